Background: an optimization exercise with open tools, aiming at small area. Do not read the settings as production practice. Only simulation tests tie the RTL to the original design; equivalence was not proved. The runs stand in the order in which they began. Some may have run side by side, so a run need not build on the results above it, and the first need not be the original design. Not every run is shown, and edits may drop behaviour that the tests do not exercise. Power and IR drop assume default switching activity.

<file path="design.v">
module emu16_core (
    input  wire        clk,
    input  wire        rst,
    input  wire [15:0] boot_offset,
    input  wire [15:0] boot_start,
    input  wire [16:0] boot_len,
    output wire [15:0] boot_addr,
    input  wire [7:0]  boot_data,
    output reg         mem_req,
    output reg         mem_we,
    output reg  [15:0] mem_addr,
    output reg  [7:0]  mem_wdata,
    input  wire        mem_gnt,
    input  wire        mem_rvalid,
    input  wire [7:0]  mem_rdata,
    output wire        bus_out_valid,
    output wire [1:0]  bus_out_chan,
    output wire [15:0] bus_out_data,
    input  wire        bus_out_ready,
    input  wire [2:0]  bus_in_valid,
    input  wire [15:0] bus_in_data0,
    input  wire [15:0] bus_in_data1,
    input  wire [15:0] bus_in_data2,
    output wire [2:0]  bus_in_ready,
    input  wire        irq,
    output wire        halted,
    output wire        boot_failed,
    output reg         fault_valid,
    output reg         fault_kind,       
    output reg         fault_has_op,
    output reg  [3:0]  fault_op,
    output reg  [15:0] fault_ip,
    output reg  [15:0] fault_base,
    output reg  [15:0] fault_offset,
    input  wire [3:0]  dbg_sel,
    output wire [15:0] dbg_data
);
    localparam [4:0] S_BOOT = 5'd0,
                     S_BINC = 5'd1,
                     S_F0   = 5'd2,    
                     S_F0W  = 5'd3,
                     S_F1   = 5'd4,    
                     S_F1W  = 5'd5,
                     S_E1   = 5'd6,    
                     S_E2   = 5'd7,    
                     S_SH   = 5'd8,    
                     S_J    = 5'd9,    
                     S_L1   = 5'd10,   
                     S_L1W  = 5'd11,
                     S_L2   = 5'd12,   
                     S_L2W  = 5'd13,
                     S_LB   = 5'd14,   
                     S_LBW  = 5'd15,
                     S_S1   = 5'd16,   
                     S_S2   = 5'd17,   
                     S_BO   = 5'd18,   
                     S_BI   = 5'd19,   
                     S_ADV  = 5'd20,   
                     S_ADVF = 5'd21,   
                     S_HALT = 5'd22;
    localparam [3:0] OP_LOAD = 4'h0, OP_STORE = 4'h1, OP_SET = 4'h2,
                     OP_WBUS = 4'h3, OP_SBUS = 4'h4, OP_RBUS = 4'h5,
                     OP_LJUMP = 4'h6, OP_EJUMP = 4'h7,
                     OP_ADD = 4'h8, OP_SUB = 4'h9, OP_SHL = 4'hA, OP_SHR = 4'hB,
                     OP_AND = 4'hC, OP_OR = 4'hD, OP_NOT = 4'hE, OP_XOR = 4'hF;
    localparam [2:0] X_ZERO = 3'd0, X_T = 3'd1, X_BOFF = 3'd2, X_BSTART = 3'd3,
                     X_BUS = 3'd4, X_CONST = 3'd5;
    localparam [1:0] F_ADD = 2'd0, F_AND = 2'd1, F_OR = 2'd2, F_XOR = 2'd3;
    reg [4:0]  state;
    reg [15:0] ir;
    reg [15:0] t;
    reg        irq_pend;
    reg        boot_fail_r;
    reg [15:0] x [0:15];
    wire [15:0] r15 = x[15];
    wire [3:0] op = ir[15:12];
    wire [3:0] fa = ir[11:8];
    wire [3:0] fb = ir[7:4];
    wire [3:0] fc = ir[3:0];
    reg  [3:0] raddr;
    reg  [2:0] xsel;
    reg  [8:0] xconst;
    reg        ypass;      
    reg        yinv;       
    reg        cin;
    reg  [1:0] fsel;
    reg        wen;
    reg  [3:0] waddr;
    reg        w_hi_ir;    
    reg        w_lo_rd;    
    reg        w_zero;
    reg        tload;
    reg  [4:0] nstate;
    reg        ir_hi_ld, ir_lo_ld, ir_cnt_ld, ir_cnt_step;
    wire [15:0] p = x[raddr];
    wire [15:0] bus_word = (t[9:8] == 2'd0) ? bus_in_data0 :
                           (t[9:8] == 2'd1) ? bus_in_data1 : bus_in_data2;
    reg [15:0] xv;
    always @* begin
        case (xsel)
            X_T:      xv = t;
            X_BOFF:   xv = boot_offset;
            X_BSTART: xv = boot_start;
            X_BUS:    xv = bus_word;
            X_CONST:  xv = {7'd0, xconst};
            default:  xv = 16'd0;
        endcase
    end
    wire [15:0] yv = (ypass ? p : 16'd0) ^ {16{yinv}};
    wire [16:0] sum = {1'b0, xv} + {1'b0, yv} + {16'd0, cin};
    reg [15:0] f;
    always @* begin
        case (fsel)
            F_AND:   f = xv & yv;
            F_OR:    f = xv | yv;
            F_XOR:   f = xv ^ yv;
            default: f = sum[15:0];
        endcase
    end
    wire oob      = sum[16] | sum[15] | sum[14];
    wire f_zero   = (sum[15:0] == 16'd0);
    wire chan_bad = (p[15:8] > 8'd2);
    wire boot_done = ({1'b0, r15} == boot_len);
    wire [15:0] w = w_zero ? 16'd0 :
                    {w_hi_ir ? ir[7:0] : f[15:8], w_lo_rd ? mem_rdata : f[7:0]};
    wire is_ldst = (op == OP_LOAD) || (op == OP_STORE);
    wire is_bus2 = (op == OP_SBUS) || (op == OP_RBUS);
    wire word    = (fc == 4'd0);
    wire halt_next = irq_pend | irq;
    wire [1:0] width = (op == OP_SET) ? 2'd3 :
                       (op == OP_WBUS || is_bus2) ? 2'd1 : 2'd2;
    wire [15:0] wbus_val = bus_in_valid[0] ? 16'h0000 :
                           bus_in_valid[1] ? 16'h0001 :
                           bus_in_valid[2] ? 16'h0002 : 16'h0100;
    always @* begin
        raddr    = fa;
        xsel     = X_ZERO;
        xconst   = 9'd0;
        ypass    = 1'b1;
        yinv     = 1'b0;
        cin      = 1'b0;
        fsel     = F_ADD;
        wen      = 1'b0;
        waddr    = fa;
        w_hi_ir  = 1'b0;
        w_lo_rd  = 1'b0;
        w_zero   = 1'b0;
        tload    = 1'b0;
        nstate   = state;
        ir_hi_ld = 1'b0;
        ir_lo_ld = 1'b0;
        ir_cnt_ld = 1'b0;
        ir_cnt_step = 1'b0;
        mem_req  = 1'b0;
        mem_we   = 1'b0;
        fault_valid = 1'b0;
        case (state)
            S_BOOT: begin
                raddr = 4'd15;
                waddr = 4'd15;
                if (boot_done) begin
                    xsel   = X_BSTART;
                    ypass  = 1'b0;
                    wen    = 1'b1;
                    nstate = S_F0;
                end else begin
                    xsel = X_BOFF;
                    if (oob) begin
                        wen    = 1'b1;
                        w_zero = 1'b1;
                        nstate = S_HALT;
                    end else begin
                        mem_req = 1'b1;
                        mem_we  = 1'b1;
                        if (mem_gnt) nstate = S_BINC;
                    end
                end
            end
            S_BINC: begin
                raddr  = 4'd15;
                waddr  = 4'd15;
                cin    = 1'b1;
                wen    = 1'b1;
                nstate = S_BOOT;
            end
            S_F0: begin
                raddr = 4'd15;
                cin   = 1'b1;
                if (oob) begin
                    fault_valid = 1'b1;
                    nstate      = S_ADVF;
                end else begin
                    mem_req = 1'b1;
                    if (mem_gnt) nstate = S_F0W;
                end
            end
            S_F0W: if (mem_rvalid) begin
                ir_lo_ld = 1'b1;
                nstate   = S_F1;
            end
            S_F1: begin
                raddr   = 4'd15;
                mem_req = 1'b1;
                if (mem_gnt) nstate = S_F1W;
            end
            S_F1W: if (mem_rvalid) begin
                ir_hi_ld = 1'b1;
                nstate   = S_E1;
            end
            S_E1: begin
                tload = 1'b1;
                case (op)
                    OP_LOAD, OP_STORE: begin
                        raddr = fb;
                        cin   = word;
                        if (oob) begin
                            fault_valid = 1'b1;
                            nstate      = S_ADV;
                        end else if (op == OP_LOAD)
                            nstate = word ? S_L1 : S_LB;
                        else
                            nstate = word ? S_S1 : S_S2;
                    end
                    OP_SET: begin
                        raddr  = 4'd15;
                        xsel   = X_CONST;
                        xconst = 9'd2;
                        if (oob) begin
                            fault_valid = 1'b1;
                            nstate      = S_ADV;
                        end else
                            nstate = S_L2;
                    end
                    OP_SBUS, OP_RBUS: begin
                        if (chan_bad) begin
                            fault_valid = 1'b1;
                            nstate      = S_ADV;
                        end else
                            nstate = (op == OP_SBUS) ? S_BO : S_BI;
                    end
                    OP_WBUS, OP_LJUMP, OP_EJUMP: nstate = S_E2;
                    default: begin
                        raddr  = fb;
                        nstate = S_E2;
                    end
                endcase
            end
            S_E2: begin
                raddr = fc;
                xsel  = X_T;
                case (op)
                    OP_WBUS: begin
                        xsel   = X_CONST;
                        xconst = wbus_val[8:0];
                        ypass  = 1'b0;
                        waddr  = t[3:0];
                        wen    = 1'b1;
                        nstate = S_ADV;
                    end
                    OP_LJUMP, OP_EJUMP: begin
                        raddr = fb;
                        yinv  = 1'b1;
                        cin   = 1'b1;
                        if (op == OP_LJUMP ? !sum[16] : f_zero)
                            nstate = S_J;
                        else
                            nstate = S_ADV;
                    end
                    OP_SUB: begin
                        yinv   = 1'b1;
                        cin    = 1'b1;
                        wen    = 1'b1;
                        nstate = S_ADV;
                    end
                    OP_SHL, OP_SHR: begin
                        if (p[15:4] != 12'd0) begin
                            xsel   = X_ZERO;
                            ypass  = 1'b0;
                            wen    = 1'b1;
                            nstate = S_ADV;
                        end else begin
                            ir_cnt_ld = 1'b1;
                            nstate    = S_SH;
                        end
                    end
                    OP_AND: begin fsel = F_AND; wen = 1'b1; nstate = S_ADV; end
                    OP_OR:  begin fsel = F_OR;  wen = 1'b1; nstate = S_ADV; end
                    OP_XOR: begin fsel = F_XOR; wen = 1'b1; nstate = S_ADV; end
                    OP_NOT: begin
                        fsel   = F_XOR;
                        ypass  = 1'b0;
                        yinv   = 1'b1;
                        wen    = 1'b1;
                        nstate = S_ADV;
                    end
                    default: begin    
                        wen    = 1'b1;
                        nstate = S_ADV;
                    end
                endcase
            end
            S_SH: begin
                xsel  = X_T;
                ypass = 1'b0;
                if (fc == 4'd0) begin
                    wen    = 1'b1;
                    nstate = S_ADV;
                end else
                    ir_cnt_step = 1'b1;
            end
            S_J: begin
                raddr  = fc;
                waddr  = 4'd15;
                wen    = 1'b1;
                nstate = halt_next ? S_HALT : S_F0;
            end
            S_L1: begin
                xsel    = X_T;
                ypass   = 1'b0;
                yinv    = 1'b1;       
                mem_req = 1'b1;
                if (mem_gnt) nstate = S_L1W;
            end
            S_L1W: if (mem_rvalid) begin
                ir_lo_ld = 1'b1;
                nstate   = S_L2;
            end
            S_L2, S_LB: begin
                xsel    = X_T;
                ypass   = 1'b0;
                mem_req = 1'b1;
                if (mem_gnt) nstate = (state == S_L2) ? S_L2W : S_LBW;
            end
            S_L2W: if (mem_rvalid) begin
                w_hi_ir = 1'b1;
                w_lo_rd = 1'b1;
                wen     = 1'b1;
                nstate  = S_ADV;
            end
            S_LBW: if (mem_rvalid) begin
                w_lo_rd = 1'b1;
                wen     = 1'b1;
                nstate  = S_ADV;
            end
            S_S1: begin
                xsel    = X_T;
                ypass   = 1'b0;
                yinv    = 1'b1;       
                mem_req = 1'b1;
                mem_we  = 1'b1;
                if (mem_gnt) nstate = S_S2;
            end
            S_S2: begin
                xsel    = X_T;
                ypass   = 1'b0;
                mem_req = 1'b1;
                mem_we  = 1'b1;
                if (mem_gnt) nstate = S_ADV;
            end
            S_BO: begin
                raddr = t[3:0];
                if (bus_out_ready) nstate = S_ADV;
            end
            S_BI: begin
                xsel  = X_BUS;
                ypass = 1'b0;
                waddr = t[3:0];
                if (bus_in_valid[t[9:8]]) begin
                    wen    = 1'b1;
                    nstate = S_ADV;
                end
            end
            S_ADV, S_ADVF: begin
                raddr  = 4'd15;
                waddr  = 4'd15;
                xsel   = X_CONST;
                xconst = {7'd0, (state == S_ADVF) ? 2'd2 : width};
                wen    = 1'b1;
                nstate = halt_next ? S_HALT : S_F0;
            end
            S_HALT: raddr = dbg_sel;
            default: nstate = S_HALT;
        endcase
    end
    assign boot_addr     = r15;
    assign bus_out_valid = (state == S_BO);
    assign bus_out_chan  = t[9:8];
    assign bus_out_data  = p;
    assign bus_in_ready  = (state == S_BI) ? (3'b001 << t[9:8]) : 3'b000;
    assign halted        = (state == S_HALT);
    assign boot_failed   = boot_fail_r;
    assign dbg_data      = p;
    always @* begin
        mem_addr  = sum[15:0];
        mem_wdata = (state == S_BOOT) ? boot_data :
                    (state == S_S1)   ? p[15:8] : p[7:0];
        fault_has_op = (state != S_F0);
        fault_kind   = fault_has_op && is_bus2;
        fault_op     = op;
        fault_ip     = r15;
        fault_base   = fault_kind ? {8'd0, p[15:8]} : p;
        fault_offset = {15'd0, fault_has_op && (op == OP_SET)};
    end
    integer i;
    always @(posedge clk) begin
        for (i = 0; i < 16; i = i + 1)
            if (rst || (wen && waddr == i))
                x[i] <= rst ? 16'd0 : w;
    end
    always @(posedge clk) begin
        if (rst) begin
            state       <= S_BOOT;
            irq_pend    <= 1'b0;
            boot_fail_r <= 1'b0;
        end else begin
            state <= nstate;
            if (irq)
                irq_pend <= 1'b1;
            if (state == S_BOOT && !boot_done && oob)
                boot_fail_r <= 1'b1;
        end
    end
    always @(posedge clk) begin
        if (ir_hi_ld)
            ir[15:8] <= mem_rdata;
        if (ir_lo_ld)
            ir[7:0] <= mem_rdata;
        else if (ir_cnt_ld)
            ir[3:0] <= p[3:0];
        else if (ir_cnt_step) begin
            if (ir[3:2] != 2'd0)
                ir[3:2] <= ir[3:2] - 2'd1;
            else
                ir[1:0] <= ir[1:0] - 2'd1;
        end
    end
    always @(posedge clk) begin
        if (tload)
            t <= f;
        else if (ir_cnt_step) begin
            if (ir[3:2] != 2'd0)
                t <= op[0] ? {4'd0, t[15:4]} : {t[11:0], 4'd0};
            else
                t <= op[0] ? {1'd0, t[15:1]} : {t[14:0], 1'd0};
        end
    end
endmodule
</file>
<file path="run.sh">
#!/bin/bash
# synth_recipe.tcl (not shown) runs the flow's synth.tcl, then flattens the netlist and writes it again
# the make line also repeats each setting of config.mk as NAME=value (left out here)
make -C /OpenROAD-flow-scripts/flow DESIGN_CONFIG=/design/flow/config.mk WORK_HOME=/design/flow/orfs CLKGATE_MAP_FILE= SYNTH_SCRIPT=/design/flow/synth_recipe.tcl finish
</file>
<file path="config.mk">
export PLATFORM = sky130hd
export DESIGN_NAME = emu16_core
export DESIGN_NICKNAME = emu16_core
export VERILOG_FILES = /design/flow/design.v
export SDC_FILE = /design/flow/constraint.sdc
export NUM_CORES = 4
export LEC_CHECK = 0
export CAP_MARGIN = 20
export CORE_MARGIN = 2
export CORE_UTILIZATION = 40
export PLACE_DENSITY = 0.6
export SLEW_MARGIN = 20
</file>
<file path="constraint.sdc">
create_clock -name core_clock -period 8.0 [get_ports {clk}]
set_input_delay 1.6000 -clock core_clock [delete_from_list [all_inputs] [get_ports {clk}]]
set_output_delay 1.6000 -clock core_clock [all_outputs]
set_load 0.01 [all_outputs]
</file>
==> results of run 1 <==
[synthesized netlist by cell type (all sizes together) (6+ instances only)]
cell	n	share of area [%]
a21o	27	1.1
ha	34	2.4
and3	11	0.39
a22oi	18	0.76
mux2i	73	4.1
inv	47	1.0
nand2b	11	0.39
nor2b	21	0.74
and4	6	0.30
nand2	121	2.6
o21ai	75	2.2
mux2	19	1.2
a21oi	106	3.0
xnor2	19	0.94
xor2	30	1.5
o211ai	11	0.47
and2	16	0.56
a31o	20	0.99
a32oi	16	0.79
clkbuf	57	1.2
nand4	9	0.32
nand3	57	1.6
o31ai	9	0.38
o22ai	29	1.0
buf	101	3.8
or3	7	0.25
edfxtp	288	49
o32a	7	0.40
a31oi	19	0.84
mux4	8	1.0
a22o	18	0.89
o221ai	8	0.40
dfxtp	7	0.79
a221o	10	0.56
nor3	32	1.0
nand3b	7	0.30
o21a	6	0.25
o32ai	8	0.69
a211oi	20	0.85
nor2	171	3.7
a221oi	13	0.75
nor4	14	0.53
a32o	7	0.40
[per-layer routing]
layer  wire length, um  track usage [%]  vias to the layer above
met2             33700            48.83                     1092
met5                 0                0                        -
met4              3417            13.13                        0
met1             31380            44.79                     8342
met3              8594            8.156                      185
li1                  -                -                     7531
[worst paths after layout]
kind / startpoint / to / slack (ns) / cells after the start
worst max register to register: state[2]$_SDFFE_PP0P_ / x[4][13]$_DFFE_PP_ / -0.88 / 45
worst min-delay path: boot_fail_r$_SDFFE_PP0P_ / boot_fail_r$_SDFFE_PP0P_ / 0.48 / 2
worst min register to register: boot_fail_r$_SDFFE_PP0P_ / boot_fail_r$_SDFFE_PP0P_ / 0.48 / 2
worst max-delay path: boot_len[1] / fault_valid / -1.15 / 28
[logic make-up (layout without fill, tap and decap cells)]
family          Yosys count  count (layout)  share of synthesized area (%)
compound gates          474             475                          19.20
xor+xnor                 49              49                          2.422
fa+ha+maj                36              36                          2.627
buf+inv                 207             827                          6.030
flops                   295             295                          49.59
mux                     100             100                          6.347
other cells               1              15                        0.02116
simple gates            505             505                          13.75
[sequential cells by signal, summed over array words and instances, names as in the netlist]
register and count:
ir 16, state 5, boot_fail_r 1, t 16
x 256, irq_pend 1
[critical path, cell delays in order]
cell             delay (ns)
clkdlybuf4s50_1        0.47
xor2_1                 0.16
nor4_2                 0.39
buf_4                  0.17
nand3_1                0.15
or4_1                  0.49
buf_4                  0.20
nor2b_1                0.15
inv_1                  0.10
o21ai_0                0.27
o21bai_2               0.33
and2_4                 0.16
xor2_4                 0.15
fa_2                   0.40
inv_2                  0.07
fa_2                   0.20
nor2b_1                0.05
o21ai_1                0.18
a21boi_1               0.11
o21a_1                 0.24
a211oi_4               0.33
o31ai_2                0.11
a21o_1                 0.22
o22ai_4                0.25
nand2_4                0.10
a32oi_2                0.24
o22ai_2                0.09
buf_2                  0.15
[area by class of cell]
cell class	count	area [sq um]
clock inverters	22	185.2
multi-input cells	1180	8710
repair buffers	717	6585
fillers	3775	17860
flip-flops and latches	295	8788
clock buffers	39	879.6
well taps	592	740.7
inverters	49	186.4
[stage by stage]
stage               TNS, ns  cell area [sq um]
floorplan           -0.6629              17900
global placement    -524.84              23780
detailed placement  -532.63              23780
CTS                  -9.536              25560
global route        -310.79              26080
finish              -244.01              26080
[timing repair]
item	in CTS	in global routing
resized for setup	171	75
hold endpoints to repair	0	0
hold buffers	0	0
pin swaps	54	50
endpoints found under the setup margin	537	519
cloned	1	2
setup buffers	42	31
==> flow_metrics.tcl, run 1 <==
set metrics [dict create \
    overflow 0 \
    fin_skew_ns 0.02112 \
    drtPass1Iterations 7 \
    grt_pass1_wl_mm 110.5 \
    drcViolationCount 0 \
    synth_flop_cell "edfxtp_1" \
    worst-setup-path-type "primary input to primary output" \
    hold_ws_ns 0.4761 \
    fp.coreArea_sq_um 43930 \
    hp-class "register to register" \
    drtIter0Drc 2032 \
    final_nets 2439 \
    yosys_warnings 2 \
    postSynthAreaPerCell_sq_um 10.63 \
    cp.arrival_ns 7.55 \
    grt_usage_pct 32.44 \
    cts_root_buffer "clkbuf_16" \
    rows 77 \
    crit_fanout 4 \
    path_clk_slew_ns 0.06 \
    io_pins 263 \
    clkLatencyLatePin_ns 0.53 \
    tritoncts "done" \
    drv_slew 0 \
    setup_violations 275 \
    place.gp.congestion 0.9966 \
    slew_headroom_pct 32.78 \
    grt_max_degree 67 \
    fin_util_pct 59.35 \
    dpl.hpwl_mm 56.37 \
    layout_common_cells "buf_4, edfxtp_1, clkdlybuf4s50_1" \
    grt_pass1_vias 16440 \
    place_inst 2772 \
    yosysSeqAreaShare_pct 49.59 \
    crit_path_start_kind "primary input" \
    hold_viol 0 \
    ys_async_sr_fraction_pct 0 \
    antenna_found_initial 0 \
    cts_max_path_buffers 3 \
    max_cap_viol_count 0 \
    worst_slew_pin_slew_ns 1.005 \
    wl_per_cell_um 26.64 \
    rsz0062_at_grt "true" \
    failed_checks "setup timing" \
    drive_above_1_share_pct 31.06 \
    fin_ws_ns -1.150 \
    outcome "complete, but fails checks" \
    wl_mm 77.09 \
    netlist_area_sq_um 17720 \
    antenna_left 0 \
    num_vias 17150 \
    period_share_pct 114.4 \
    worstSetupEndpointType "primary output" \
    dp_slack_ns -2.061 \
    start_util_pct 40.34 \
    viasPerCell 5.926 \
    period_needed_ns 9.150 \
    die_w_um 214.5 \
    antennaDiodeCount 0 \
    max_freq_ghz 0.1093 \
    cts.sinks 295 \
    dieArea_sq_um 46000 \
    layout_commonest_cell "buf_4" \
    cp.required_ns 6.40 \
    ys_ff_latch 295 \
    synthToLayoutAreaGrowth_pct 47.14 \
    synthCells 1667 \
    htree_levels 2 \
    die_h_um 214.5 \
    cts_buffers 34 \
    portBuffers 247 \
    final_cell_count_no_fill 2894 \
    synth.distinct_cells 97 \
    synth_edf_count 288 \
]
Power of run 1 is not shown: the default activity estimate is doubtful for this run.
==> run 2: changes to the inputs <==
==> design.v (replaced) <==
module emu16_core (
    input  wire        clk,
    input  wire        rst,
    input  wire [15:0] boot_offset,
    input  wire [15:0] boot_start,
    input  wire [16:0] boot_len,
    output wire [15:0] boot_addr,
    input  wire [7:0]  boot_data,
    output reg         mem_req,
    output reg         mem_we,
    output reg  [15:0] mem_addr,
    output reg  [7:0]  mem_wdata,
    input  wire        mem_gnt,
    input  wire        mem_rvalid,
    input  wire [7:0]  mem_rdata,
    output wire        bus_out_valid,
    output wire [1:0]  bus_out_chan,
    output wire [15:0] bus_out_data,
    input  wire        bus_out_ready,
    input  wire [2:0]  bus_in_valid,
    input  wire [15:0] bus_in_data0,
    input  wire [15:0] bus_in_data1,
    input  wire [15:0] bus_in_data2,
    output wire [2:0]  bus_in_ready,
    input  wire        irq,
    output wire        halted,
    output wire        boot_failed,
    output reg         fault_valid,
    output reg         fault_kind,       
    output reg         fault_has_op,
    output reg  [3:0]  fault_op,
    output reg  [15:0] fault_ip,
    output reg  [15:0] fault_base,
    output reg  [15:0] fault_offset,
    input  wire [3:0]  dbg_sel,
    output wire [15:0] dbg_data
);
    localparam [4:0] S_BADD  = 5'd0,    
                     S_BWR   = 5'd1,    
                     S_BINC  = 5'd2,    
                     S_BINC2 = 5'd3,    
                     S_BST   = 5'd4,    
                     S_BFAIL = 5'd5,    
                     S_F0    = 5'd6,    
                     S_F0W   = 5'd7,
                     S_F1    = 5'd8,    
                     S_F1W   = 5'd9,
                     S_E1    = 5'd10,   
                     S_E2    = 5'd11,   
                     S_SH    = 5'd12,   
                     S_JD    = 5'd13,   
                     S_L1    = 5'd14,   
                     S_L1W   = 5'd15,
                     S_L2    = 5'd16,   
                     S_L2W   = 5'd17,
                     S_LB    = 5'd18,   
                     S_LBW   = 5'd19,
                     S_S1    = 5'd20,   
                     S_S2    = 5'd21,   
                     S_BO    = 5'd22,   
                     S_BI    = 5'd23,   
                     S_WR    = 5'd24,   
                     S_ADV   = 5'd25,   
                     S_ADV2  = 5'd26,   
                     S_FLT   = 5'd27,   
                     S_FLTF  = 5'd28,   
                     S_HALT  = 5'd29;
    localparam [3:0] OP_LOAD = 4'h0, OP_STORE = 4'h1, OP_SET = 4'h2,
                     OP_WBUS = 4'h3, OP_SBUS = 4'h4, OP_RBUS = 4'h5,
                     OP_LJUMP = 4'h6, OP_EJUMP = 4'h7,
                     OP_ADD = 4'h8, OP_SUB = 4'h9, OP_SHL = 4'hA, OP_SHR = 4'hB,
                     OP_AND = 4'hC, OP_OR = 4'hD, OP_NOT = 4'hE, OP_XOR = 4'hF;
    localparam [2:0] X_ZERO = 3'd0, X_T = 3'd1, X_BOFF = 3'd2, X_BSTART = 3'd3,
                     X_BUS = 3'd4, X_CONST = 3'd5, X_MEMW = 3'd6, X_MEMB = 3'd7;
    localparam [1:0] F_ADD = 2'd0, F_AND = 2'd1, F_OR = 2'd2, F_XOR = 2'd3;
    reg [4:0]  state;
    reg [15:0] ir;
    reg [15:0] t;           
    reg        irq_pend;
    reg        boot_fail_r;
    reg [15:0] x [0:15];
    wire [15:0] r15 = x[15];
    wire [3:0] op = ir[15:12];
    wire [3:0] fa = ir[11:8];
    wire [3:0] fb = ir[7:4];
    wire [3:0] fc = ir[3:0];
    reg  [3:0] raddr;
    reg  [2:0] xsel;
    reg  [8:0] xconst;
    reg        ypass_hi;   
    reg        ypass_lo;   
    reg        yinv;       
    reg        cin;
    reg  [1:0] fsel;
    reg        wen;
    reg        w15;        
    reg        wzero;      
    reg        tload;
    reg  [4:0] nstate;
    reg        ir_hi_ld, ir_lo_ld, ir_cnt_ld, ir_cnt_bus, ir_cnt_step, ir_cond_ld,
               ir_k_ld, ir_oob_ld;
    wire [15:0] p = x[raddr];
    wire [15:0] bus_word = (t[9:8] == 2'd0) ? bus_in_data0 :
                           (t[9:8] == 2'd1) ? bus_in_data1 : bus_in_data2;
    reg [15:0] xv;
    always @* begin
        case (xsel)
            X_T:      xv = t;
            X_BOFF:   xv = boot_offset;
            X_BSTART: xv = boot_start;
            X_BUS:    xv = bus_word;
            X_CONST:  xv = {7'd0, xconst};
            X_MEMW:   xv = {ir[7:0], mem_rdata};
            X_MEMB:   xv = {8'd0, mem_rdata};
            default:  xv = 16'd0;
        endcase
    end
    wire [15:0] yv = {ypass_hi ? p[15:8] : 8'd0, ypass_lo ? p[7:0] : 8'd0} ^ {16{yinv}};
    wire [16:0] sum = {1'b0, xv} + {1'b0, yv} + {16'd0, cin};
    reg [15:0] f;
    always @* begin
        case (fsel)
            F_AND:   f = xv & yv;
            F_OR:    f = xv | yv;
            F_XOR:   f = xv ^ yv;
            default: f = sum[15:0];
        endcase
    end
    wire ge4000    = p[15] | p[14];
    wire ge3fff    = ge4000 | (&p[13:0]);
    wire ge3ffe    = ge4000 | (&p[13:1]);
    wire fetch_bad = t[15] | t[14] | (&t[13:0]);
    wire boot_oob  = sum[16] | sum[15] | sum[14];
    wire jump_cond = op[0] ? (sum[15:0] == 16'd0) : !sum[16];
    wire chan_bad  = (p[15:8] > 8'd2);
    wire boot_done = ({1'b0, r15} == boot_len);
    wire is_ldst = (op == OP_LOAD) || (op == OP_STORE);
    wire is_bus2 = (op == OP_SBUS) || (op == OP_RBUS);
    wire word    = (fc == 4'd0);
    wire halt_next = irq_pend | irq;
    wire shr = op[0] | ~op[3];
    wire [1:0] width = (op == OP_SET) ? 2'd3 :
                       (op == OP_WBUS || is_bus2) ? 2'd1 : 2'd2;
    wire [8:0] wbus_val = bus_in_valid[0] ? 9'h000 :
                          bus_in_valid[1] ? 9'h001 :
                          bus_in_valid[2] ? 9'h002 : 9'h100;
    always @* begin
        raddr    = fa;
        xsel     = X_ZERO;
        xconst   = 9'd0;
        ypass_hi = 1'b1;
        ypass_lo = 1'b1;
        yinv     = 1'b0;
        cin      = 1'b0;
        fsel     = F_ADD;
        wen      = 1'b0;
        w15      = 1'b0;
        wzero    = 1'b0;
        tload    = 1'b0;
        nstate   = state;
        ir_hi_ld = 1'b0;
        ir_lo_ld = 1'b0;
        ir_cnt_ld = 1'b0;
        ir_cnt_bus = 1'b0;
        ir_cnt_step = 1'b0;
        ir_cond_ld = 1'b0;
        ir_k_ld  = 1'b0;
        ir_oob_ld = 1'b0;
        mem_req  = 1'b0;
        mem_we   = 1'b0;
        case (state)
            S_BADD: begin
                raddr = 4'd15;
                tload = 1'b1;
                if (boot_done) begin
                    xsel     = X_BSTART;
                    ypass_hi = 1'b0;
                    ypass_lo = 1'b0;
                    nstate   = S_BST;
                end else begin
                    xsel      = X_BOFF;
                    ir_oob_ld = 1'b1;
                    nstate    = S_BWR;
                end
            end
            S_BWR: begin
                if (ir[0])
                    nstate = S_BFAIL;
                else begin
                    mem_req = 1'b1;
                    mem_we  = 1'b1;
                    if (mem_gnt) nstate = S_BINC;
                end
            end
            S_BINC: begin
                raddr  = 4'd15;
                cin    = 1'b1;
                tload  = 1'b1;
                nstate = S_BINC2;
            end
            S_BINC2: begin
                wen    = 1'b1;
                w15    = 1'b1;
                nstate = S_BADD;
            end
            S_BST: begin
                wen    = 1'b1;
                w15    = 1'b1;
                nstate = S_F0;
            end
            S_BFAIL: begin
                wen    = 1'b1;
                w15    = 1'b1;
                wzero  = 1'b1;
                nstate = S_HALT;
            end
            S_F0: begin
                if (fetch_bad)
                    nstate = S_FLTF;
                else begin
                    mem_req = 1'b1;
                    if (mem_gnt) nstate = S_F0W;
                end
            end
            S_F0W: begin
                xsel     = X_T;
                ypass_hi = 1'b0;
                ypass_lo = 1'b0;
                cin      = 1'b1;
                if (mem_rvalid) begin
                    ir_hi_ld = 1'b1;
                    tload    = 1'b1;
                    nstate   = S_F1;
                end
            end
            S_F1: begin
                mem_req = 1'b1;
                if (mem_gnt) nstate = S_F1W;
            end
            S_F1W: if (mem_rvalid) begin
                ir_lo_ld = 1'b1;
                nstate   = S_E1;
            end
            S_E1: begin
                tload = 1'b1;
                case (op)
                    OP_LOAD, OP_STORE: begin
                        raddr = fb;
                        if (word ? ge3fff : ge4000)
                            nstate = S_FLT;
                        else if (op == OP_LOAD)
                            nstate = word ? S_L1 : S_LB;
                        else
                            nstate = word ? S_S1 : S_S2;
                    end
                    OP_SET: begin
                        raddr  = 4'd15;
                        xsel   = X_CONST;
                        xconst = ge3ffe ? 9'd0 : 9'd2;
                        nstate = ge3ffe ? S_FLT : S_L2;
                    end
                    OP_SBUS, OP_RBUS: begin
                        ir_k_ld = 1'b1;
                        if (chan_bad) begin
                            ir_cnt_bus = 1'b1;
                            nstate     = S_SH;
                        end else
                            nstate = (op == OP_SBUS) ? S_BO : S_BI;
                    end
                    OP_WBUS: begin
                        ir_k_ld  = 1'b1;
                        xsel     = X_CONST;
                        xconst   = wbus_val;
                        ypass_hi = 1'b0;
                        ypass_lo = 1'b0;
                        nstate   = S_WR;
                    end
                    OP_LJUMP, OP_EJUMP: nstate = S_E2;
                    default: begin
                        raddr  = fb;
                        nstate = S_E2;
                    end
                endcase
            end
            S_E2: begin
                raddr = fc;
                xsel  = X_T;
                tload = 1'b1;
                case (op)
                    OP_LJUMP, OP_EJUMP: begin
                        raddr      = fb;
                        yinv       = 1'b1;
                        cin        = 1'b1;
                        tload      = 1'b0;
                        ir_cond_ld = 1'b1;
                        nstate     = S_JD;
                    end
                    OP_SUB: begin
                        yinv   = 1'b1;
                        cin    = 1'b1;
                        nstate = S_WR;
                    end
                    OP_SHL, OP_SHR: begin
                        if (p[15:4] != 12'd0) begin
                            xsel     = X_ZERO;
                            ypass_hi = 1'b0;
                            ypass_lo = 1'b0;
                            nstate   = S_WR;
                        end else begin
                            tload     = 1'b0;
                            ir_cnt_ld = 1'b1;
                            nstate    = S_SH;
                        end
                    end
                    OP_AND: begin fsel = F_AND; nstate = S_WR; end
                    OP_OR:  begin fsel = F_OR;  nstate = S_WR; end
                    OP_XOR: begin fsel = F_XOR; nstate = S_WR; end
                    OP_NOT: begin
                        fsel     = F_XOR;
                        ypass_hi = 1'b0;
                        ypass_lo = 1'b0;
                        yinv     = 1'b1;
                        nstate   = S_WR;
                    end
                    default: nstate = S_WR;    
                endcase
            end
            S_SH: begin
                if (fc != 4'd0)
                    ir_cnt_step = 1'b1;
                else
                    nstate = is_bus2 ? S_FLT : S_WR;
            end
            S_JD: begin
                tload = 1'b1;
                if (ir[4])
                    raddr = fc;
                else begin
                    raddr  = 4'd15;
                    xsel   = X_CONST;
                    xconst = 9'd2;
                end
                nstate = S_ADV2;
            end
            S_L1, S_S1: begin
                xsel     = X_T;
                ypass_hi = 1'b0;
                ypass_lo = 1'b0;
                cin      = 1'b1;
                mem_req  = 1'b1;
                if (state == S_S1) begin
                    mem_we = 1'b1;
                    if (mem_gnt) begin
                        tload  = 1'b1;
                        nstate = S_S2;
                    end
                end else if (mem_gnt)
                    nstate = S_L1W;
            end
            S_L1W: begin
                xsel     = X_T;
                ypass_hi = 1'b0;
                ypass_lo = 1'b0;
                cin      = 1'b1;
                if (mem_rvalid) begin
                    ir_lo_ld = 1'b1;
                    tload    = 1'b1;
                    nstate   = S_L2;
                end
            end
            S_L2, S_LB: begin
                mem_req = 1'b1;
                if (mem_gnt) nstate = (state == S_L2) ? S_L2W : S_LBW;
            end
            S_L2W: begin
                xsel     = X_MEMW;
                ypass_hi = 1'b0;
                ypass_lo = 1'b0;
                if (mem_rvalid) begin
                    tload  = 1'b1;
                    nstate = S_WR;
                end
            end
            S_LBW: begin
                xsel     = X_MEMB;
                ypass_lo = 1'b0;
                if (mem_rvalid) begin
                    tload  = 1'b1;
                    nstate = S_WR;
                end
            end
            S_S2: begin
                mem_req = 1'b1;
                mem_we  = 1'b1;
                if (mem_gnt) nstate = S_ADV;
            end
            S_BO: if (bus_out_ready) nstate = S_ADV;
            S_BI: begin
                xsel     = X_BUS;
                ypass_hi = 1'b0;
                ypass_lo = 1'b0;
                if (bus_in_valid[t[9:8]]) begin
                    tload  = 1'b1;
                    nstate = S_WR;
                end
            end
            S_WR: begin
                wen    = 1'b1;
                nstate = S_ADV;
            end
            S_ADV, S_FLT, S_FLTF: begin
                raddr  = 4'd15;
                xsel   = X_CONST;
                xconst = {7'd0, (state == S_FLTF) ? 2'd2 : width};
                tload  = 1'b1;
                nstate = S_ADV2;
            end
            S_ADV2: begin
                wen    = 1'b1;
                w15    = 1'b1;
                nstate = halt_next ? S_HALT : S_F0;
            end
            S_HALT: raddr = dbg_sel;
            default: nstate = S_HALT;
        endcase
    end
    assign boot_addr     = r15;
    assign bus_out_valid = (state == S_BO);
    assign bus_out_chan  = t[9:8];
    assign bus_out_data  = p;
    assign bus_in_ready  = (state == S_BI) ? (3'b001 << t[9:8]) : 3'b000;
    assign halted        = (state == S_HALT);
    assign boot_failed   = boot_fail_r;
    assign dbg_data      = p;
    always @* begin
        mem_addr  = t;
        mem_wdata = (state == S_BWR) ? boot_data :
                    (state == S_S1)  ? p[15:8] : p[7:0];
        fault_valid  = (state == S_FLT) || (state == S_FLTF);
        fault_has_op = (state != S_FLTF);
        fault_kind   = fault_has_op && is_bus2;
        fault_op     = op;
        fault_ip     = r15;
        fault_base   = t;
        fault_offset = {15'd0, fault_has_op && (op == OP_SET)};
    end
    wire [3:0]  waddr = w15 ? 4'd15 : fa;
    wire [15:0] w     = (rst | wzero) ? 16'd0 : t;
    integer i;
    always @(posedge clk) begin
        for (i = 0; i < 16; i = i + 1)
            if (rst || (wen && waddr == i))
                x[i] <= w;
    end
    always @(posedge clk) begin
        if (rst) begin
            state       <= S_BADD;
            irq_pend    <= 1'b0;
            boot_fail_r <= 1'b0;
        end else begin
            state <= nstate;
            if (irq)
                irq_pend <= 1'b1;
            if (state == S_BFAIL)
                boot_fail_r <= 1'b1;
        end
    end
    always @(posedge clk) begin
        if (ir_hi_ld)
            ir[15:8] <= mem_rdata;
        else if (ir_k_ld)
            ir[11:8] <= p[3:0];
        if (ir_cond_ld)
            ir[4] <= jump_cond;
        if (ir_oob_ld)
            ir[0] <= boot_oob;
        else if (ir_lo_ld)
            ir[7:0] <= mem_rdata;
        else if (ir_cnt_ld)
            ir[3:0] <= p[3:0];
        else if (ir_cnt_bus)
            ir[3:0] <= 4'd8;
        else if (ir_cnt_step) begin
            if (ir[3:2] != 2'd0)
                ir[3:2] <= ir[3:2] - 2'd1;
            else
                ir[1:0] <= ir[1:0] - 2'd1;
        end
    end
    always @(posedge clk) begin
        if (tload)
            t <= f;
        else if (ir_cnt_step) begin
            if (ir[3:2] != 2'd0)
                t <= shr ? {4'd0, t[15:4]} : {t[11:0], 4'd0};
            else
                t <= shr ? {1'd0, t[15:1]} : {t[14:0], 1'd0};
        end
    end
endmodule
==> run 2 against run 1 <==
- now clean on timing, DRC and antenna
- fmax grew 17%
- cell count is 6.7% lower
- via count fell by 4.1%
- clock skew down 0.0079 ns
- register-to-register slack improved by 1.3 ns
- first-iteration DRC count increased by 6.3%
- clock-buffer cell count is 4 lower
- non-clock buffer count fell by 221
- sequential share of layout area rose by 3.4 points
- global-route usage fell by 1.8 points
- synthesized cell count is 2.9% higher
- critical path type is now primary input to register
==> flow_metrics.tcl, run 2 <==
set metrics [dict create \
    cts_max_path_buffers 3 \
    grt_pass1_wl_mm 106.2 \
    die_w_um 216.9 \
    hold_start "irq_pend$_SDFFE_PP0P_" \
    seqCellArea_sq_um 8780 \
    synth_comb_area_leader "compound AO/OA/AOI/OAI gates" \
    path_delay_family "compound AO/OA/AOI/OAI gates" \
    num_vias 16440 \
    overflow 0 \
    netlist.area_leader.share_pct 47.51 \
    slew_headroom_pct 27.84 \
    crit_path_start_kind "primary input" \
    setup_tns_ns 0 \
    synth.distinct_cells 105 \
    synth.area.top_cells "edfxtp_1, a21oi_1, mux2i_1" \
    cp.arrival_ns 8.14 \
    fin_skew_ns 0.01324 \
    reg2reg_depth 32 \
    synth_edf_count 287 \
    synthCells 1715 \
    worst-setup-path-type "primary input to register" \
    dieArea_sq_um 47070 \
    largest_register "x" \
    cp.required_ns 8.35 \
    worst_slew_pin_slew_ns 1.077 \
    period_needed_ns 7.796 \
    synth.area.mux_share_pct 6.332 \
    crit_buf_inv 6 \
    drtPass1Iterations 5 \
    largestRegisters "x x256, ir x16, t x16" \
    yosysTopAreaCell "edfxtp_1" \
    max_cap_viol_count 0 \
    yosys_warnings 2 \
    ys_async_sr_fraction_pct 0 \
    ir_drop_v 0.0002425 \
    antenna_found_initial 2 \
    cts_buffers 31 \
    wl_mm 74.20 \
    rows 78 \
    yosys.area_share.simple_pct 14.39 \
    cp-startpoint "dbg_sel[3]" \
    hold_ws_ns 0.5296 \
    drcViolationCount 0 \
    outcome "finished clean" \
    grt_usage_pct 30.62 \
    endpoint "ir[0]$_DFFE_PP_" \
    drive_above_1_share_pct 19.71 \
    synthTopCellsByCount "edfxtp_1, nor2_1, a21oi_1" \
    dp_slack_ns -0.4863 \
    power_density_nw_per_um2 469.0 \
    start_util_pct 40.23 \
    io_pins 263 \
    viasPerCell 6.088 \
    worst-path-stages 31 \
    synth_compound_area_share_pct 20.00 \
    dpl.hpwl_mm 53.72 \
    drtIter0Drc 2160 \
    power_mw 11.10 \
    wl_per_cell_um 27.47 \
    htree_levels 1 \
    antenna_left 0 \
    die_h_um 216.9 \
    postSynthAreaPerCell_sq_um 10.58 \
    fin_area_sq_um 23660 \
    dpl-instance-area_sq_um 22350 \
    cpPeakStageDelay_ns 0.41 \
    slowest_stage "clkdlybuf4s50_1" \
    synth_flop_cell "edfxtp_1" \
    setup_violations 0 \
    crit_fanout 12 \
    synthAdderAreaFrac_pct 2.566 \
    hold_viol 0 \
    yosysMostFrequentCell "edfxtp_1" \
    synthToLayoutAreaGrowth_pct 30.42 \
    worstSetupEndpointType "register" \
    fp.coreArea_sq_um 45090 \
    layout_commonest_cell "edfxtp_1" \
    layout_common_cells "edfxtp_1, clkdlybuf4s50_1, buf_4" \
    grt_max_degree 48 \
    hp-class "register to register" \
    period_share_pct 97.45 \
    rrSetupSlack_ns 0.40 \
    ys_ff_latch 295 \
    place.gp.congestion 0.9607 \
    yosysSeqAreaShare_pct 48.40 \
    drv_slew 0 \
    fill_cells 4058 \
    path_clk_slew_ns 0.07 \
    portBuffers 247 \
    multi_input_area_sq_um 8399 \
    largest_reg_flops 256 \
    r2r_start "state[0]$_SDFFE_PP0P_" \
    grt_pass1_vias 15900 \
    cts.sinks 295 \
    p_leak_nw 8.919 \
    cts_root_buffer "clkbuf_16" \
    netlist_area_sq_um 18140 \
    final_nets 2237 \
    clkLatencyLatePin_ns 0.60 \
    fin_ws_ns 0.2043 \
    max_freq_ghz 0.1283 \
    synth-xor-area-share_pct 1.835 \
    tritoncts "done" \
    rr_endpoint "ir[0]$_DFFE_PP_" \
    cp_common_cell "buf_4" \
]
-- run 2: logic make-up (layout without fill, tap and decap cells) --
kind of cell               count (synthesis)  in the layout
DFF                                      295            295
and+or+nand+nor                          530            530
AOI/OAI and AO/OA                        503            503
xor gates and xnor gates                  38             38
muxes                                    100            100
adders and majority gates                 36             36
other                                      1             16
buffers and inverters                    212            583
-- run 2: worst min path at each step --
stage / to / slack (ns) / cells after the start
finish: irq_pend$_SDFFE_PP0P_ / 0.53 / 2
detailed placement: boot_fail_r$_SDFFE_PP0P_ / 0.52 / 2
CTS: irq_pend$_SDFFE_PP0P_ / 0.53 / 2
global placement: irq_pend$_SDFFE_PP0P_ / 0.49 / 2
floorplan: irq_pend$_SDFFE_PP0P_ / 0.45 / 2
global route: irq_pend$_SDFFE_PP0P_ / 0.57 / 2
-- run 2: power by group --
part / switching [mW] / internal, mW / total, mW / leakage (nW)
clock: 0.654 / 0.919 / 1.57 / 0.536
sequential: 0.353 / 2.23 / 2.59 / 2.98
combinational: 3.78 / 3.16 / 6.94 / 5.40
-- run 2: per-stage QoR --
stage / utilization (%) / cells
finish: 52.47 / 2701
global route: 52.46 / 2700
CTS: 52.02 / 2691
detailed placement: 49.58 / 2633
global placement: 49.52 / 2632
floorplan: - / 1729
-- run 2: worst reg2reg max path, delay by kind of cell (launching register included) --
family                     cells  cell delay, ns
AOI/OAI and AO/OA             18            3.41
adders and majority gates      1            0.38
buffers and inverters          6            0.97
DFF                            1            0.45
and+or+nand+nor                7            2.14
-- run 2: cell type report --
cell class,instances,area share (%)
repair buffers,496,19.07
inverters,29,0.4601
clock buffers,35,3.343
flip-flops and latches,295,37.11
multi-input cells,1222,35.51
well taps,600,3.173
diodes,1,0.01058
clock inverters,23,1.322
-- run 2: metal layers --
metal / track usage (%) / share of wire, % / vias up
met1: 42.71 / 42 / 8038
met3: 7.310 / 11 / 163
met5: 0 / 0.036 / -
met2: 46.50 / 44 / 983
met4: 10.94 / 3.8 / 4
li1: - / - / 7256
-- run 2: repair_timing --
action                                  CTS  global route
endpoints found under the setup margin    0             4
hold buffers                              0             0
setup buffers                             0             8
resized for setup                         0            20
==> run 3: changes to the inputs <==
--- a/config.mk
+++ b/config.mk
@@ -5,8 +5,10 @@
 export SDC_FILE = /design/flow/constraint.sdc
 export NUM_CORES = 4
 export LEC_CHECK = 0
+export ABC_AREA = 1
 export CAP_MARGIN = 20
 export CORE_MARGIN = 2
 export CORE_UTILIZATION = 40
+export GPL_TIMING_DRIVEN = 0
 export PLACE_DENSITY = 0.6
 export SLEW_MARGIN = 20
==> run 3 against run 2 <==
- highest routed layer is now met4
- global-route usage shrank 2.4 points
- die area shrank 2.1%
- flip-flop and latch count is the same
- utilization shrank 1.0 points
- register-to-register slack gained 0.19 ns
- cell count grew 12%
- sequential share of layout area grew 1.6 points
- non-clock buffer count shrank 82
- first-iteration DRC count shrank 31%
==> flow_metrics.tcl, run 3 <==
set metrics [dict create \
    outcome "finished clean" \
    drive_above_1_share_pct 14.16 \
    crit_path_start_kind "primary input" \
    synth_edf_count 287 \
    cpPeakStageDelay_ns 0.54 \
    largest_register "x" \
    grt_pass1_vias 15640 \
    worst-setup-path-type "primary input to register" \
    largest_reg_flops 256 \
    grt_usage_pct 28.24 \
    postSynthAreaPerCell_sq_um 8.505 \
    period_needed_ns 7.585 \
    drtPass1Iterations 6 \
    max_freq_ghz 0.1318 \
    antenna_found_initial 0 \
    antennaDiodeCount 0 \
    fp.coreArea_sq_um 44030 \
    period_share_pct 94.82 \
    cts_buffers 34 \
    seqCellArea_sq_um 8778 \
    crit_buf_inv 7 \
    num_vias 16070 \
    wl_mm 66.74 \
    wl_per_cell_um 22.13 \
    htree_levels 2 \
    synth_flop_cell "edfxtp_1" \
    synthTopCellsByCount "nand2_1, edfxtp_1, nand3_1" \
    drtIter0Drc 1496 \
    synth.distinct_cells 62 \
    yosysSeqAreaShare_pct 49.48 \
    netlist_area_sq_um 17740 \
    yosysTopAreaCell "edfxtp_1" \
    final_nets 2567 \
    die_w_um 214.6 \
    io_pins 263 \
    clkLatencyLatePin_ns 0.53 \
    crit_fanout 10 \
    ys_ff_latch 295 \
    synthCells 2086 \
    synth.area.top_cells "edfxtp_1, nand2_1, nand3_1" \
    layout_commonest_cell "nand2_1" \
    dieArea_sq_um 46060 \
    dp_slack_ns -0.9150 \
    die_h_um 214.6 \
    rows 77 \
    path_clk_slew_ns 0.06 \
    slowest_stage "or3b_2" \
    netlist.area_leader.share_pct 48.58 \
    cp.arrival_ns 8.05 \
    cts.sinks 295 \
    ys_async_sr_fraction_pct 0 \
    yosys_warnings 2 \
    yosysMostFrequentCell "nand2_1" \
    hp-class "register to register" \
    fin_skew_ns 0.01536 \
    overflow 0 \
    worst_slew_pin_slew_ns 1.127 \
    portBuffers 247 \
    largestRegisters "x x256, ir x16, t x16" \
    synthToLayoutAreaGrowth_pct 27.71 \
    viasPerCell 5.329 \
    tritoncts "done" \
    cts_hold_buf 0 \
    rsz0062_at_grt "false" \
    multi_input_area_sq_um 7596 \
    max_cap_viol_count 0 \
    hold_viol 0 \
    drv_slew 0 \
    hold_ws_ns 0.4818 \
    cts_root_buffer "clkbuf_16" \
    grt_pass1_wl_mm 97.72 \
    grt_max_degree 17 \
    fill_cells 4196 \
    cp_common_cell "nand2_1" \
    antenna_left 0 \
    drcViolationCount 0 \
    slew_headroom_pct 24.58 \
    start_util_pct 40.30 \
    setup_violations 0 \
    layout_common_cells "nand2_1, edfxtp_1, nand3_1" \
    worstSetupEndpointType "register" \
    path_delay_family "simple AND/OR/NAND/NOR gates" \
    fin_ws_ns 0.4148 \
    dpl.hpwl_mm 52.25 \
    cp.required_ns 8.46 \
    cts_max_path_buffers 3 \
    place.gp.congestion 0.9284 \
]
run 3: per-layer routing:
metal / part of all wire [%] / vias to the layer above / track usage, %
li1: - / 7646 / -
met1: 40 / 7569 / 35.16
met2: 49 / 739 / 49.10
met3: 7.6 / 113 / 4.950
met4: 3.6 / 0 / 10.39
met5: 0 / - / 0
run 3: cells by family (layout without fill, tap and decap cells):
group / Yosys count / after routing / share of synthesized area, %
compound gates: 230 / 230 / 7.757
xor+xnor: 21 / 21 / 1.037
flops: 295 / 295 / 49.48
buf+inv: 346 / 668 / 9.802
simple gates: 1157 / 1158 / 29.28
other cells: 1 / 15 / 0.02114
fa+ha+maj: 36 / 36 / 2.623
run 3: path summary, 6_finish.rpt:
check,startpoint,to,slack [ns],depth (start not counted)
worst max register to register,ir[12]$_DFFE_PP_,ir[4]$_DFF_P_,0.59,41
worst max-delay path,dbg_sel[2],ir[4]$_DFF_P_,0.41,40
worst min-delay path,boot_fail_r$_SDFFE_PP0P_,boot_fail_r$_SDFFE_PP0P_,0.48,2
worst min register to register,boot_fail_r$_SDFFE_PP0P_,boot_fail_r$_SDFFE_PP0P_,0.48,2
run 3: final cells by class:
class | instances | area share [%]
well taps | 592 | 3.269
clock inverters | 14 | 0.9001
plain buffers | 146 | 4.362
clock buffers | 40 | 3.948
inverters | 200 | 3.335
repair buffers | 268 | 11.92
flip-flops and latches | 295 | 38.74
multi-input cells | 1460 | 33.52
run 3: per-stage QoR:
| step | util, % | instances | setup TNS [ns] | area (sq um) |
|---|---|---|---|---|
| after floorplan | - | 2100 | 0 | 17790 |
| after global placement | 47.71 | 2939 | -2.800 | 21010 |
| after detailed placement | 48.43 | 2954 | -3.148 | 21320 |
| after CTS | 51.10 | 3011 | 0 | 22500 |
| after global routing | 51.46 | 3015 | 0 | 22660 |
| final | 51.46 | 3015 | 0 | 22660 |
run 3: timing repair:
action                                  4_1_cts  5_1_grt
endpoints found under the setup margin        3        5
gates cloned                                  0        1
setup buffers                                 3        3
pin swaps                                     1        9
resized for setup                            12       33
run 3: worst min-delay path, stage by stage, from the launching register on:
cell,delay [ns]
dfxtp_1,0.33
nor2_1,0.05
nor2_1,0.07
Power of run 3 is not shown: the default activity estimate is doubtful for this run.
==> run 4: changes to the inputs <==
--- a/design.v
+++ b/design.v
@@ -116,16 +116,21 @@
         endcase
     end
     wire [15:0] yv = {ypass_hi ? p[15:8] : 8'd0, ypass_lo ? p[7:0] : 8'd0} ^ {16{yinv}};
-    wire [16:0] sum = {1'b0, xv} + {1'b0, yv} + {16'd0, cin};
-    reg [15:0] f;
-    always @* begin
-        case (fsel)
-            F_AND:   f = xv & yv;
-            F_OR:    f = xv | yv;
-            F_XOR:   f = xv ^ yv;
-            default: f = sum[15:0];
-        endcase
-    end
+    wire [15:0] g  = xv & yv;
+    wire [15:0] pp = xv ^ yv;
+    wire [16:0] c;
+    assign c[0] = cin;
+    genvar gi;
+    generate
+        for (gi = 0; gi < 16; gi = gi + 1) begin : g_carry
+            assign c[gi + 1] = g[gi] | (pp[gi] & c[gi]);
+        end
+    endgenerate
+    wire [15:0] k = (c[15:0] & {16{fsel == F_ADD}}) |
+                    (g & {16{fsel == F_OR}}) |
+                    ((xv | yv) & {16{fsel == F_AND}});
+    wire [15:0] f = pp ^ k;
+    wire [16:0] sum = {c[16], f};
     wire ge4000    = p[15] | p[14];
     wire ge3fff    = ge4000 | (&p[13:0]);
     wire ge3ffe    = ge4000 | (&p[13:1]);
==> flow/run.sh (new file) <==
#!/bin/bash
# The standard layout, with the smallest buffer on every input and output port
# (instead of the delay buffer buffer_ports picks by default).
set -euo pipefail
bash standard.sh "BUFFER_PORTS_ARGS=-buffer_cell sky130_fd_sc_hd__buf_1" finish > standard_flow.log 2>&1
==> standard.sh (new file) <==
#!/bin/bash
# synth_recipe.tcl (not shown) runs the flow's synth.tcl, then flattens the netlist and writes it again
# the make line also repeats each setting of config.mk as NAME=value (left out here)
make -C /OpenROAD-flow-scripts/flow DESIGN_CONFIG=/design/flow/config.mk WORK_HOME=/design/flow/orfs CLKGATE_MAP_FILE= SYNTH_SCRIPT=/design/flow/synth_recipe.tcl "${@:-finish}"
--- a/config.mk
+++ b/config.mk
@@ -9,6 +9,5 @@
 export CAP_MARGIN = 20
 export CORE_MARGIN = 2
 export CORE_UTILIZATION = 40
-export GPL_TIMING_DRIVEN = 0
 export PLACE_DENSITY = 0.6
 export SLEW_MARGIN = 20
removed: run.sh
==> run 4 against run 3 <==
- global-route usage decreased by 1.1 points
- critical path type unchanged
- wire length decreased by 10%
- clock-buffer cell count decreased by 2
- largest cell class unchanged
==> flow_metrics.tcl, run 4 <==
set metrics [dict create \
    outcome "finished clean" \
    place_inst 2580 \
    max_freq_ghz 0.1364 \
    fin_area_sq_um 19170 \
    crit_path_start_kind "primary input" \
    portBuffers 247 \
    yosysTopAreaCell "edfxtp_1" \
    period_share_pct 91.65 \
    antenna_left 0 \
    synth_edf_count 287 \
    hold_viol 0 \
    worstSetupEndpointType "register" \
    grt_pass1_vias 13520 \
    cts_max_path_buffers 3 \
    netlist_area_sq_um 16490 \
    cts.sinks 295 \
    wl_per_cell_um 22.63 \
    slowest_stage "nor4_2" \
    layout_commonest_cell "nand2_1" \
    synthToLayoutAreaGrowth_pct 16.26 \
    seqCellArea_sq_um 8786 \
    postSynthAreaPerCell_sq_um 9.049 \
    setup_violations 0 \
    ys_ff_latch 295 \
    largest_register "x" \
    place.gp.congestion 0.9778 \
    multi_input_area_sq_um 6355 \
    cp_common_cell "nand2_1" \
    drtPass1Iterations 6 \
    viasPerCell 5.464 \
    synth.area.top_cells "edfxtp_1, nand2_1, inv_1" \
    final_cell_count_no_fill 2644 \
    use_met1_pct 38.22 \
    antenna_found_initial 4 \
    yosysMostFrequentCell "nand2_1" \
    yosys_warnings 2 \
    fin_skew_ns 0.02832 \
    final_nets 2251 \
    start_util_pct 40.47 \
    cpPeakStageDelay_ns 0.33 \
    ys_async_sr_fraction_pct 0 \
    htree_levels 1 \
    fill_cells 3919 \
    overflow 0 \
    busiest_layer "met2" \
    die_w_um 207.0 \
    synthTopCellsByCount "nand2_1, edfxtp_1, inv_1" \
    crit_fanout 15 \
    synthCells 1822 \
    cp.arrival_ns 7.68 \
    grt_max_degree 28 \
    grt_pass1_wl_mm 87.19 \
    worst_slew_pin_slew_ns 1.051 \
    cts_hold_buf 0 \
    dieArea_sq_um 42860 \
    slew_headroom_pct 29.69 \
    period_needed_ns 7.332 \
    drv_slew 0 \
    use_met3_pct 4.639 \
    largest_reg_flops 256 \
    grt_usage_pct 27.11 \
    hp-class "register to register" \
    yosysSeqAreaShare_pct 53.24 \
    worst-setup-path-type "primary input to register" \
    io_pins 263 \
    wl_mm 59.83 \
    drive_above_1_share_pct 12.51 \
    fp.coreArea_sq_um 40740 \
    cts_root_buffer "clkbuf_16" \
    num_vias 14450 \
    die_h_um 207.0 \
    dpl-instance-area_sq_um 18060 \
    largestRegisters "x x256, ir x16, t x16" \
    drtIter0Drc 1561 \
    netlist.area_leader.share_pct 52.27 \
    fin_util_pct 47.05 \
    clkLatencyLatePin_ns 0.61 \
    rows 74 \
    cp.required_ns 8.35 \
    dpl.hpwl_mm 45.30 \
    synth.distinct_cells 63 \
    synth_flop_cell "edfxtp_1" \
    tritoncts "done" \
    use_met2_pct 41.94 \
    max_cap_viol_count 0 \
    layout_common_cells "nand2_1, edfxtp_1, buf_1" \
    path_clk_slew_ns 0.07 \
    cts_buffers 30 \
    drcViolationCount 0 \
]
## run 4: cell types whose count changed after synthesis, sizes merged, moves of 10 or more
cell	change
nor2	-62
buf	-30
nor3	+13
nand3	-196
inv	+15
nand4	+14
o211ai	+10
a21oi	-12
nand2	-40
## run 4: per-layer routing
metal	vias to the layer above	share of wire, %
met2	703	45
met5	-	0.075
met1	6898	43
li1	6712	-
met4	8	3.6
met3	126	8.3
## run 4: critical path: cells and delay by family
family / cells / cell delay (ns)
compound gates: 4 / 0.45
fa+ha+maj: 1 / 0.30
simple gates: 51 / 4.48
buf+inv: 8 / 0.81
## run 4: path summary, 6_finish.rpt
check | slack [ns] | from | depth (start not counted) | to
worst min-delay path | 0.49 | boot_fail_r$_SDFFE_PP0P_ | 2 | boot_fail_r$_SDFFE_PP0P_
worst max-delay path | 0.67 | dbg_sel[2] | 64 | ir[0]$_DFFE_PP_
worst min register to register | 0.49 | boot_fail_r$_SDFFE_PP0P_ | 2 | boot_fail_r$_SDFFE_PP0P_
worst max register to register | 0.72 | ir[14]$_DFFE_PP_ | 68 | ir[0]$_DFFE_PP_
## run 4: kinds of logic (layout without fill, tap and decap cells)
family,count (synthesis),in the layout,share of synthesized area (%)
xor+xnor,20,20,1.062
fa+ha+maj,34,34,2.580
buf+inv,331,606,9.433
compound gates,261,261,10.55
other cells,1,16,0.02275
simple gates,880,880,23.11
flops,295,295,53.24
## run 4: layout make-up
type                    instances  share of cell area [%]
diodes                          1                 0.01306
clock buffers                  38                   4.073
clock inverters                14                  0.5483
inverters                     216                   4.282
multi-input cells            1210                   33.15
flip-flops and latches        295                   45.84
well taps                     532                   3.473
repair buffers                338                   8.617
## run 4: what timing repair did
item | in CTS | in global routing
setup endpoints to repair | 0 | 4
setup buffers | 0 | 10
gates resized for setup | 0 | 31
## run 4: metrics by stage
step | setup TNS [ns] | hold slack (ns) | setup WS (ns)
6_report | 0 | 0.4913 | 0.6681
5_1_grt | -0.03231 | 0.5319 | -0.03231
4_1_cts | 0 | 0.4876 | 0.5316
3_5_place_dp | 0 | 0.4730 | 0.08417
3_3_place_gp | 0 | 0.4539 | 0.05922
2_1_floorplan | 0 | 0.4359 | 1.008
Power of run 4 is not shown: the default activity estimate is doubtful for this run.
==> run 5: changes to the inputs <==
--- a/design.v
+++ b/design.v
@@ -39,9 +39,9 @@
                      S_BWR   = 5'd1,    
                      S_BINC  = 5'd2,    
                      S_BINC2 = 5'd3,    
-                     S_BST   = 5'd4,    
-                     S_BFAIL = 5'd5,    
-                     S_F0    = 5'd6,    
+                     S_BFAIL = 5'd4,    
+                     S_F0    = 5'd5,    
+                     S_F0A   = 5'd6,    
                      S_F0W   = 5'd7,
                      S_F1    = 5'd8,    
                      S_F1W   = 5'd9,
@@ -61,10 +61,9 @@
                      S_BI    = 5'd23,   
                      S_WR    = 5'd24,   
                      S_ADV   = 5'd25,   
-                     S_ADV2  = 5'd26,   
-                     S_FLT   = 5'd27,   
-                     S_FLTF  = 5'd28,   
-                     S_HALT  = 5'd29;
+                     S_FLT   = 5'd26,   
+                     S_FLTF  = 5'd27,   
+                     S_HALT  = 5'd28;
     localparam [3:0] OP_LOAD = 4'h0, OP_STORE = 4'h1, OP_SET = 4'h2,
                      OP_WBUS = 4'h3, OP_SBUS = 4'h4, OP_RBUS = 4'h5,
                      OP_LJUMP = 4'h6, OP_EJUMP = 4'h7,
@@ -78,8 +77,10 @@
     reg [15:0] t;           
     reg        irq_pend;
     reg        boot_fail_r;
-    reg [15:0] x [0:15];
-    wire [15:0] r15 = x[15];
+    reg [15:0] r15;
+    reg [15:0] ring [0:14];
+    reg [3:0]  ph;
+    wire [3:0] ph1 = (ph == 4'd14) ? 4'd0 : ph + 4'd1;
     wire [3:0] op = ir[15:12];
     wire [3:0] fa = ir[11:8];
     wire [3:0] fb = ir[7:4];
@@ -92,14 +93,15 @@
     reg        yinv;       
     reg        cin;
     reg  [1:0] fsel;
-    reg        wen;
+    reg        wen;        
     reg        w15;        
-    reg        wzero;      
     reg        tload;
     reg  [4:0] nstate;
     reg        ir_hi_ld, ir_lo_ld, ir_cnt_ld, ir_cnt_bus, ir_cnt_step, ir_cond_ld,
-               ir_k_ld, ir_oob_ld;
-    wire [15:0] p = x[raddr];
+               ir_k_ld;
+    wire [4:0]  rsum = {1'b0, raddr} + {1'b0, ph};
+    wire [3:0]  ridx = (rsum >= 5'd15) ? rsum[3:0] + 4'd1 : rsum[3:0];
+    wire [15:0] p    = (raddr == 4'd15) ? r15 : ring[ridx];
     wire [15:0] bus_word = (t[9:8] == 2'd0) ? bus_in_data0 :
                            (t[9:8] == 2'd1) ? bus_in_data1 : bus_in_data2;
     reg [15:0] xv;
@@ -135,7 +137,6 @@
     wire ge3fff    = ge4000 | (&p[13:0]);
     wire ge3ffe    = ge4000 | (&p[13:1]);
     wire fetch_bad = t[15] | t[14] | (&t[13:0]);
-    wire boot_oob  = sum[16] | sum[15] | sum[14];
     wire jump_cond = op[0] ? (sum[15:0] == 16'd0) : !sum[16];
     wire chan_bad  = (p[15:8] > 8'd2);
     wire boot_done = ({1'b0, r15} == boot_len);
@@ -160,7 +161,6 @@
         fsel     = F_ADD;
         wen      = 1'b0;
         w15      = 1'b0;
-        wzero    = 1'b0;
         tload    = 1'b0;
         nstate   = state;
         ir_hi_ld = 1'b0;
@@ -170,7 +170,6 @@
         ir_cnt_step = 1'b0;
         ir_cond_ld = 1'b0;
         ir_k_ld  = 1'b0;
-        ir_oob_ld = 1'b0;
         mem_req  = 1'b0;
         mem_we   = 1'b0;
         case (state)
@@ -181,15 +180,14 @@
                     xsel     = X_BSTART;
                     ypass_hi = 1'b0;
                     ypass_lo = 1'b0;
-                    nstate   = S_BST;
+                    nstate   = S_F0;
                 end else begin
                     xsel      = X_BOFF;
-                    ir_oob_ld = 1'b1;
                     nstate    = S_BWR;
                 end
             end
             S_BWR: begin
-                if (ir[0])
+                if (t[15] | t[14])
                     nstate = S_BFAIL;
                 else begin
                     mem_req = 1'b1;
@@ -204,27 +202,22 @@
                 nstate = S_BINC2;
             end
             S_BINC2: begin
-                wen    = 1'b1;
                 w15    = 1'b1;
                 nstate = S_BADD;
             end
-            S_BST: begin
-                wen    = 1'b1;
-                w15    = 1'b1;
-                nstate = S_F0;
-            end
             S_BFAIL: begin
-                wen    = 1'b1;
                 w15    = 1'b1;
-                wzero  = 1'b1;
                 nstate = S_HALT;
             end
-            S_F0: begin
-                if (fetch_bad)
+            S_F0, S_F0A: begin
+                w15 = 1'b1;
+                if (state == S_F0A && halt_next)
+                    nstate = S_HALT;
+                else if (fetch_bad)
                     nstate = S_FLTF;
                 else begin
                     mem_req = 1'b1;
-                    if (mem_gnt) nstate = S_F0W;
+                    nstate  = mem_gnt ? S_F0W : S_F0;
                 end
             end
             S_F0W: begin
@@ -333,8 +326,12 @@
             S_SH: begin
                 if (fc != 4'd0)
                     ir_cnt_step = 1'b1;
-                else
-                    nstate = is_bus2 ? S_FLT : S_WR;
+                else if (is_bus2)
+                    nstate = S_FLT;
+                else begin
+                    wen = 1'b1;
+                    if (wdone) nstate = S_ADV;
+                end
             end
             S_JD: begin
                 tload = 1'b1;
@@ -345,7 +342,7 @@
                     xsel   = X_CONST;
                     xconst = 9'd2;
                 end
-                nstate = S_ADV2;
+                nstate = S_F0A;
             end
             S_L1, S_S1: begin
                 xsel     = X_T;
@@ -410,20 +407,15 @@
                 end
             end
             S_WR: begin
-                wen    = 1'b1;
-                nstate = S_ADV;
+                wen = 1'b1;
+                if (wdone) nstate = S_ADV;
             end
             S_ADV, S_FLT, S_FLTF: begin
                 raddr  = 4'd15;
                 xsel   = X_CONST;
                 xconst = {7'd0, (state == S_FLTF) ? 2'd2 : width};
                 tload  = 1'b1;
-                nstate = S_ADV2;
-            end
-            S_ADV2: begin
-                wen    = 1'b1;
-                w15    = 1'b1;
-                nstate = halt_next ? S_HALT : S_F0;
+                nstate = S_F0A;
             end
             S_HALT: raddr = dbg_sel;
             default: nstate = S_HALT;
@@ -449,15 +441,37 @@
         fault_base   = t;
         fault_offset = {15'd0, fault_has_op && (op == OP_SET)};
     end
-    wire [3:0]  waddr = w15 ? 4'd15 : fa;
-    wire [15:0] w     = (rst | wzero) ? 16'd0 : t;
-    integer i;
+    wire boot_phase = (state == S_BADD) || (state == S_BWR) || (state == S_BINC) ||
+                      (state == S_BINC2) || (state == S_BFAIL);
+    wire clr     = rst | boot_phase;
+    wire wring   = wen && (fa != 4'd15);
+    wire [4:0] wp = {ridx == 4'd11, ridx == 4'd8, ridx == 4'd5, ridx == 4'd2, ridx == 4'd14};
+    wire wdone   = (fa == 4'd15) || (|wp);
+    wire [15:0] wring_d = clr ? 16'd0 : t;
+    wire [15:0] w15_d   = (rst || state == S_BFAIL) ? 16'd0 : t;
     always @(posedge clk) begin
-        for (i = 0; i < 16; i = i + 1)
-            if (rst || (wen && waddr == i))
-                x[i] <= w;
+        if (rst || w15 || (wen && fa == 4'd15))
+            r15 <= w15_d;
     end
     always @(posedge clk) begin
+        if (rst)
+            ph <= 4'd0;
+        else
+            ph <= ph1;
+    end
+    genvar q;
+    generate
+        for (q = 0; q < 15; q = q + 1) begin : g_ring
+            if (q % 3 == 0) begin : g_wp
+                always @(posedge clk)
+                    ring[q] <= (clr || (wring && wp[q / 3])) ? wring_d : ring[(q + 14) % 15];
+            end else begin : g_sh
+                always @(posedge clk)
+                    ring[q] <= ring[q - 1];
+            end
+        end
+    endgenerate
+    always @(posedge clk) begin
         if (rst) begin
             state       <= S_BADD;
             irq_pend    <= 1'b0;
@@ -477,9 +491,7 @@
             ir[11:8] <= p[3:0];
         if (ir_cond_ld)
             ir[4] <= jump_cond;
-        if (ir_oob_ld)
-            ir[0] <= boot_oob;
-        else if (ir_lo_ld)
+        if (ir_lo_ld)
             ir[7:0] <= mem_rdata;
         else if (ir_cnt_ld)
             ir[3:0] <= p[3:0];
==> run 5 against run 4 <==
- now fails the layout checks on setup timing
- fmax shrank 12%
- cell count grew 19%
- critical path type is now register to register
- first-iteration DRC count shrank 27%
- synthesized cell count grew 19%
- highest routed layer is now met4
- largest cell class is now multi-input combinational cells
- hold slack lost 0.14 ns
- utilization grew 5.2 points
- die area shrank 1.8%
==> flow_metrics.tcl, run 5 <==
set metrics [dict create \
    rows 73 \
    outcome "complete, but fails checks" \
    drive_above_1_share_pct 20.91 \
    rrSetupSlack_ns -0.35 \
    hp-class "register to register" \
    crit_fanout 6 \
    yosysMostFrequentCell "nand2_1" \
    cts_root_buffer "clkbuf_16" \
    hold_ws_ns 0.3478 \
    dieArea_sq_um 42090 \
    cts_buffers 34 \
    cts_max_path_buffers 3 \
    antenna_found_initial 0 \
    netlist_area_sq_um 16190 \
    synthCells 2177 \
    cts.sinks 299 \
    max_freq_ghz 0.1197 \
    fin_skew_ns 0.02252 \
    fin_ws_ns -0.3547 \
    tritoncts "done" \
    dpl.hpwl_mm 49.86 \
    rr_endpoint "ir[4]$_DFFE_PP_" \
    hold_start "ring[10][9]$_DFF_P_" \
    portBuffers 247 \
    die_w_um 205.2 \
    layout_common_cells "nand2_1, buf_1, dfxtp_1" \
    rsz0062_at_grt "true" \
    path_clk_slew_ns 0.06 \
    viasPerCell 5.303 \
    yosysTopAreaCell "dfxtp_1" \
    worst_slew_pin_slew_ns 1.101 \
    setup_violations 5 \
    postSynthAreaPerCell_sq_um 7.435 \
    grt_max_degree 34 \
    hold_path_end "ring[11][9]$_DFF_P_" \
    place.gp.congestion 1.013 \
    grt_usage_pct 30.06 \
    worstSetupEndpointType "register" \
    layout_commonest_cell "nand2_1" \
    cpPeakStageDelay_ns 0.53 \
    fill_cells 4003 \
    synthToLayoutAreaGrowth_pct 28.59 \
    fin_util_pct 52.27 \
    hold_viol 0 \
    grt_pass1_wl_mm 94.79 \
    clkLatencyLatePin_ns 0.54 \
    period_share_pct 104.4 \
    yosysSeqAreaShare_pct 39.95 \
    grt_pass1_vias 16230 \
    yosys_warnings 2 \
    ys_ff_latch 299 \
    r2r_start "state[3]$_SDFFE_PP0P_" \
    largest_reg_flops 240 \
    start_util_pct 40.64 \
    failed_checks "setup timing" \
    overflow 0 \
    antenna_left 0 \
    drtPass1Iterations 5 \
    slowest_stage "fa_1" \
    ys_async_sr_fraction_pct 0 \
    synth.area.top_cells "dfxtp_1, nand2_1, edfxtp_1" \
    num_vias 16710 \
    drv_slew 0 \
    cts_hold_buf 0 \
    die_h_um 205.2 \
    slew_headroom_pct 26.61 \
    max_cap_viol_count 0 \
    htree_levels 2 \
    netlist.area_leader.share_pct 31.05 \
    hold_depth 0 \
    wl_per_cell_um 20.46 \
    cp_common_cell "nand2_1" \
    fp.coreArea_sq_um 39820 \
    largest_register "ring" \
    antennaDiodeCount 0 \
    drcViolationCount 0 \
    cp.required_ns 8.27 \
    synthTopCellsByCount "nand2_1, dfxtp_1, inv_1" \
    worst-setup-path-type "register to register" \
    final_nets 2769 \
    synth_flop_cell "dfxtp_1" \
    synth_edf_count 48 \
    drtIter0Drc 1141 \
    io_pins 263 \
    cp.arrival_ns 8.62 \
    wl_mm 64.46 \
    synth.distinct_cells 66 \
    reg2reg_depth 76 \
    crit_path_start_kind "register" \
    period_needed_ns 8.355 \
]
-- run 5: changes by cell type after synthesis, sizes merged, moves of 22 or more --
cell	change
nor2	+22
nand2	+66
inv	+61
edfxtp	-239
nand3	+33
dfxtp	+243
o21ai	+94
-- run 5: through the flow --
stage	setup slack, ns	setup TNS (ns)	instance area (sq um)	std cells
after detailed placement	-0.7971	-4.569	18680	3043
after floorplan	0.007196	0	16250	2191
after global routing	-0.9293	-5.325	20810	3151
after CTS	-0.1106	-0.1957	20200	3118
after global placement	-0.6672	-3.385	18680	3043
final	-0.3547	-1.148	20810	3151
-- run 5: cells by family (layout without fill, tap and decap cells) --
kind of cell	count (synthesis)	after routing	share of synthesized area (%)
and+or+nand+nor	1001	1001	27.58
buffers and inverters	422	857	12.13
AOI/OAI and AO/OA	387	387	15.28
DFF	299	299	39.95
adders and majority gates	42	42	3.293
xor gates and xnor gates	25	25	1.747
other	1	15	0.02317
-- run 5: worst max-delay path, delay by kind of cell (launching register included) --
family / cells / cell delay, ns
simple gates: 56 / 4.60
buf+inv: 10 / 1.00
fa+ha+maj: 3 / 0.99
compound gates: 6 / 0.85
flops: 1 / 0.37
xor+xnor: 1 / 0.26
-- run 5: repair_timing --
item	4_1_cts	5_1_grt
gates resized for setup	46	93
gates cloned	0	1
setup buffers	14	30
setup endpoints to repair	7	12
pin swaps	8	41
-- run 5: final cells by class --
| cell class | instances | area, sq um | share of cell area [%] |
|---|---|---|---|
| Clock buffer | 48 | 1026 | 4.929 |
| Clock inverter | 13 | 241.5 | 1.160 |
| Inverter | 281 | 1092 | 5.248 |
| Multi-Input combinational cell | 1470 | 8179 | 39.30 |
| Sequential cell | 299 | 6480 | 31.13 |
| Tap cell | 525 | 656.9 | 3.156 |
| Timing Repair Buffer | 515 | 3138 | 15.08 |
-- run 5: per-layer routing --
metal  part of all wire (%)  up-vias  wire length [um]  track usage [%]
met1                     40     7897             25480            36.13
met3                    6.5      162              4188            3.977
li1                       -     7954                 -                -
met5                      0        -                 0                0
met2                     48      697             30830            51.62
met4                    6.2        0              3966            17.06
-- run 5: how the worst max path moves through the flow --
stage                               start              end  slack [ns]  cells after the start
CTS                      ir[14]$_DFFE_PP_  ir[4]$_DFFE_PP_       -0.11                     74
global route        state[3]$_SDFFE_PP0P_  ir[4]$_DFFE_PP_       -0.93                     76
floorplan                      dbg_sel[0]  ir[4]$_DFFE_PP_       0.007                     69
global placement               dbg_sel[0]  ir[4]$_DFFE_PP_       -0.67                     72
detailed placement             dbg_sel[0]  ir[4]$_DFFE_PP_       -0.80                     72
finish              state[3]$_SDFFE_PP0P_  ir[4]$_DFFE_PP_       -0.35                     76
Power of run 5 is not shown: default switching activity piles up to over one toggle a cycle in this logic, so the estimate is an artifact.
==> run 6: changes to the inputs <==
--- a/design.v
+++ b/design.v
@@ -42,9 +42,8 @@
                      S_BFAIL = 5'd4,    
                      S_F0    = 5'd5,    
                      S_F0A   = 5'd6,    
-                     S_F0W   = 5'd7,
                      S_F1    = 5'd8,    
-                     S_F1W   = 5'd9,
+                     S_F1W   = 5'd9,    
                      S_E1    = 5'd10,   
                      S_E2    = 5'd11,   
                      S_SH    = 5'd12,   
@@ -77,6 +76,7 @@
     reg [15:0] t;           
     reg        irq_pend;
     reg        boot_fail_r;
+    reg        got0;        
     reg [15:0] r15;
     reg [15:0] ring [0:14];
     reg [3:0]  ph;
@@ -137,7 +137,7 @@
     wire ge3fff    = ge4000 | (&p[13:0]);
     wire ge3ffe    = ge4000 | (&p[13:1]);
     wire fetch_bad = t[15] | t[14] | (&t[13:0]);
-    wire jump_cond = op[0] ? (sum[15:0] == 16'd0) : !sum[16];
+    wire jump_take = op[0] ? (t == 16'd0) : !ir[4];
     wire chan_bad  = (p[15:8] > 8'd2);
     wire boot_done = ({1'b0, r15} == boot_len);
     wire is_ldst = (op == OP_LOAD) || (op == OP_STORE);
@@ -210,34 +210,32 @@
                 nstate = S_HALT;
             end
             S_F0, S_F0A: begin
-                w15 = 1'b1;
+                w15      = 1'b1;
+                xsel     = X_T;
+                ypass_hi = 1'b0;
+                ypass_lo = 1'b0;
+                cin      = 1'b1;
                 if (state == S_F0A && halt_next)
                     nstate = S_HALT;
                 else if (fetch_bad)
                     nstate = S_FLTF;
                 else begin
                     mem_req = 1'b1;
-                    nstate  = mem_gnt ? S_F0W : S_F0;
-                end
-            end
-            S_F0W: begin
-                xsel     = X_T;
-                ypass_hi = 1'b0;
-                ypass_lo = 1'b0;
-                cin      = 1'b1;
-                if (mem_rvalid) begin
-                    ir_hi_ld = 1'b1;
-                    tload    = 1'b1;
-                    nstate   = S_F1;
+                    tload   = mem_gnt;
+                    nstate  = mem_gnt ? S_F1 : S_F0;
                 end
             end
             S_F1: begin
-                mem_req = 1'b1;
+                ir_hi_ld = mem_rvalid;
+                mem_req  = 1'b1;
                 if (mem_gnt) nstate = S_F1W;
             end
             S_F1W: if (mem_rvalid) begin
-                ir_lo_ld = 1'b1;
-                nstate   = S_E1;
+                if (got0) begin
+                    ir_lo_ld = 1'b1;
+                    nstate   = S_E1;
+                end else
+                    ir_hi_ld = 1'b1;
             end
             S_E1: begin
                 tload = 1'b1;
@@ -289,7 +287,6 @@
                         raddr      = fb;
                         yinv       = 1'b1;
                         cin        = 1'b1;
-                        tload      = 1'b0;
                         ir_cond_ld = 1'b1;
                         nstate     = S_JD;
                     end
@@ -335,7 +332,7 @@
             end
             S_JD: begin
                 tload = 1'b1;
-                if (ir[4])
+                if (jump_take)
                     raddr = fc;
                 else begin
                     raddr  = 4'd15;
@@ -485,12 +482,18 @@
         end
     end
     always @(posedge clk) begin
+        if (state == S_F0 || state == S_F0A)
+            got0 <= 1'b0;
+        else if (ir_hi_ld)
+            got0 <= 1'b1;
+    end
+    always @(posedge clk) begin
         if (ir_hi_ld)
             ir[15:8] <= mem_rdata;
         else if (ir_k_ld)
             ir[11:8] <= p[3:0];
         if (ir_cond_ld)
-            ir[4] <= jump_cond;
+            ir[4] <= sum[16];
         if (ir_lo_ld)
             ir[7:0] <= mem_rdata;
         else if (ir_cnt_ld)
==> run 6 against run 5 <==
- the layout still fails its checks (setup timing)
- clock skew fell by 0.00066 ns
- wire length rose by 2.2%
- register-to-register slack got worse by 0.07 ns
- cell count rose by 0.86%
- highest routed layer unchanged
==> flow_metrics.tcl, run 6 <==
set metrics [dict create \
    outcome "complete, but fails checks" \
    cp.required_ns 8.31 \
    period_share_pct 105.3 \
    viasPerCell 5.374 \
    yosysTopAreaCell "dfxtp_1" \
    layout_commonest_cell "nand2_1" \
    start_util_pct 40.67 \
    final_nets 2803 \
    synth.area.top_cells "dfxtp_1, nand2_1, edfxtp_1" \
    cts_max_path_buffers 3 \
    rsz0062_at_grt "true" \
    cp-startpoint "ir[15]$_DFFE_PP_" \
    cts.sinks 300 \
    largest_reg_flops 240 \
    drtIter0Drc 1736 \
    fp.coreArea_sq_um 38740 \
    yosysSeqAreaShare_pct 41.18 \
    grt_max_degree 33 \
    slowest_stage "edfxtp_1" \
    rrSetupSlack_ns -0.43 \
    antennaDiodeCount 0 \
    period_needed_ns 8.427 \
    hold_viol 0 \
    fin_skew_ns 0.02186 \
    synthTopCellsByCount "nand2_1, dfxtp_1, inv_1" \
    drcViolationCount 0 \
    grt_pass1_vias 16250 \
    postSynthAreaPerCell_sq_um 7.286 \
    worst-setup-path-type "register to register" \
    overflow 0 \
    antenna_left 0 \
    dpl.hpwl_mm 48.51 \
    largest_register "ring" \
    cp.arrival_ns 8.74 \
    portBuffers 247 \
    crit_path_start_kind "register" \
    ys_ff_latch 300 \
    tritoncts "done" \
    slew_headroom_pct 26.42 \
    synth_flop_cell "dfxtp_1" \
    cp_common_cell "buf_4" \
    failed_checks "setup timing" \
    endpoint "t[15]$_DFFE_PP_" \
    fin_area_sq_um 20650 \
    fin_ws_ns -0.4270 \
    yosysMostFrequentCell "nand2_1" \
    rows 72 \
    synthToLayoutAreaGrowth_pct 31.09 \
    antenna_found_initial 0 \
    netlist.area_leader.share_pct 32.03 \
    synth_edf_count 48 \
    rr_endpoint "t[15]$_DFFE_PP_" \
    drive_above_1_share_pct 21.20 \
    path_clk_slew_ns 0.06 \
    die_w_um 202.4 \
    worstSetupEndpointType "register" \
    yosys_warnings 2 \
    cpPeakStageDelay_ns 0.40 \
    synth.distinct_cells 69 \
    cts_hold_buf 0 \
    wl_mm 65.86 \
    hold_ws_ns 0.3411 \
    num_vias 17080 \
    grt_usage_pct 31.30 \
    grt_pass1_wl_mm 97.55 \
    cts_root_buffer "clkbuf_16" \
    place_inst 3036 \
    fill_cells 3757 \
    final_cell_count_no_fill 3178 \
    layout_common_cells "nand2_1, buf_4, dfxtp_1" \
    drv_slew 0 \
    htree_levels 2 \
    worst_slew_pin_slew_ns 1.102 \
    hp-class "register to register" \
    netlist_area_sq_um 15750 \
    max_cap_viol_count 0 \
    wl_per_cell_um 20.72 \
    place.gp.congestion 1.029 \
    die_h_um 202.4 \
    crit_fanout 2 \
    setup_violations 7 \
    max_freq_ghz 0.1187 \
    drtPass1Iterations 6 \
    synthCells 2162 \
    ys_async_sr_fraction_pct 0 \
    io_pins 263 \
    reg2reg_depth 78 \
    dieArea_sq_um 40980 \
    cts_buffers 35 \
    r2r_start "ir[15]$_DFFE_PP_" \
    dpl-instance-area_sq_um 18370 \
    clkLatencyLatePin_ns 0.56 \
]
run 6: cell count changes in the layout (fill, tap and decap cells not counted), moves of 9 or more:
| cell | change |
|---|---|
| nor2_4 | -11 |
| nand3_1 | +43 |
| nand2_4 | -9 |
| a221oi_1 | -11 |
| nand2_2 | -12 |
| buf_4 | +61 |
| a21oi_1 | -13 |
| a22o_1 | -9 |
| nand2_1 | +52 |
| inv_1 | -51 |
run 6: final cells by class:
type                       instances  area, sq um  area share, %
timing repair buffer             567         3426          16.59
clock inverter                    11        81.33         0.3938
inverter                         223        864.6          4.187
clock buffer                      51         1027          4.975
timing repair inverter             1        7.507        0.03635
tap                              518        648.1          3.139
multi-input combinational       1507         8108          39.26
sequential                       300         6487          31.42
run 6: how the worst min path moves through the flow:
stage,cells after the start,endpoint,startpoint,slack (ns)
after floorplan,0,ring[1][0]$_DFF_P_,ring[0][0]$_DFF_P_,0.33
after global placement,0,ring[1][14]$_DFF_P_,ring[0][14]$_DFF_P_,0.33
after detailed placement,0,ring[1][5]$_DFF_P_,ring[0][5]$_DFF_P_,0.33
after CTS,0,ring[4][15]$_DFF_P_,ring[3][15]$_DFF_P_,0.33
after global routing,0,ring[4][15]$_DFF_P_,ring[3][15]$_DFF_P_,0.34
final,0,ring[4][15]$_DFF_P_,ring[3][15]$_DFF_P_,0.34
run 6: per-stage QoR:
step | TNS, ns | setup slack (ns) | utilization, %
after global routing | -5.482 | -0.9289 | 53.31
after detailed placement | -7.003 | -1.037 | 47.43
after floorplan | 0 | 0.01975 | -
final | -1.777 | -0.4270 | 53.31
after CTS | -0.2149 | -0.1255 | 51.95
after global placement | -5.279 | -0.8675 | 47.43
run 6: worst max-delay path, delay by kind of cell (launching register included):
kind / cells / cell delay [ns]
simple gates: 40 / 2.91
compound gates: 1 / 0.16
flops: 1 / 0.40
fa+ha+maj: 1 / 0.34
buf+inv: 36 / 4.40
run 6: per-layer routing:
| layer | track usage, % | up-vias | part of all wire, % |
|---|---|---|---|
| li1 | - | 8004 | - |
| met4 | 18.93 | 0 | 6.8 |
| met2 | 51.14 | 912 | 46 |
| met5 | 0 | - | 0 |
| met3 | 5.144 | 229 | 7.8 |
| met1 | 38.77 | 7933 | 40 |
run 6: timing repair:
action                     4_1_cts  5_1_grt
hold endpoints to repair         0        0
gates cloned                     1        0
resized for setup               57       97
pin swaps                       25       60
setup buffers                   56       23
setup endpoints to repair        7       14
run 6: cells by family after synthesis:
logic type,Yosys count,synth area share (%)
compound gates,331,12.72
flops,300,41.18
xor+xnor,27,1.882
fa+ha+maj,42,3.384
other cells,1,0.02381
simple gates,1092,29.88
buf+inv,369,10.93
Power of run 6 is left out for the same reason.
==> run 7: changes to the inputs <==
==> design.v: back to that of run 4 <==
==> flow/run.sh (replaced) <==
#!/bin/bash
# The standard layout, with the smallest buffer on every input and output port
# (instead of the delay buffer buffer_ports picks by default), and a clock tree
# of small clock buffers without dummy loads.
set -euo pipefail
bash standard.sh \
  "BUFFER_PORTS_ARGS=-buffer_cell sky130_fd_sc_hd__buf_1" \
  "CTS_ARGS=-sink_clustering_enable -repair_clock_nets -dont_use_dummy_load -buf_list {sky130_fd_sc_hd__clkbuf_4 sky130_fd_sc_hd__clkbuf_8} -root_buf sky130_fd_sc_hd__clkbuf_8" \
  finish > standard_flow.log 2>&1
==> run 7 against run 6 <==
- the run now finishes clean
- flip-flop and latch count fell by 5
- die area grew 4.6%
- first-iteration DRC count fell by 12%
- critical path type is now primary input to register
- largest cell class is now sequential cells
- highest routed layer is now met5
==> flow_metrics.tcl, run 7 <==
set metrics [dict create \
    endpoint "ir[0]$_DFFE_PP_" \
    max_cap_viol_count 0 \
    rows 74 \
    ys_async_sr_fraction_pct 0 \
    place_inst 2580 \
    slew_headroom_pct 22.44 \
    r2r_start "state[3]$_SDFFE_PP0P_" \
    yosysSeqAreaShare_pct 53.24 \
    reg2reg_depth 70 \
    grt_pass1_wl_mm 87.45 \
    die_h_um 207.0 \
    cp_common_cell "nand2_1" \
    grt_usage_pct 27.36 \
    wl_per_cell_um 22.70 \
    yosysTopAreaCell "edfxtp_1" \
    rr_endpoint "ir[0]$_DFFE_PP_" \
    overflow 0 \
    period_needed_ns 7.336 \
    netlist_area_sq_um 16490 \
    worst-path-stages 67 \
    rrSetupSlack_ns 0.68 \
    synth.area.top_cells "edfxtp_1, nand2_1, inv_1" \
    drtPass1Iterations 5 \
    cp.required_ns 8.31 \
    hold_viol 0 \
    viasPerCell 5.464 \
    path_delay_family "simple AND/OR/NAND/NOR gates" \
    synth.area.mux_share_pct 0 \
    largestRegisters "x x256, ir x16, t x16" \
    layout_commonest_cell "nand2_1" \
    synth_compound_area_share_pct 10.55 \
    antennaDiodeCount 0 \
    worst-setup-path-type "primary input to register" \
    synth_comb_area_leader "simple AND/OR/NAND/NOR gates" \
    htree_levels 2 \
    final_cell_count_no_fill 2648 \
    synth-xor-area-share_pct 1.062 \
    outcome "finished clean" \
    cts_root_buffer "clkbuf_8" \
    synth.distinct_cells 63 \
    synthCells 1822 \
    hp-class "register to register" \
    cts_buffers 50 \
    cts.sinks 295 \
    slowest_stage "ha_1" \
    path_clk_slew_ns 0.05 \
    largest_reg_flops 256 \
    postSynthAreaPerCell_sq_um 9.049 \
    synthTopCellsByCount "nand2_1, edfxtp_1, inv_1" \
    fin_skew_ns 0.08285 \
    wl_mm 60.12 \
    drv_slew 0 \
    yosys.area_share.simple_pct 23.11 \
    drive_above_1_share_pct 13.42 \
    crit_buf_inv 11 \
    dieArea_sq_um 42860 \
    cp.arrival_ns 7.65 \
    crit_path_start_kind "primary input" \
    cts_max_path_buffers 3 \
    antenna_left 0 \
    drcViolationCount 0 \
    layout_common_cells "nand2_1, edfxtp_1, buf_1" \
    synthAdderAreaFrac_pct 2.580 \
    ys_ff_latch 295 \
    yosys_warnings 2 \
    synth_flop_cell "edfxtp_1" \
    start_util_pct 40.47 \
    fp.coreArea_sq_um 40740 \
    worstSetupEndpointType "register" \
    worst_slew_pin_slew_ns 1.159 \
    cp-startpoint "dbg_sel[2]" \
    num_vias 14470 \
    setup_violations 0 \
    largest_register "x" \
    clkLatencyLatePin_ns 0.64 \
    antenna_found_initial 4 \
    final_nets 2278 \
    die_w_um 207.0 \
    netlist.area_leader.share_pct 52.27 \
    max_freq_ghz 0.1363 \
    crit_fanout 15 \
    io_pins 263 \
    grt_max_degree 28 \
    tritoncts "done" \
    drtIter0Drc 1527 \
    dpl.hpwl_mm 45.30 \
    period_share_pct 91.71 \
    cpPeakStageDelay_ns 0.29 \
    place.gp.congestion 0.9778 \
    portBuffers 247 \
    yosysMostFrequentCell "nand2_1" \
    synth_edf_count 287 \
    synthToLayoutAreaGrowth_pct 15.44 \
    grt_pass1_vias 13610 \
]
run 7: changes by cell type after synthesis, moves of 12 or more:
cell,before,now
a221oi_1,9,21
o21ai_0,162,87
edfxtp_1,48,287
dfxtp_1,252,8
nor2_1,177,156
clkbuf_1,47,27
nand2_1,605,499
nand3_1,161,82
run 7: timing repair:
item                                    in CTS  in global routing
endpoints found under the setup margin       0                  4
hold buffers                                 0                  0
gates resized for setup                      0                 30
setup buffers                                0                 17
run 7: per-stage QoR:
step / utilization (%) / setup slack (ns) / setup TNS (ns) / hold slack, ns / area, sq um
after floorplan: - / 1.008 / 0 / 0.4359 / 16540
after global placement: 44.31 / 0.05922 / 0 / 0.4539 / 18050
after detailed placement: 44.33 / 0.08417 / 0 / 0.4730 / 18060
after CTS: 46.02 / 0.4908 / 0 / 0.4862 / 18750
after global routing: 46.72 / -0.02574 / -0.02574 / 0.5301 / 19030
final: 46.72 / 0.6636 / 0 / 0.4818 / 19030
run 7: layout make-up:
cell class                      count  area, sq um
Multi-Input combinational cell   1210         6360
Inverter                          216        820.8
Tap cell                          532        665.6
Fill cell                        3962        21710
Sequential cell                   295         8782
Clock buffer                       50        688.2
Timing Repair Buffer              345         1717
run 7: tightest hold or removal path, delay by kind of cell (launching register included):
kind	cells	cell delay [ns]
DFF	1	0.33
and+or+nand+nor	2	0.12
run 7: how the worst min path moves through the flow:
stage / start / to / slack [ns] / cells past startpoint
4_1_cts: boot_fail_r$_SDFFE_PP0P_ / boot_fail_r$_SDFFE_PP0P_ / 0.49 / 2
6_report: boot_fail_r$_SDFFE_PP0P_ / boot_fail_r$_SDFFE_PP0P_ / 0.48 / 2
3_3_place_gp: boot_fail_r$_SDFFE_PP0P_ / boot_fail_r$_SDFFE_PP0P_ / 0.45 / 2
5_1_grt: boot_fail_r$_SDFFE_PP0P_ / boot_fail_r$_SDFFE_PP0P_ / 0.53 / 2
3_5_place_dp: boot_fail_r$_SDFFE_PP0P_ / boot_fail_r$_SDFFE_PP0P_ / 0.47 / 2
2_1_floorplan: irq_pend$_SDFFE_PP0P_ / irq_pend$_SDFFE_PP0P_ / 0.44 / 2
run 7: cell families (layout without fill, tap and decap cells):
family	Yosys count	after routing
flops	295	295
simple gates	880	880
compound gates	261	261
xor+xnor	20	20
buf+inv	331	611
fa+ha+maj	34	34
other cells	1	15
run 7: metal layers:
layer / wire (um) / part of all wire, % / track usage [%]
met3: 5167 / 8.6 / 5.458
met2: 26910 / 45 / 42.34
met5: 48 / 0.080 / 0
met4: 2124 / 3.5 / 9.852
met1: 25870 / 43 / 38.21
Power of run 7 is not shown: the default activity estimate is doubtful for this run.

-- afterwards: timing with drivers on the ports --
No port has a modelled driver above. Below, the same layouts with a new extraction and two added sets of constraints. Step 1: set_driving_cell puts a clkbuf_16 on clk and a buf_2 on each other input, an assumption about the parent block. Step 2 moves the port delays by t, midway between the first and last clock arrival at a register: inputs arrive t later, outputs are due t later. That takes back most of the time a late clock gives input paths. Three values: no drivers, after step 1, after step 2; two values: the first two.
run | t (ns) | setup WS [ns] | slew at the worst register clock pin (ns) | pins driven straight from the clock port
run 1 | 0.569 | -1.150 / -1.177 / -1.494 | 0.06 / 0.06 | 1
run 2 | 0.647 | 0.204 / 0.231 / -0.416 | 0.07 / 0.07 | 1
run 3 | 0.580 | 0.415 / 0.443 / -0.137 | 0.06 / 0.06 | 1
run 4 | 0.654 | 0.668 / 0.704 / 0.050 | 0.07 / 0.07 | 1
run 5 | 0.581 | -0.355 / -0.355 / -0.832 | 0.06 / 0.06 | 1
run 6 | 0.600 | -0.427 / -0.427 / -0.993 | 0.06 / 0.06 | 1
run 7 | 0.657 | 0.664 / 0.681 / 0.039 | 0.06 / 0.06 | 1
Met with ideal ports but missed after step 2: setup timing in run 2 and run 3. The setup slack of run 7, which loses most, moves by +0.017 ns with the drivers and by -0.625 ns with both steps.
